This design comes from an exercise in tuning for small area on the open sky130 flow, not from production work.
In this exercise RTL edits were held to simulation tests only and were not proved equivalent to the original.
The runs stand in the order in which they began. Some may have run side by side, so a run need not build on the results above it, and the first need not be the original design.
Some runs may be left out. An edit can pass the tests and still lose a function that they never use.
Power is estimated from default activity; no workload was simulated.

==> design/flow/design.v <==
module wbt_lz_decoder (
    input  wire        clk,
    input  wire        rst,
    input  wire        start,
    input  wire        clear,
    /*verilator lint_off UNUSEDSIGNAL*/
    input  wire [3:0]  cfg_format,
    /*verilator lint_on UNUSEDSIGNAL*/
    input  wire        cfg_image,
    input  wire [15:0] cfg_base_len,
    input  wire [15:0] cfg_stride,
    input  wire [15:0] cfg_in_len,
    input  wire [15:0] cfg_out_len,
    output wire        in_rd_en,
    output wire [15:0] in_addr,
    input  wire [7:0]  in_rdata,
    output wire        out_we,
    output wire [15:0] out_waddr,
    output wire [7:0]  out_wdata,
    output wire        out_rd_en,
    output wire [15:0] out_raddr,
    input  wire [7:0]  out_rdata,
    output wire [1:0]  state,
    output wire [1:0]  err_kind,
    output wire [3:0]  err_cause,
    output wire [16:0] in_pos,
    output wire [15:0] out_pos,
    output wire [7:0]  bit_buf,
    output wire [3:0]  bit_cnt
);
    localparam [5:0] P_IDLE   = 6'd0,
                     P_INIT   = 6'd1,    
                     P_WSUB   = 6'd2,    
                     P_WEND   = 6'd3,    
                     P_PREFIX = 6'd4,
                     P_ALIGN  = 6'd5,
                     P_TOKEN  = 6'd6,
                     P_KBIT   = 6'd7,
                     P_FBIT   = 6'd8,
                     P_OFFLO  = 6'd9,
                     P_OFFHI  = 6'd10,
                     P_SEL    = 6'd11,
                     P_OCT1   = 6'd12,
                     P_OCT2   = 6'd13,
                     P_OCTX   = 6'd14,
                     P_EBIT   = 6'd15,
                     P_GZERO  = 6'd16,
                     P_GVAL   = 6'd17,
                     P_CHECK  = 6'd18,
                     P_COPY   = 6'd19,
                     P_LIT    = 6'd20,
                     P_DONE   = 6'd32;
    localparam [3:0] C_PREFIX      = 4'd1,
                     C_REFILL      = 4'd4,
                     C_RAW         = 4'd5,
                     C_BAD_PARAM   = 4'd8,
                     C_OFF_ZERO    = 4'd10,
                     C_OFF_BEFORE  = 4'd11,
                     C_LEN_OVERRUN = 4'd12,
                     C_GAMMA_OVF   = 4'd13;
    reg [5:0]  phase;
    reg        pend;            
    reg        one_byte;
    reg        use_ctx;
    reg        wide;            
    reg [15:0] blen;
    reg [15:0] stride;
    reg [15:0] in_len;
    reg [15:0] rem;             
    reg [16:0] ip;
    reg [15:0] cur;
    reg [7:0]  buf_r;
    reg [3:0]  cnt;
    reg [15:0] off;             
    reg        big;             
    reg [15:0] val;             
    reg        ovf;             
    reg [4:0]  zc;              
    reg [1:0]  bm1;             
    wire fin  = phase[5];
    wire busy = !fin && (phase != P_IDLE);
    assign state     = {fin, |phase[4:0]};
    assign err_cause = phase[3:0];
    assign err_kind  = {phase[3], !phase[3] && (phase[3:0] != 4'd0)};
    assign in_pos    = ip;
    assign out_pos   = cur;
    assign bit_buf   = buf_r;
    assign bit_cnt   = cnt;
    wire in_avail = ip < {1'b0, in_len};
    wire rem_zero = (rem == 16'd0);
    wire val_zero = (val == 16'd0);
    wire bit_now  = buf_r[7];
    wire [2:0] sel = val[2:0];
    wire sel_ge3  = sel[2] | (sel[1] & sel[0]);
    wire bit_phase = (phase == P_TOKEN && !rem_zero) || phase == P_KBIT ||
                     phase == P_FBIT || phase == P_SEL || phase == P_EBIT ||
                     phase == P_GZERO || phase == P_GVAL;
    wire take = bit_phase && !pend && (cnt != 4'd0);
    wire pre_more = (phase == P_PREFIX) && (cur != blen) && !rem_zero;
    wire raw_rd   = (phase == P_OFFLO) || (phase == P_OFFHI) || (phase == P_LIT) || pre_more;
    wire copy_more = (phase == P_COPY) && !(val_zero && bm1 == 2'd0);
    assign in_rd_en  = ((bit_phase && cnt == 4'd0) || raw_rd) && !pend && in_avail;
    assign in_addr   = ip[15:0];
    wire [16:0] src = {1'b0, cur} - {1'b0, off};    
    assign out_rd_en = copy_more && !pend;
    assign out_raddr = src[15:0];
    wire wr = pend && (pre_more || phase == P_LIT || phase == P_COPY);
    assign out_we    = wr;
    assign out_waddr = cur;
    assign out_wdata = (phase == P_COPY) ? out_rdata : in_rdata;
    wire add_sub = (phase == P_WSUB) || (phase == P_OCTX && sel == 3'd3);
    wire add_s   = (phase == P_INIT) || (phase == P_OCT1 && wide && sel_ge3) ||
                   (phase == P_OCTX && sel != 3'd3);
    wire [15:0] add_x = (add_s ? stride : blen) ^ {16{add_sub}};
    wire [16:0] asum  = {1'b0, off} + {1'b0, add_x} + {16'd0, add_sub};
    wire        aover = add_sub ? !asum[16] : asum[16];
    wire [16:0] need = {1'b0, val} + {15'd0, bm1};
    wire bad_param = (cfg_image && cfg_base_len == 16'd0) || cfg_format[1];
    always @(posedge clk) begin
        if (rst) begin
            phase <= P_IDLE;
            ip    <= 17'd0;
            cur   <= 16'd0;
            buf_r <= 8'd0;
            cnt   <= 4'd0;
        end else if (start && !busy) begin
            one_byte <= cfg_format[3];
            use_ctx  <= cfg_format[0] & cfg_image;
            blen     <= cfg_image ? cfg_base_len : 16'd1;
            stride   <= cfg_stride;
            in_len   <= cfg_in_len;
            rem      <= cfg_out_len;
            ip       <= 17'd0;
            cur      <= 16'd0;
            buf_r    <= 8'd0;
            cnt      <= 4'd0;
            off      <= 16'd0;
            big      <= 1'b0;
            zc       <= 5'd0;
            pend     <= 1'b0;
            phase    <= bad_param ? {2'b10, C_BAD_PARAM} : P_INIT;
        end else if (clear && fin) begin
            phase <= P_IDLE;
        end else begin
            if (!(phase == P_WSUB || phase == P_GZERO || phase == P_GVAL))
                zc <= 5'd0;
            if (wr) begin
                cur <= cur + 16'd1;
                rem <= rem - 16'd1;
            end
            if (bit_phase) begin
                if (pend) begin
                    buf_r <= in_rdata;
                    cnt   <= 4'd8;
                    ip    <= ip + 17'd1;
                    pend  <= 1'b0;
                end else if (cnt == 4'd0) begin
                    if (!in_avail) phase <= {2'b10, C_REFILL};
                    else           pend  <= 1'b1;
                end else begin
                    buf_r <= {buf_r[6:0], 1'b0};
                    cnt   <= cnt - 4'd1;
                end
            end
            if (raw_rd) begin
                if (pend) begin
                    ip   <= ip + 17'd1;
                    pend <= 1'b0;
                end else if (!in_avail) begin
                    phase <= {2'b10, (phase == P_PREFIX) ? C_PREFIX : C_RAW};
                end else begin
                    pend <= 1'b1;
                end
            end
            case (phase)
                P_INIT: begin
                    off   <= asum[15:0];
                    phase <= P_WSUB;
                end
                P_WSUB: begin
                    off <= asum[15:0];
                    big <= big | aover;
                    zc  <= zc + 5'd1;
                    if (zc == 5'd4) phase <= P_WEND;
                end
                P_WEND: begin
                    wide  <= !big && (off != 16'd0);
                    phase <= P_PREFIX;
                end
                P_PREFIX: begin
                    if (!pre_more) phase <= rem_zero ? P_DONE : P_ALIGN;
                end
                P_ALIGN: begin
                    if (ip[1:0] != 2'd0) ip <= ip + 17'd1;
                    else                 phase <= P_TOKEN;
                end
                P_TOKEN: begin
                    if (rem_zero) begin
                        phase <= P_DONE;
                    end else if (take) begin
                        big <= 1'b0;
                        off <= 16'd0;
                        if (bit_now)       phase <= P_LIT;
                        else if (use_ctx)  phase <= P_KBIT;
                        else if (one_byte) begin bm1 <= 2'd1; phase <= P_OFFLO; end
                        else               phase <= P_FBIT;
                    end
                end
                P_LIT: begin
                    if (pend) phase <= P_TOKEN;
                end
                P_KBIT: begin
                    if (take) begin
                        if (bit_now) begin
                            val   <= 16'd1;
                            bm1   <= (blen == 16'd1) ? 2'd1 : 2'd0;
                            phase <= P_SEL;
                        end else if (one_byte) begin
                            bm1   <= 2'd1;
                            phase <= P_OFFLO;
                        end else begin
                            phase <= P_FBIT;
                        end
                    end
                end
                P_FBIT: begin
                    if (take) begin
                        bm1   <= bit_now ? 2'd1 : 2'd2;
                        phase <= P_OFFLO;
                    end
                end
                P_OFFLO: begin
                    if (pend) begin
                        off   <= {8'd0, in_rdata};
                        phase <= (bm1 == 2'd2) ? P_OFFHI : P_EBIT;
                    end
                end
                P_OFFHI: begin
                    if (pend) begin
                        off[15:8] <= in_rdata;
                        phase     <= P_EBIT;
                    end
                end
                P_SEL: begin
                    if (take) begin
                        val <= {val[14:0], bit_now};
                        if (val[2]) phase <= P_OCT1;
                    end
                end
                P_OCT1: begin
                    off <= asum[15:0];
                    big <= big | aover;
                    if (wide && (sel == 3'd3 || sel == 3'd7)) phase <= P_OCTX;
                    else                                      phase <= P_OCT2;
                end
                P_OCT2: begin
                    if (sel[1:0] == 2'd0 && (!sel[2] || wide)) begin
                        phase <= P_EBIT;
                    end else begin
                        off <= asum[15:0];
                        big <= big | aover;
                        val <= val - 16'd1;
                    end
                end
                P_OCTX: begin
                    off   <= asum[15:0];
                    big   <= big | aover;
                    phase <= P_EBIT;
                end
                P_EBIT: begin
                    if (take) begin
                        ovf <= 1'b0;
                        if (bit_now) begin
                            val   <= 16'd1;
                            phase <= P_CHECK;
                        end else begin
                            phase <= P_GZERO;
                        end
                    end
                end
                P_GZERO: begin
                    if (take) begin
                        if (bit_now) begin
                            val   <= 16'd1;
                            phase <= (zc == 5'd0) ? P_CHECK : P_GVAL;
                        end else if (zc == 5'd31) begin
                            phase <= {2'b10, C_GAMMA_OVF};
                        end else begin
                            zc <= zc + 5'd1;
                        end
                    end
                end
                P_GVAL: begin
                    if (take) begin
                        val <= {val[14:0], bit_now};
                        ovf <= ovf | val[15];
                        zc  <= zc - 5'd1;
                        if (zc == 5'd1) phase <= P_CHECK;
                    end
                end
                P_CHECK: begin
                    if (!big && off == 16'd0)
                        phase <= {2'b10, C_OFF_ZERO};
                    else if (big || src[16])
                        phase <= {2'b10, C_OFF_BEFORE};
                    else if (ovf || need > {1'b0, rem})
                        phase <= {2'b10, C_LEN_OVERRUN};
                    else
                        phase <= P_COPY;
                end
                P_COPY: begin
                    if (pend) begin
                        pend <= 1'b0;
                        if (!val_zero) val <= val - 16'd1;
                        else           bm1 <= bm1 - 2'd1;
                    end else if (copy_more) begin
                        pend <= 1'b1;
                    end else begin
                        phase <= P_TOKEN;
                    end
                end
                default: ;
            endcase
        end
    end
endmodule
==> design/flow/constraint.sdc <==
create_clock -name core_clock -period 6.0 [get_ports {clk}]
set_input_delay 1.2000 -clock core_clock [delete_from_list [all_inputs] [get_ports {clk}]]
set_output_delay 1.2000 -clock core_clock [all_outputs]
set_load 0.01 [all_outputs]
==> design/flow/run.sh <==
#!/bin/bash
# synth_recipe.tcl (not shown) runs the flow's synth.tcl, then flattens the netlist and writes it again
# the make line also repeats each setting of config.mk as NAME=value (left out here)
make -C /OpenROAD-flow-scripts/flow DESIGN_CONFIG=/design/flow/config.mk WORK_HOME=/design/flow/orfs CLKGATE_MAP_FILE= SYNTH_SCRIPT=/design/flow/synth_recipe.tcl finish
==> design/flow/config.mk <==
export PLATFORM = sky130hd
export DESIGN_NAME = wbt_lz_decoder
export DESIGN_NICKNAME = wbt_lz_decoder
export VERILOG_FILES = /design/flow/design.v
export SDC_FILE = /design/flow/constraint.sdc
export NUM_CORES = 4
export LEC_CHECK = 0
export CAP_MARGIN = 20
export CORE_MARGIN = 2
export CORE_UTILIZATION = 40
export SLEW_MARGIN = 20
==> results of run 1 <==
[worst paths after layout]
| check | start | to | slack, ns | cells past startpoint |
|---|---|---|---|---|
| hold reg to reg | buf_r[5]$_SDFFE_PP0P_ | buf_r[5]$_SDFFE_PP0P_ | 0.52 | 2 |
| hold / removal | buf_r[5]$_SDFFE_PP0P_ | buf_r[5]$_SDFFE_PP0P_ | 0.52 | 2 |
| setup / recovery | rem[0]$_DFFE_PP_ | out_we | 0.94 | 9 |
| setup reg to reg | val[0]$_DFFE_PP_ | off[14]$_SDFFCE_PP0P_ | 1.10 | 17 |
[worst register-to-register path, stage by stage, from the launching register on]
cell and delay [ns]:
edfxtp_1 0.51, ha_1 0.33, o21ai_0 0.18, mux2i_1 0.20, a21oi_4 0.32, buf_4 0.30
mux2i_1 0.31, xnor2_1 0.16, ha_1 0.31, nor2b_1 0.15, o21ai_0 0.23, a21boi_0 0.22
o21bai_1 0.17, a21boi_0 0.15, o21ai_0 0.32, a31oi_1 0.21, or3_1 0.36, a32o_1 0.24
[Yosys cell counts, types with 5 or more instances]
cell type / number
a21boi_0: 5
a211oi_1: 19
mux2i_1: 27
edfxtp_1: 109
inv_1: 91
o211ai_1: 10
nor4_1: 25
buf_2: 8
a21o_1: 15
xnor2_1: 69
buf_1: 5
nor2_1: 133
nand3_1: 39
o21ai_0: 69
nor3_1: 39
a32o_1: 5
o31ai_1: 7
buf_4: 41
o21a_1: 11
nor2b_1: 15
dfxtp_1: 51
nand2_1: 138
nand2b_1: 19
and3_1: 15
a21oi_1: 92
or3_1: 15
o22ai_1: 13
or2_2: 8
a31oi_1: 15
and2_1: 22
nand4_1: 23
xor2_1: 37
ha_1: 79
a32oi_1: 5
clkbuf_1: 42
[logic make-up after synthesis]
family                     share of synthesized area [%]
muxes                                               2.21
adders and majority gates                           8.58
buffers and inverters                               7.33
xor gates and xnor gates                            7.59
DFF                                                 35.1
and+or+nand+nor                                     21.7
AOI/OAI and AO/OA                                   17.4
[state kept, by name, summed over array words and instances (netlist names), 2 cells and up]
name    cells
off        16
cnt         4
rem        16
in_len     16
buf_r       8
stride     16
val        16
phase       6
zc          5
cur        16
ip         17
blen       16
bm1         2
[routing by layer]
layer  global-route usage [%]  vias to the layer above  share of wire [%]
met5                        0                        -                  0
met4                     6.06                        0                1.8
met3                     5.13                       49                7.2
met2                     39.5                      383                 45
met1                     34.4                     5267                 46
li1                         -                     5361                  -
[power breakdown]
| part | total [mW] | leakage (nW) | internal, mW | switching (mW) |
|---|---|---|---|---|
| Clock | 1.14 | 0.299 | 0.574 | 0.567 |
| Sequential | 1.56 | 1.43 | 1.40 | 0.157 |
| Combinational | 2.40 | 3.98 | 1.00 | 1.40 |
[cell usage in the layout, fill, tap and decap left out, types with 17 or more instances in the layout]
cell type,n
mux2i_1,27
clkbuf_16,17
edfxtp_1,109
clkdlybuf4s50_1,199
xnor2_1,69
nor4_1,25
nand4_1,23
inv_1,91
buf_4,21
nand2b_1,18
nand3_1,39
ha_1,79
o21ai_0,68
a211oi_1,18
and2_1,22
a21oi_1,92
nand2_1,138
xor2_1,37
nor3_1,38
nor2_1,132
dfxtp_1,51
[through the flow]
stage	setup slack, ns	utilization [%]
2_1_floorplan	1.67	-
3_3_place_gp	1.29	47.3
3_5_place_dp	1.25	47.3
4_1_cts	0.947	49.4
5_1_grt	0.729	49.4
6_report	0.937	49.4
[area by class of cell]
type                       instances  area, um^2
clock inverter                    15         208
inverter                          93         349
tap                              396         495
sequential                       160        4290
fill                            2914       15400
timing repair buffer             220        2150
clock buffer                      17         425
multi-input combinational       1067        7070
==> impl_metrics.yaml, run 1 <==
outcome:
  outcome: "no timing/DRC/antenna violations"
critical_path:
  crit_type: "reg2out"
  crit_chain: "inv_1 -> ha_1 -> nor3b_1 -> and2_0 -> a21oi_1 -> nand2_1 -> a21o_1 -> inv_2 -> clkdlybuf4s50_1"
  cp_max_fo: 6
  crit_buf_inv: 3
  slowest_stage: "nor3b_1"
  slowest_delay_ns: 0.55
  cp.required_ns: 4.80
  cp_top_family: "simple AND/OR/NAND/NOR gates"
  end_kind: "primary output"
  cp.arrival_ns: 3.86
  start_kind: "flop"
logic_synthesis:
  ys_warn_count: 1
  synth_edf_count: 109
  synthCells: 1418
  yosysTopAreaCell: "edfxtp_1"
  syn_nets: 1589
  yosysTopAreaCellShare_pct: 26.8
  synth_ff_type: "edfxtp_1"
  netlist_area_um2: 12200
  synthArstFlopShare_pct: 0
  syn_area_per_cell_um2: 8.62
  yosysSeqAreaShare_pct: 35.1
  synth_seq_cells: 160
  ys_types: 86
  ys_top_cells_by_area: "edfxtp_1 (27%), dfxtp_1 (8.4%), ha_1 (8.1%), xnor2_1 (4.9%), nand2_1 (4.2%)"
layout:
  layout.nets: 1730
  fin_area_um2: 15000
  drive_gt1_share_pct: 5.92
  antenna_cells: 0
  area_growth_pct: 22.6
  instances_no_fill: 1968
power_and_ir_drop:
  peakVddDrop_mv: 0.185
  power.leakage_nw: 5.70
  cellPowerDensity_nw_per_um2: 340
  p_total_mw: 5.10
placed_design:
  dp_hpwl_um: 30400
  dp.cells: 1936
  place_congestion: 0.961
  portBuffers: 199
  place_area_um2: 14400
route:
  drc_errors: 0
  via_per_inst: 5.62
  routed_wl_um: 39200
  wl_per_cell_um: 19.9
  ant_nets: 0
  drtIter0Drc: 839
  drt_pass1_iterations: 6
  vias: 11060
timing:
  rsz0062_at_grt: "no"
  min_period_ns: 5.06
  finalSetupViolations: 0
  finalHoldWorstSlack_ns: 0.524
  fmax_mhz: 198
  relSlewSlack_pct: 32.6
  final_max_slew_viol_count: 0
  hold_viol: 0
  finalSetupTns_ns: 0
  finalClockSkew_ns: 0.0116
  fin_crit_sh_pct: 84.4
  tightest_slew_ns: 1.01
run:
  maxCapViolations: 0
clocking:
  cts-root-buf: "clkbuf_16"
  cts.sinks: 160
  cts_setup_buffers: 0
  numCtsBuffers: 17
  path_clk_slew_ns: 0.07
  post_cts_resized: 0
  clock_latency_ns: 0.44
  clock_path_buffers: 2
  cts_max_level: 4
  cts_tree: "done"
  hold_buffers: 0
global_routing:
  grt_usage_pct: 24.8
  grt_pass1_vias: 10731
  grt_overflow: 0
  grt_max_degree: 50
  grt_pass1_wl_um: 60600
  antenna_found_initial: 0
floorplan:
  die_w_um: 179
  core_um2: 30300
  dieArea_um2: 32000
  initial_core_util_pct: 40.3
  rows: 64
  pin_count: 201
  die_h_um: 179
min_path:
  min_path_type: "reg2reg"
==> run 2: changes to the inputs <==
==> design/flow/design.v (replaced) <==
module wbt_lz_decoder (
    input  wire        clk,
    input  wire        rst,
    input  wire        start,
    input  wire        clear,
    /*verilator lint_off UNUSEDSIGNAL*/
    input  wire [3:0]  cfg_format,
    /*verilator lint_on UNUSEDSIGNAL*/
    input  wire        cfg_image,
    input  wire [15:0] cfg_base_len,
    input  wire [15:0] cfg_stride,
    input  wire [15:0] cfg_in_len,
    input  wire [15:0] cfg_out_len,
    output wire        in_rd_en,
    output wire [15:0] in_addr,
    input  wire [7:0]  in_rdata,
    output wire        out_we,
    output wire [15:0] out_waddr,
    output wire [7:0]  out_wdata,
    output wire        out_rd_en,
    output wire [15:0] out_raddr,
    input  wire [7:0]  out_rdata,
    output wire [1:0]  state,
    output wire [1:0]  err_kind,
    output wire [3:0]  err_cause,
    output wire [16:0] in_pos,
    output wire [15:0] out_pos,
    output wire [7:0]  bit_buf,
    output wire [3:0]  bit_cnt
);
    localparam [5:0] P_IDLE   = 6'd0,
                     P_INIT   = 6'd24,    
                     P_PREFIX = 6'd1,
                     P_ALIGN  = 6'd2,
                     P_TOKEN  = 6'd16,
                     P_KBIT   = 6'd17,
                     P_FBIT   = 6'd18,
                     P_OFFLO  = 6'd29,
                     P_OFFHI  = 6'd30,
                     P_SEL    = 6'd19,
                     P_OCT    = 6'd25,   
                     P_EBIT   = 6'd20,
                     P_GZERO  = 6'd21,
                     P_GVAL   = 6'd22,
                     P_GSHL   = 6'd26,   
                     P_CHK0   = 6'd3,
                     P_CHKP   = 6'd27,   
                     P_COPY   = 6'd4,
                     P_LIT    = 6'd28,
                     P_DONE   = 6'd32;
    localparam [3:0] C_PREFIX      = 4'd1,
                     C_REFILL      = 4'd4,
                     C_RAW         = 4'd5,
                     C_BAD_PARAM   = 4'd8,
                     C_OFF_ZERO    = 4'd10,
                     C_OFF_BEFORE  = 4'd11,
                     C_LEN_OVERRUN = 4'd12,
                     C_GAMMA_OVF   = 4'd13;
    reg [5:0]  phase;
    reg        pend;            
    reg        stp;             
    reg        act;             
    reg [3:0]  k;               
    reg [15:0] rem;             
    reg [15:0] inl;             
    reg [15:0] bl;              
    reg [15:0] st;              
    reg [15:0] val;             
    reg [15:0] ip;
    reg        ip16;
    reg [15:0] cur;
    reg [15:0] off;             
    reg [7:0]  buf_r;
    reg [3:0]  cnt;
    reg        one_byte;
    reg        use_ctx;
    reg        b_is1;           
    reg        wide;            
    reg        avail;           
    reg        pre_end;         
    reg        big;             
    reg        ovf;             
    reg        fresh;           
    reg [4:0]  zc;              
    reg [1:0]  bm1;             
    reg        c_ip, c_cur, b_rem, c_val, c_off, c_oct;
    reg        eq_ip, eq_cb, lt;
    reg        d1, d2, d3, ds, dv;
    wire fin  = phase[5];
    wire busy = !fin && (phase != P_IDLE);
    wire take_start = start && !busy && !rst;
    assign state     = {fin, |phase[4:0]};
    assign err_cause = phase[3:0];
    assign err_kind  = {phase[3], !phase[3] && (phase[3:0] != 4'd0)};
    assign in_pos    = {ip16, ip};
    assign out_pos   = cur;
    assign bit_buf   = buf_r;
    assign bit_cnt   = cnt;
    wire k0  = (k == 4'd0);
    wire k1  = (k == 4'd1);
    wire k15 = (k == 4'd15);
    wire pend_last = act && k15;            
    wire rem_zero = (rem == 16'd0);
    wire val_zero = (val == 16'd0);
    wire off_zero = (off == 16'd0);
    wire bit_now  = buf_r[7];
    wire [2:0] sel = zc[2:0];
    wire pass_ph = (phase[5:2] == 4'b0110);
    wire bit_phase = (phase[5:3] == 3'b010) && (phase[2:0] != 3'd7) &&
                     !(phase[2:0] == 3'd0 && rem_zero);
    wire raw_phase = (phase[5:2] == 4'b0111) && (phase[1:0] != 2'd3);
    wire pre_more  = (phase == P_PREFIX) && !pre_end && !rem_zero;
    wire idle_sub  = !pend && !stp;
    wire take      = bit_phase && idle_sub && (cnt != 4'd0);
    assign in_rd_en  = idle_sub && avail && ((bit_phase && cnt == 4'd0) || raw_phase || pre_more);
    assign in_addr   = ip;
    assign out_rd_en = (phase == P_COPY) && idle_sub && !val_zero;
    assign out_raddr = off;
    wire   wr        = pend && (phase == P_PREFIX || phase == P_LIT || phase == P_COPY);
    assign out_we    = wr;
    assign out_waddr = cur;
    assign out_wdata = (phase == P_COPY) ? out_rdata : in_rdata;
    wire step_act     = act && !pass_ph;
    wire ip_inc   = step_act && (phase != P_COPY);
    wire out_step = step_act && (phase == P_PREFIX || phase == P_LIT || phase == P_COPY);
    wire cpy_step = step_act && (phase == P_COPY);
    wire oct_mode = act && (phase == P_OCT || phase == P_INIT);
    wire chk_mode = act && (phase == P_CHKP);
    wire shl_mode = act && (phase == P_GSHL);
    wire cin_ip  = k0 | c_ip;
    wire ip_new  = ip[0] ^ (ip_inc & cin_ip);
    wire eqi     = (k0 | eq_ip) & (ip_new == inl[0]);
    wire cin_cur = k0 | c_cur;
    wire cur_new = cur[0] ^ (out_step & cin_cur);
    wire eqc     = (k0 | eq_cb) & (cur_new == bl[0]);
    wire bin_rem = k0 | b_rem;
    wire rem_new = rem[0] ^ (out_step & bin_rem);
    wire vs      = fresh ? k0 : val[0];
    wire bmk     = k0 ? bm1[0] : (k1 ? bm1[1] : 1'b0);
    wire [1:0] vadd = {1'b0, vs} + {1'b0, bmk} + {1'b0, !k0 & c_val};
    wire bin_val = k0 | c_val;
    reg  val_new;
    always @(*) begin
        if (cpy_step)      val_new = val[0] ^ bin_val;
        else if (chk_mode) val_new = vadd[0];
        else if (shl_mode) val_new = dv;
        else               val_new = val[0];
    end
    wire sel_ge3 = sel[2] | (sel[1] & sel[0]);
    wire wsel    = (phase == P_OCT) && wide && sel_ge3;
    wire nsel    = (phase == P_OCT) && !(wide && sel_ge3);
    wire t_init  = (phase == P_INIT);
    wire o_sub   = wsel && (sel == 3'd3);
    wire o_t0    = t_init || (nsel && !sel[0]) || (wsel && (sel == 3'd3 || sel == 3'd5));
    wire o_t1    = (nsel && (sel[1] ^ sel[0])) || (wsel && sel == 3'd6);
    wire o_t2    = t_init || (nsel && (sel[2] ^ (sel[1] & sel[0])));
    wire o_t3    = nsel && (sel == 3'd7);
    wire o_s0    = wsel && (sel != 3'd7);
    wire o_s1    = wsel && (sel == 3'd7);
    wire [1:0] ocin = k0 ? {1'b0, o_sub} : {c_oct, c_off};
    wire [2:0] osum = {2'b0, o_s0 & st[0]} + {2'b0, o_s1 & ds} +
                      {2'b0, o_t0 & (bl[0] ^ o_sub)} + {2'b0, o_t1 & d1} +
                      {2'b0, o_t2 & d2} + {2'b0, o_t3 & d3} + {1'b0, ocin};
    wire o_hi    = (o_sub ? 1'b0 : (osum[2:1] != 2'd0)) |
                   (o_t1 & bl[0]) | (o_t2 & (bl[0] | d1)) |
                   (o_t3 & (bl[0] | d1 | d2)) | (o_s1 & st[0]);
    wire cin_off = k0 | c_off;
    wire bo_in   = !k0 & c_off;
    wire sub_b   = (!cur[0] & off[0]) | (!(cur[0] ^ off[0]) & bo_in);
    reg  off_new;
    always @(*) begin
        if (cpy_step)      off_new = off[0] ^ cin_off;
        else if (chk_mode) off_new = cur[0] ^ off[0] ^ bo_in;
        else if (oct_mode) off_new = osum[0];
        else               off_new = off[0];
    end
    wire lt_a    = chk_mode ? rem[0] : osum[0];
    wire lt_b    = chk_mode ? vadd[0] : st[0];
    wire lt_new  = (!lt_a & lt_b) | (!(lt_a ^ lt_b) & !k0 & lt);
    wire bad_param = (cfg_image && cfg_base_len == 16'd0) || cfg_format[1];
    always @(posedge clk) begin
        k <= take_start ? 4'd0 : k + 4'd1;
        if (take_start) begin
            rem <= cfg_out_len;
            inl <= cfg_in_len;
            bl  <= cfg_image ? cfg_base_len : 16'd1;
            st  <= cfg_stride;
        end else begin
            rem <= {rem_new, rem[15:1]};
            inl <= {inl[0], inl[15:1]};
            bl  <= {bl[0], bl[15:1]};
            st  <= {st[0], st[15:1]};
        end
        val <= {val_new, val[15:1]};
    end
    always @(posedge clk) begin
        if (rst || take_start) begin
            ip   <= 16'd0;
            ip16 <= 1'b0;
            cur  <= 16'd0;
        end else if (act) begin
            ip  <= {ip_new, ip[15:1]};
            cur <= {cur_new, cur[15:1]};
            if (ip_inc && k15 && ip[0] && cin_ip) ip16 <= 1'b1;
        end
    end
    always @(posedge clk) begin
        if (act) begin
            off <= {off_new, off[15:1]};
        end else if (phase == P_OFFLO && pend) begin
            off <= {8'd0, in_rdata};
        end else if (phase == P_OFFHI && pend) begin
            off[15:8] <= in_rdata;
        end
    end
    always @(posedge clk) begin
        c_ip  <= ip[0] & cin_ip;
        eq_ip <= eqi;
        c_cur <= cur[0] & cin_cur;
        eq_cb <= eqc;
        b_rem <= !rem[0] & bin_rem;
        c_val <= chk_mode ? vadd[1] : (!val[0] & bin_val);
        if (cpy_step)      c_off <= off[0] & cin_off;
        else if (chk_mode) c_off <= sub_b;
        else               c_off <= osum[1];
        c_oct <= osum[2];
        lt    <= lt_new;
        d1    <= oct_mode ? bl[0] : 1'b0;
        d2    <= oct_mode ? d1 : 1'b0;
        d3    <= oct_mode ? d2 : 1'b0;
        ds    <= oct_mode ? st[0] : 1'b0;
    end
    always @(posedge clk) begin
        if (rst) begin
            phase <= P_IDLE;
            buf_r <= 8'd0;
            cnt   <= 4'd0;
            act   <= 1'b0;
        end else if (take_start) begin
            one_byte <= cfg_format[3];
            use_ctx  <= cfg_format[0] & cfg_image;
            b_is1    <= !cfg_image || (cfg_base_len == 16'd1);
            avail    <= (cfg_in_len != 16'd0);
            pre_end  <= 1'b0;
            buf_r    <= 8'd0;
            cnt      <= 4'd0;
            pend     <= 1'b0;
            stp      <= 1'b0;
            act      <= 1'b0;
            phase    <= bad_param ? {2'b10, C_BAD_PARAM} : P_INIT;
        end else if (clear && fin) begin
            phase <= P_IDLE;
        end else begin
            if (act) act <= !k15;
            else     act <= k15 && (pass_ph || stp) && busy;
            if (!(phase == P_SEL || phase == P_GZERO || phase == P_GVAL ||
                  phase == P_GSHL || phase == P_OCT || phase == P_KBIT))
                zc <= 5'd0;
            if (pend_last && !pass_ph) begin
                stp <= 1'b0;
                if (ip_inc && eqi) avail <= 1'b0;
                if (out_step) pre_end <= eqc;
            end
            if (bit_phase && !stp) begin
                if (pend) begin
                    buf_r <= in_rdata;
                    cnt   <= 4'd8;
                    pend  <= 1'b0;
                    stp   <= 1'b1;
                end else if (cnt == 4'd0) begin
                    if (!avail) phase <= {2'b10, C_REFILL};
                    else        pend  <= 1'b1;
                end else begin
                    buf_r <= {buf_r[6:0], 1'b0};
                    cnt   <= cnt - 4'd1;
                end
            end
            if ((raw_phase || pre_more) && !stp) begin
                if (pend) begin
                    pend <= 1'b0;
                    stp  <= 1'b1;
                end else if (!avail) begin
                    phase <= {2'b10, (phase == P_PREFIX) ? C_PREFIX : C_RAW};
                end else begin
                    pend <= 1'b1;
                end
            end
            case (phase)
                P_INIT: begin
                    if (pend_last) begin
                        wide  <= lt_new && !o_hi;
                        phase <= P_PREFIX;
                    end
                end
                P_PREFIX: begin
                    if (!stp && !pend && !pre_more) phase <= rem_zero ? P_DONE : P_ALIGN;
                end
                P_ALIGN: begin
                    if (!stp) begin
                        if (ip[1:0] != 2'd0) stp   <= 1'b1;
                        else                 phase <= P_TOKEN;
                    end
                end
                P_TOKEN: begin
                    if (rem_zero && !stp) begin
                        phase <= P_DONE;
                    end else if (take) begin
                        if (bit_now)       phase <= P_LIT;
                        else if (use_ctx)  phase <= P_KBIT;
                        else if (one_byte) begin bm1 <= 2'd1; phase <= P_OFFLO; end
                        else               phase <= P_FBIT;
                    end
                end
                P_LIT: begin
                    if (pend_last) phase <= P_TOKEN;
                end
                P_KBIT: begin
                    if (take) begin
                        if (bit_now) begin
                            zc    <= 5'd1;
                            bm1   <= b_is1 ? 2'd1 : 2'd0;
                            phase <= P_SEL;
                        end else if (one_byte) begin
                            bm1   <= 2'd1;
                            phase <= P_OFFLO;
                        end else begin
                            phase <= P_FBIT;
                        end
                    end
                end
                P_FBIT: begin
                    if (take) begin
                        bm1   <= bit_now ? 2'd1 : 2'd2;
                        phase <= P_OFFLO;
                    end
                end
                P_OFFLO: begin
                    if (pend) big <= 1'b0;
                    if (pend_last) phase <= (bm1 == 2'd2) ? P_OFFHI : P_EBIT;
                end
                P_OFFHI: begin
                    if (pend_last) phase <= P_EBIT;
                end
                P_SEL: begin
                    if (take) begin
                        zc <= {zc[3:0], bit_now};
                        if (zc[2]) phase <= P_OCT;
                    end
                end
                P_OCT: begin
                    if (pend_last) begin
                        big   <= o_hi;
                        phase <= P_EBIT;
                    end
                end
                P_EBIT: begin
                    if (take) begin
                        ovf   <= 1'b0;
                        fresh <= 1'b1;
                        phase <= bit_now ? P_CHK0 : P_GZERO;
                    end
                end
                P_GZERO: begin
                    if (take) begin
                        if (bit_now) begin
                            phase <= (zc == 5'd0) ? P_CHK0 : P_GVAL;
                        end else if (zc == 5'd31) begin
                            phase <= {2'b10, C_GAMMA_OVF};
                        end else begin
                            zc <= zc + 5'd1;
                        end
                    end
                end
                P_GVAL: begin
                    if (take) begin
                        dv    <= bit_now;
                        zc    <= zc - 5'd1;
                        phase <= P_GSHL;
                    end
                end
                P_GSHL: begin
                    if (act) dv <= vs;
                    if (pend_last) begin
                        fresh <= 1'b0;
                        ovf   <= ovf | vs;
                        phase <= (zc == 5'd0) ? P_CHK0 : P_GVAL;
                    end
                end
                P_CHK0: begin
                    if (!big && off_zero) phase <= {2'b10, C_OFF_ZERO};
                    else                  phase <= P_CHKP;
                end
                P_CHKP: begin
                    if (pend_last) begin
                        fresh <= 1'b0;
                        if (big || sub_b)
                            phase <= {2'b10, C_OFF_BEFORE};
                        else if (ovf || vadd[1] || lt_new)
                            phase <= {2'b10, C_LEN_OVERRUN};
                        else
                            phase <= P_COPY;
                    end
                end
                P_COPY: begin
                    if (!stp) begin
                        if (pend) begin
                            pend <= 1'b0;
                            stp  <= 1'b1;
                        end else if (val_zero) begin
                            phase <= P_TOKEN;
                        end else begin
                            pend <= 1'b1;
                        end
                    end
                end
                default: ;
            endcase
        end
    end
endmodule
--- a/design/flow/config.mk
+++ b/design/flow/config.mk
@@ -7,5 +7,5 @@
 export LEC_CHECK = 0
 export CAP_MARGIN = 20
 export CORE_MARGIN = 2
-export CORE_UTILIZATION = 40
+export CORE_UTILIZATION = 50
 export SLEW_MARGIN = 20
==> run 2 against run 1 <==
Against the previous run: clock-buffer cell count rose by 1; critical path depth rose by 7; hold slack got worse by 0.17 ns; first-iteration DRC count fell by 21%; final cell count fell by 24%; clock power barely moved; routed wire length fell by 31%; sequential share of layout area rose by 5.2 points; register-to-register slack got worse by 0.28 ns; largest power group is now registers.
==> impl_metrics.yaml, run 2 <==
outcome:
  outcome: "no timing/DRC/antenna violations"
logic_synthesis:
  syn_area_per_cell_um2: 8.55
  synthArstFlopShare_pct: 0
  synth_edf_count: 35
  yosysTopAreaCellShare_pct: 31.2
  netlist_area_um2: 9550
  yosys-top-cells-count: "nand2_1 (258), dfxtp_1 (149), nor2_1 (104), buf_4 (47), mux2i_1 (42)"
  ys_warn_count: 1
  yosysSeqAreaShare_pct: 42.3
  ys_types: 98
  ys_top_cells_by_area: "dfxtp_1 (31%), edfxtp_1 (11%), nand2_1 (10%), mux2i_1 (4.4%), nor2_1 (4.1%)"
  syn_nets: 1229
  yosysTopAreaCell: "dfxtp_1"
  synthMostInstantiatedCell: "nand2_1"
  synth_ff_type: "dfxtp_1"
  synth_seq_cells: 184
  synthCells: 1117
min_path:
  min_path_type: "reg2reg"
placed_design:
  place_area_um2: 11300
  place_ws_ns: 0.932
  dp.cells: 1458
  dp_hpwl_um: 19500
  place_congestion: 1.00
  portBuffers: 199
global_routing:
  grt_usage_pct: 26.6
  antenna_found_initial: 0
  grt_pass1_vias: 7921
  grt_pass1_wl_um: 42100
  grt_overflow: 0
  grt_max_degree: 67
route:
  drc_errors: 0
  routed_wl_um: 27000
  drtIter0Drc: 665
  wl_per_cell_um: 18.1
  ant_nets: 0
  via_per_inst: 5.68
  drt_pass1_iterations: 5
  vias: 8463
clocking:
  cts_max_level: 4
  cts-root-buf: "clkbuf_16"
  clock_path_buffers: 2
  cts.sinks: 184
  clock_latency_ns: 0.44
  numCtsBuffers: 17
  cts_tree: "done"
  hold_buffers: 0
  cts_setup_buffers: 0
  path_clk_slew_ns: 0.07
  post_cts_resized: 0
timing:
  min_period_ns: 5.18
  rsz0062_at_grt: "no"
  finalSetupViolations: 0
  tightest_slew_ns: 1.12
  fmax_mhz: 193
  fin_ws_ns: 0.821
  final_max_slew_viol_count: 0
  hold_viol: 0
  relSlewSlack_pct: 24.9
  finalClockSkew_ns: 0.00811
  finalSetupTns_ns: 0
  fin_crit_sh_pct: 86.3
critical_path:
  end_kind: "flop"
  start_kind: "flop"
  cp_max_fo: 17
  cp.required_ns: 6.33
  crit_type: "reg2reg"
  cp.arrival_ns: 5.51
layout:
  fin_area_um2: 11900
  area_growth_pct: 25.0
  layout_commonest_cell: "nand2_1"
  layout.nets: 1355
  mostFrequentLayoutCells: "nand2_1 (258), clkdlybuf4s50_1 (199), dfxtp_1 (148)"
  drive_gt1_share_pct: 7.25
  instances_no_fill: 1490
  final_util_pct: 63.8
  antenna_cells: 0
power_and_ir_drop:
  peakVddDrop_mv: 0.236
  cellPowerDensity_nw_per_um2: 380
  power.leakage_nw: 4.60
floorplan:
  rows: 50
  pin_count: 201
  die_w_um: 142
  dieArea_um2: 20200
  die_h_um: 142
  initial_core_util_pct: 51.0
  core_um2: 18700
run:
  maxCapViolations: 0
-- run 2: cell types whose count changed in the layout (fill, tap and decap cells not counted), moves of 32 or more --
cell / previous run / this run
a21oi_1: 92 / 39
edfxtp_1: 109 / 35
dfxtp_1: 51 / 148
inv_1: 91 / 26
o21ai_0: 68 / 32
xor2_1: 37 / 5
nand2_1: 138 / 258
ha_1: 79 / 17
xnor2_1: 69 / 7
-- run 2: final timing paths --
| path | startpoint | endpoint | slack (ns) | cells past startpoint |
|---|---|---|---|---|
| worst max-delay path | phase[0]$_SDFF_PP0_ | phase[5]$_SDFF_PP0_ | 0.82 | 16 |
| worst min-delay path | val[3]$_DFF_P_ | val[2]$_DFF_P_ | 0.35 | 0 |
| worst max register to register | phase[0]$_SDFF_PP0_ | phase[5]$_SDFF_PP0_ | 0.82 | 16 |
| worst min register to register | val[3]$_DFF_P_ | val[2]$_DFF_P_ | 0.35 | 0 |
-- run 2: where the power goes --
group | internal (mW) | total [mW] | switching [mW]
registers | 1.56 | 1.76 | 0.207
logic | 0.616 | 1.61 | 0.996
clock network | 0.613 | 1.16 | 0.548
total | 2.79 | 4.54 | 1.75
-- run 2: stage by stage --
stage / power, mW / hold slack, ns
after floorplan: 2.90 / 0.331
after global routing: 4.80 / 0.362
after CTS: 4.53 / 0.351
after detailed placement: 3.37 / 0.339
final: 4.54 / 0.352
after global placement: 3.36 / 0.334
-- run 2: worst max-delay path: stages (launching register included) --
cell       delay [ns]
dfxtp_1          0.67
buf_4            0.32
nand2b_1         0.26
nor2_1           0.31
nand3_1          0.15
a32oi_1          0.29
fa_1             0.45
fa_1             0.51
fa_1             0.45
nand2_1          0.08
o21ai_0          0.09
ha_1             0.28
a31oi_1          0.24
a21oi_1          0.20
a2111oi_0        0.42
o21ai_0          0.13
a31o_1           0.21
-- run 2: cells by family after synthesis --
| kind of cell | after synthesis | share of synthesized area [%] |
|---|---|---|
| flip-flops | 184 | 42.3 |
| AO/OA/AOI/OAI | 184 | 13.9 |
| XOR/XNOR | 14 | 1.44 |
| multiplexers | 50 | 5.35 |
| adder cells (fa/ha/maj) | 24 | 3.59 |
| buffers and inverters | 136 | 7.84 |
| AND/OR/NAND/NOR | 525 | 25.7 |
-- run 2: cell type report --
type                       instances  area (um^2)
sequential                       184         4040
clock buffer                      18          439
fill                            1660         6770
inverter                          28          105
multi-input combinational        797         4770
tap                              234          293
clock inverter                    14          175
timing repair buffer             215         2110
-- run 2: metal layers --
layer  track usage (%)  vias up  wire [um]
met5                 0        -          0
met4              10.5        0        740
met3              6.43       50       2140
met2              41.7      345      12400
met1              35.4     3955      11700
li1                  -     4113          -
==> run 3: changes to the inputs <==
--- a/design/flow/design.v
+++ b/design/flow/design.v
@@ -230,191 +230,132 @@
         d3    <= oct_mode ? d2 : 1'b0;
         ds    <= oct_mode ? st[0] : 1'b0;
     end
+    wire rd_phase = raw_phase || pre_more;           
+    wire need_in  = (bit_phase && cnt == 4'd0) || rd_phase;
+    wire e_in     = idle_sub && need_in && !avail;
+    wire e_gamma  = (phase == P_GZERO) && take && !bit_now && (zc == 5'd31);
+    wire e_zero   = (phase == P_CHK0) && !big && off_zero;
+    wire chk_end  = (phase == P_CHKP) && pend_last;
+    wire e_before = chk_end && (big || sub_b);
+    wire e_len    = chk_end && !(big || sub_b) && (ovf || vadd[1] || lt_new);
+    wire failing  = e_in || e_gamma || e_zero || e_before || e_len;
+    wire [3:0] cause;
+    assign cause[3] = e_gamma || e_zero || e_before || e_len;
+    assign cause[2] = (e_in && !(phase == P_PREFIX || bit_phase)) || (e_in && bit_phase) || e_gamma || e_len;
+    assign cause[1] = e_zero || e_before;
+    assign cause[0] = (e_in && !bit_phase) || e_before || e_gamma;
+    reg [5:0] nxt;
+    always @(*) begin
+        nxt = phase;
+        case (phase)
+            P_INIT:   if (pend_last) nxt = P_PREFIX;
+            P_PREFIX: if (idle_sub && !pre_more) nxt = rem_zero ? P_DONE : P_ALIGN;
+            P_ALIGN:  if (!stp && ip[1:0] == 2'd0) nxt = P_TOKEN;
+            P_TOKEN: begin
+                if (rem_zero && !stp) nxt = P_DONE;
+                else if (take) begin
+                    if (bit_now)       nxt = P_LIT;
+                    else if (use_ctx)  nxt = P_KBIT;
+                    else if (one_byte) nxt = P_OFFLO;
+                    else               nxt = P_FBIT;
+                end
+            end
+            P_LIT:    if (pend_last) nxt = P_TOKEN;
+            P_KBIT:   if (take) nxt = bit_now ? P_SEL : (one_byte ? P_OFFLO : P_FBIT);
+            P_FBIT:   if (take) nxt = P_OFFLO;
+            P_OFFLO:  if (pend_last) nxt = (bm1 == 2'd2) ? P_OFFHI : P_EBIT;
+            P_OFFHI:  if (pend_last) nxt = P_EBIT;
+            P_SEL:    if (take && zc[2]) nxt = P_OCT;
+            P_OCT:    if (pend_last) nxt = P_EBIT;
+            P_EBIT:   if (take) nxt = bit_now ? P_CHK0 : P_GZERO;
+            P_GZERO:  if (take && bit_now) nxt = (zc == 5'd0) ? P_CHK0 : P_GVAL;
+            P_GVAL:   if (take) nxt = P_GSHL;
+            P_GSHL:   if (pend_last) nxt = (zc == 5'd0) ? P_CHK0 : P_GVAL;
+            P_CHK0:   nxt = P_CHKP;
+            P_CHKP:   if (pend_last) nxt = P_COPY;
+            P_COPY:   if (idle_sub && val_zero) nxt = P_TOKEN;
+            default: ;
+        endcase
+    end
     always @(posedge clk) begin
-        if (rst) begin
+        if (rst)
+            phase <= P_IDLE;
+        else if (take_start)
+            phase <= bad_param ? {2'b10, C_BAD_PARAM} : P_INIT;
+        else if (clear && fin)
             phase <= P_IDLE;
+        else if (failing)
+            phase <= {2'b10, cause};
+        else
+            phase <= nxt;
+    end
+    wire rd_done = pend && (bit_phase || rd_phase || phase == P_COPY);
+    always @(posedge clk) begin
+        if (rst) begin
+            act <= 1'b0;
+        end else if (take_start) begin
+            pend <= 1'b0;
+            stp  <= 1'b0;
+            act  <= 1'b0;
+        end else begin
+            act <= act ? !k15 : (k15 && (pass_ph || stp));
+            if (pend_last) stp <= 1'b0;
+            else if (rd_done) stp <= 1'b1;
+            else if (phase == P_ALIGN && !stp && ip[1:0] != 2'd0) stp <= 1'b1;
+            if (rd_done) pend <= 1'b0;
+            else if (idle_sub && ((need_in && avail) || (phase == P_COPY && !val_zero))) pend <= 1'b1;
+        end
+    end
+    always @(posedge clk) begin
+        if (rst || take_start) begin
             buf_r <= 8'd0;
             cnt   <= 4'd0;
-            act   <= 1'b0;
-        end else if (take_start) begin
+        end else if (bit_phase && pend) begin
+            buf_r <= in_rdata;
+            cnt   <= 4'd8;
+        end else if (take) begin
+            buf_r <= {buf_r[6:0], 1'b0};
+            cnt   <= cnt - 4'd1;
+        end
+    end
+    always @(posedge clk) begin
+        if (phase == P_KBIT) zc <= 5'd1;
+        else if (phase == P_SEL) begin
+            if (take) zc <= {zc[3:0], bit_now};
+        end else if (phase == P_GZERO) begin
+            if (take && !bit_now) zc <= zc + 5'd1;
+        end else if (phase == P_GVAL) begin
+            if (take) zc <= zc - 5'd1;
+        end else if (!(phase == P_OCT || phase == P_GSHL))
+            zc <= 5'd0;
+    end
+    always @(posedge clk) begin
+        if (take_start) begin
             one_byte <= cfg_format[3];
             use_ctx  <= cfg_format[0] & cfg_image;
             b_is1    <= !cfg_image || (cfg_base_len == 16'd1);
             avail    <= (cfg_in_len != 16'd0);
             pre_end  <= 1'b0;
-            buf_r    <= 8'd0;
-            cnt      <= 4'd0;
-            pend     <= 1'b0;
-            stp      <= 1'b0;
-            act      <= 1'b0;
-            phase    <= bad_param ? {2'b10, C_BAD_PARAM} : P_INIT;
-        end else if (clear && fin) begin
-            phase <= P_IDLE;
-        end else begin
-            if (act) act <= !k15;
-            else     act <= k15 && (pass_ph || stp) && busy;
-            if (!(phase == P_SEL || phase == P_GZERO || phase == P_GVAL ||
-                  phase == P_GSHL || phase == P_OCT || phase == P_KBIT))
-                zc <= 5'd0;
-            if (pend_last && !pass_ph) begin
-                stp <= 1'b0;
-                if (ip_inc && eqi) avail <= 1'b0;
-                if (out_step) pre_end <= eqc;
-            end
-            if (bit_phase && !stp) begin
-                if (pend) begin
-                    buf_r <= in_rdata;
-                    cnt   <= 4'd8;
-                    pend  <= 1'b0;
-                    stp   <= 1'b1;
-                end else if (cnt == 4'd0) begin
-                    if (!avail) phase <= {2'b10, C_REFILL};
-                    else        pend  <= 1'b1;
-                end else begin
-                    buf_r <= {buf_r[6:0], 1'b0};
-                    cnt   <= cnt - 4'd1;
-                end
-            end
-            if ((raw_phase || pre_more) && !stp) begin
-                if (pend) begin
-                    pend <= 1'b0;
-                    stp  <= 1'b1;
-                end else if (!avail) begin
-                    phase <= {2'b10, (phase == P_PREFIX) ? C_PREFIX : C_RAW};
-                end else begin
-                    pend <= 1'b1;
-                end
-            end
-            case (phase)
-                P_INIT: begin
-                    if (pend_last) begin
-                        wide  <= lt_new && !o_hi;
-                        phase <= P_PREFIX;
-                    end
-                end
-                P_PREFIX: begin
-                    if (!stp && !pend && !pre_more) phase <= rem_zero ? P_DONE : P_ALIGN;
-                end
-                P_ALIGN: begin
-                    if (!stp) begin
-                        if (ip[1:0] != 2'd0) stp   <= 1'b1;
-                        else                 phase <= P_TOKEN;
-                    end
-                end
-                P_TOKEN: begin
-                    if (rem_zero && !stp) begin
-                        phase <= P_DONE;
-                    end else if (take) begin
-                        if (bit_now)       phase <= P_LIT;
-                        else if (use_ctx)  phase <= P_KBIT;
-                        else if (one_byte) begin bm1 <= 2'd1; phase <= P_OFFLO; end
-                        else               phase <= P_FBIT;
-                    end
-                end
-                P_LIT: begin
-                    if (pend_last) phase <= P_TOKEN;
-                end
-                P_KBIT: begin
-                    if (take) begin
-                        if (bit_now) begin
-                            zc    <= 5'd1;
-                            bm1   <= b_is1 ? 2'd1 : 2'd0;
-                            phase <= P_SEL;
-                        end else if (one_byte) begin
-                            bm1   <= 2'd1;
-                            phase <= P_OFFLO;
-                        end else begin
-                            phase <= P_FBIT;
-                        end
-                    end
-                end
-                P_FBIT: begin
-                    if (take) begin
-                        bm1   <= bit_now ? 2'd1 : 2'd2;
-                        phase <= P_OFFLO;
-                    end
-                end
-                P_OFFLO: begin
-                    if (pend) big <= 1'b0;
-                    if (pend_last) phase <= (bm1 == 2'd2) ? P_OFFHI : P_EBIT;
-                end
-                P_OFFHI: begin
-                    if (pend_last) phase <= P_EBIT;
-                end
-                P_SEL: begin
-                    if (take) begin
-                        zc <= {zc[3:0], bit_now};
-                        if (zc[2]) phase <= P_OCT;
-                    end
-                end
-                P_OCT: begin
-                    if (pend_last) begin
-                        big   <= o_hi;
-                        phase <= P_EBIT;
-                    end
-                end
-                P_EBIT: begin
-                    if (take) begin
-                        ovf   <= 1'b0;
-                        fresh <= 1'b1;
-                        phase <= bit_now ? P_CHK0 : P_GZERO;
-                    end
-                end
-                P_GZERO: begin
-                    if (take) begin
-                        if (bit_now) begin
-                            phase <= (zc == 5'd0) ? P_CHK0 : P_GVAL;
-                        end else if (zc == 5'd31) begin
-                            phase <= {2'b10, C_GAMMA_OVF};
-                        end else begin
-                            zc <= zc + 5'd1;
-                        end
-                    end
-                end
-                P_GVAL: begin
-                    if (take) begin
-                        dv    <= bit_now;
-                        zc    <= zc - 5'd1;
-                        phase <= P_GSHL;
-                    end
-                end
-                P_GSHL: begin
-                    if (act) dv <= vs;
-                    if (pend_last) begin
-                        fresh <= 1'b0;
-                        ovf   <= ovf | vs;
-                        phase <= (zc == 5'd0) ? P_CHK0 : P_GVAL;
-                    end
-                end
-                P_CHK0: begin
-                    if (!big && off_zero) phase <= {2'b10, C_OFF_ZERO};
-                    else                  phase <= P_CHKP;
-                end
-                P_CHKP: begin
-                    if (pend_last) begin
-                        fresh <= 1'b0;
-                        if (big || sub_b)
-                            phase <= {2'b10, C_OFF_BEFORE};
-                        else if (ovf || vadd[1] || lt_new)
-                            phase <= {2'b10, C_LEN_OVERRUN};
-                        else
-                            phase <= P_COPY;
-                    end
-                end
-                P_COPY: begin
-                    if (!stp) begin
-                        if (pend) begin
-                            pend <= 1'b0;
-                            stp  <= 1'b1;
-                        end else if (val_zero) begin
-                            phase <= P_TOKEN;
-                        end else begin
-                            pend <= 1'b1;
-                        end
-                    end
-                end
-                default: ;
-            endcase
+        end else if (pend_last && !pass_ph) begin
+            if (ip_inc && eqi) avail <= 1'b0;
+            if (out_step) pre_end <= eqc;
+        end
+        if (phase == P_INIT && pend_last) wide <= lt_new && !o_hi;
+        if (take) begin
+            if (phase == P_TOKEN) bm1 <= 2'd1;
+            if (phase == P_KBIT)  bm1 <= (bit_now && !b_is1) ? 2'd0 : 2'd1;
+            if (phase == P_FBIT)  bm1 <= bit_now ? 2'd1 : 2'd2;
+        end
+        if (phase == P_OFFLO) big <= 1'b0;
+        else if (phase == P_OCT && pend_last) big <= o_hi;
+        if (phase == P_EBIT) begin
+            ovf   <= 1'b0;
+            fresh <= 1'b1;
+        end else if (pend_last && (phase == P_GSHL || phase == P_CHKP)) begin
+            fresh <= 1'b0;
+            ovf   <= ovf | vs;
         end
+        if (phase == P_GVAL && take) dv <= bit_now;
+        else if (shl_mode) dv <= vs;
     end
 endmodule
==> run 3 against run 2 <==
Against the previous run: still clean on timing, DRC and antenna; worst setup slack worse by 0.30 ns; maximum frequency down 5.5%; clock power rose by 4%; die area shrank 6.5%; core utilization is 1.7 points higher; via count shrank 8.7%; final cell count is 5.2% lower; synthesized cell count is 6.9% lower; power is 19% lower; hold slack better by 0.00050 ns; combinational power is 49% lower; critical path depth grew 4; largest power group unchanged.
==> impl_metrics.yaml, run 3 <==
clocking:
  cts-root-buf: "clkbuf_16"
  numCtsBuffers: 17
  clock_latency_ns: 0.44
  path_clk_slew_ns: 0.07
  cts_setup_buffers: 0
  cts_tree: "done"
  post_cts_resized: 0
  cts_max_level: 4
  cts.sinks: 184
  clock_path_buffers: 2
  hold_buffers: 0
layout:
  multi_input_area_um2: 4330
  mostFrequentLayoutCells: "nand2_1 (248), clkdlybuf4s50_1 (199), dfxtp_1 (157)"
  layout_commonest_cell: "nand2_1"
  layout.area.seq_um2: 3950
  antenna_cells: 0
  final_util_pct: 65.5
  layout.nets: 1287
  drive_gt1_share_pct: 7.32
  nFillCells: 1479
  area_growth_pct: 27.7
  fin_area_um2: 11400
logic_synthesis:
  yosys-top-cells-count: "nand2_1 (248), dfxtp_1 (158), nor2_1 (103), buf_4 (43), o21ai_0 (43)"
  syn_area_per_cell_um2: 8.57
  ys_warn_count: 1
  yosysTopAreaCellShare_pct: 35.5
  synth_seq_cells: 184
  synthCells: 1040
  syn_nets: 1152
  ys_top_cells_by_area: "dfxtp_1 (35%), nand2_1 (10%), edfxtp_1 (8.8%), nor2_1 (4.3%), mux2i_1 (4.2%)"
  ys_types: 84
  synthArstFlopShare_pct: 0
  synthMostInstantiatedCell: "nand2_1"
  netlist_area_um2: 8910
  synth_ff_type: "dfxtp_1"
  yosysSeqAreaShare_pct: 44.3
  synth_edf_count: 26
  yosysTopAreaCell: "dfxtp_1"
timing:
  finalSetupTns_ns: 0
  finalSetupViolations: 0
  finalHoldWorstSlack_ns: 0.353
  min_period_ns: 5.48
  fmax_mhz: 183
  rsz0062_at_grt: "no"
  final_max_slew_viol_count: 0
  finalClockSkew_ns: 0.0115
  hold_viol: 0
  tightest_slew_ns: 0.867
  fin_crit_sh_pct: 91.3
  relSlewSlack_pct: 41.7
placed_design:
  dp_hpwl_um: 17100
  portBuffers: 199
  place_congestion: 0.918
  place_area_um2: 10700
critical_path:
  cp.required_ns: 6.36
  start_kind: "flop"
  cp.arrival_ns: 5.84
  cp_max_fo: 8
  crit_type: "reg2reg"
  end_kind: "flop"
power_and_ir_drop:
  peakVddDrop_mv: 0.288
  power.leakage_nw: 4.43
  cellPowerDensity_nw_per_um2: 322
floorplan:
  die_h_um: 138
  pin_count: 201
  initial_core_util_pct: 51.3
  rows: 48
  die_w_um: 138
  dieArea_um2: 18900
  core_um2: 17400
global_routing:
  grt_use_met3_pct: 7.03
  met2_usage_pct: 39.1
  grt_usage_pct: 25.1
  grt_pass1_wl_um: 36700
  grtUsageMet1_pct: 33.1
  grt_max_degree: 83
  grt_pass1_vias: 7098
  antenna_found_initial: 0
  grt.busiest_layer: "met2"
  grt_overflow: 0
route:
  drc_errors: 0
  drt_pass1_iterations: 5
  wl_per_cell_um: 16.7
  via_per_inst: 5.47
  vias: 7730
  ant_nets: 0
  routed_wl_um: 23600
  drtIter0Drc: 666
run:
  maxCapViolations: 0
min_path:
  min_path_type: "reg2reg"
outcome:
  outcome: "no timing/DRC/antenna violations"
[run 3: routing by layer]
metal	share of wire, %	up-vias
met1	44	3576
li1	-	3808
met3	7.4	50
met2	46	296
met4	2.8	0
met5	0	-
[run 3: per-stage QoR]
step           power [mW]  cells  setup slack [ns]
2_1_floorplan        2.22   1040              1.03
3_3_place_gp         2.47   1381             0.635
3_5_place_dp         2.48   1381             0.560
4_1_cts              3.69   1413             0.524
5_1_grt              3.87   1413            0.0888
6_report             3.66   1413             0.521
[run 3: kinds of logic (layout without fill, tap and decap cells)]
logic type,after synthesis,count (layout),synth area share [%]
buf+inv,121,269,7.16
mux,46,46,5.29
flops,184,184,44.3
compound gates,151,151,11.6
simple gates,500,500,26.5
xor+xnor,15,15,1.47
fa+ha+maj,23,23,3.73
[run 3: where the power goes]
part	internal (mW)	leakage, nW	switching (mW)
clock network	0.674	0.314	0.532
logic	0.355	2.58	0.465
registers	1.51	1.54	0.123
total	2.54	4.43	1.12
[run 3: final timing paths]
kind | slack [ns] | depth (start not counted) | startpoint | to
min reg2reg | 0.35 | 0 | val[9]$_DFF_P_ | val[8]$_DFF_P_
min | 0.35 | 0 | val[9]$_DFF_P_ | val[8]$_DFF_P_
max | 0.52 | 20 | zc[0]$_SDFFE_PP1P_ | phase[2]$_SDFFE_PP0P_
max reg2reg | 0.52 | 20 | zc[0]$_SDFFE_PP1P_ | phase[2]$_SDFFE_PP0P_
[run 3: layout make-up]
cell class / instances / area share [%]
clock buffer: 20 / 4.11
clock inverter: 12 / 1.52
inverter: 26 / 0.858
multi-input combinational: 735 / 38.1
sequential: 184 / 34.7
tap: 225 / 2.47
timing repair buffer: 211 / 18.3
[run 3: critical path, stage by stage (launching register included)]
cell and delay, ns:
dfxtp_1 0.46, ha_1 0.29, inv_1 0.08, ha_1 0.18, nor2b_1 0.17, nor3b_4 0.37
nand2_1 0.14, xnor2_1 0.16, o21ai_0 0.14, fa_1 0.57, fa_1 0.43, fa_1 0.50
nand2_1 0.08, o21ai_0 0.08, ha_1 0.31, a31oi_4 0.20, a311oi_1 0.17, or3_4 0.41
nand2b_2 0.25, nor2_4 0.19, mux2i_1 0.20
==> run 4: changes to the inputs <==
--- a/design/flow/config.mk
+++ b/design/flow/config.mk
@@ -8,4 +8,5 @@
 export CAP_MARGIN = 20
 export CORE_MARGIN = 2
 export CORE_UTILIZATION = 50
+export CTS_BUF_LIST = sky130_fd_sc_hd__clkbuf_8
 export SLEW_MARGIN = 20
==> run 4 against run 3 <==
Against the previous run: clock power decreased by 22%; power decreased by 7.3%; synthesized area unchanged; die area unchanged; routed wire length decreased by 0.44%; clock skew increased by 0.0027 ns; sequential power about the same; maximum frequency decreased by 0.51%; hold slack improved by 0.0018 ns; flip-flop and latch count unchanged; critical path type unchanged; largest cell class unchanged.
==> impl_metrics.yaml, run 4 <==
layout:
  nFillCells: 1517
  layout.nets: 1287
  mostFrequentLayoutCells: "nand2_1 (248), clkdlybuf4s50_1 (199), dfxtp_1 (157)"
  drive_gt1_share_pct: 7.32
  area_growth_pct: 25.6
  fin_area_um2: 11200
  layout_commonest_cell: "nand2_1"
  antenna_cells: 0
global_routing:
  grt_overflow: 0
  grt_pass1_wl_um: 36700
  antenna_found_initial: 0
  grt_max_degree: 83
  grt_usage_pct: 25.1
  grt_pass1_vias: 7128
clocking:
  cts_max_level: 4
  clock_path_buffers: 2
  cts-root-buf: "clkbuf_8"
  path_clk_slew_ns: 0.10
  numCtsBuffers: 17
  cts.sinks: 184
  cts_tree: "done"
  clock_latency_ns: 0.47
  post_cts_resized: 0
  cts_setup_buffers: 0
  hold_buffers: 0
floorplan:
  initial_core_util_pct: 51.3
  pin_count: 201
  dieArea_um2: 18900
  die_h_um: 138
  core_um2: 17400
  rows: 48
  die_w_um: 138
placed_design:
  place_congestion: 0.918
  portBuffers: 199
  place_area_um2: 10700
  dp_hpwl_um: 17100
logic_synthesis:
  synthArstFlopShare_pct: 0
  synthMuxAreaShare_pct: 5.29
  yosysTopAreaCell: "dfxtp_1"
  synth_comb_area_leader: "simple AND/OR/NAND/NOR gates"
  syn_nets: 1152
  synth-adder-area-share_pct: 3.73
  ys_types: 84
  synth_seq_cells: 184
  synth-simple-area-share_pct: 26.5
  netlist_area_um2: 8910
  yosys-top-cells-count: "nand2_1 (248), dfxtp_1 (158), nor2_1 (103), buf_4 (43), o21ai_0 (43)"
  synth-xor-area-share_pct: 1.47
  yosysTopAreaCellShare_pct: 35.5
  ys_top_cells_by_area: "dfxtp_1 (35%), nand2_1 (10%), edfxtp_1 (8.8%), nor2_1 (4.3%), mux2i_1 (4.2%)"
  synth_edf_count: 26
  synth_ff_type: "dfxtp_1"
  synthCells: 1040
  synth_compound_area_share_pct: 11.6
  yosysSeqAreaShare_pct: 44.3
  ys_warn_count: 1
  syn_area_per_cell_um2: 8.57
  synthMostInstantiatedCell: "nand2_1"
route:
  wl_per_cell_um: 16.6
  drc_errors: 0
  via_per_inst: 5.44
  drt_pass1_iterations: 8
  drtIter0Drc: 664
  routed_wl_um: 23500
  vias: 7688
  ant_nets: 0
run:
  maxCapViolations: 0
power_and_ir_drop:
  power.leakage_nw: 4.34
  peakVddDrop_mv: 0.242
  p_total_mw: 3.39
  cellPowerDensity_nw_per_um2: 303
timing:
  finalSetupTns_ns: 0
  hold_viol: 0
  rsz0062_at_grt: "no"
  finalSetupViolations: 0
  final_max_slew_viol_count: 0
  tightest_slew_ns: 0.882
  min_period_ns: 5.51
  fmax_mhz: 182
  relSlewSlack_pct: 41.2
  fin_crit_sh_pct: 91.8
  finalClockSkew_ns: 0.0142
critical_path:
  start_kind: "flop"
  cp.arrival_ns: 5.90
  cp.required_ns: 6.39
  end_kind: "flop"
  cp_max_fo: 8
  crit_type: "reg2reg"
outcome:
  outcome: "no timing/DRC/antenna violations"
min_path:
  min_path_type: "reg2reg"
[run 4: cell counts after synthesis]
Identical to the previous run, type by type.
[run 4: area by class of cell]
| cell class | instances | area [um^2] | share of cell area (%) |
|---|---|---|---|
| Multi-Input combinational cell | 735 | 4330 | 38.7 |
| Sequential cell | 184 | 3950 | 35.3 |
| Timing Repair Buffer | 211 | 2080 | 18.6 |
| Tap cell | 225 | 282 | 2.52 |
| Clock buffer | 18 | 248 | 2.21 |
| Clock inverter | 14 | 206 | 1.85 |
| Inverter | 26 | 97.6 | 0.872 |
[run 4: cell families after synthesis]
group	count (synthesis)
compound gates	151
xor+xnor	15
fa+ha+maj	23
buf+inv	121
flops	184
mux	46
simple gates	500
[run 4: stage by stage]
stage	utilization (%)	std cells	worst slack [ns]	hold slack, ns
floorplan	-	1040	1.03	0.331
global placement	61.9	1381	0.635	0.335
detailed placement	61.9	1381	0.560	0.339
CTS	64.5	1413	0.520	0.359
global route	64.5	1413	0.0634	0.367
finish	64.5	1413	0.493	0.355
[run 4: path summary, 6_finish.rpt]
path / cells after the start / endpoint / slack (ns) / start
setup / recovery: 20 / phase[2]$_SDFFE_PP0P_ / 0.49 / zc[0]$_SDFFE_PP1P_
hold reg to reg: 0 / val[10]$_DFF_P_ / 0.35 / val[11]$_DFF_P_
hold / removal: 0 / val[10]$_DFF_P_ / 0.35 / val[11]$_DFF_P_
setup reg to reg: 20 / phase[2]$_SDFFE_PP0P_ / 0.49 / zc[0]$_SDFFE_PP1P_
[run 4: power breakdown]
| part | switching [mW] | internal (mW) | total (mW) |
|---|---|---|---|
| Combinational | 0.465 | 0.355 | 0.820 |
| Sequential | 0.123 | 1.51 | 1.63 |
| Clock | 0.494 | 0.445 | 0.939 |
[run 4: worst max-delay path, stage by stage (launching register included)]
cell	delay, ns
dfxtp_1	0.47
ha_1	0.29
inv_1	0.08
ha_1	0.18
nor2b_1	0.17
nor3b_4	0.38
nand2_1	0.14
xnor2_1	0.17
o21ai_0	0.14
fa_1	0.57
fa_1	0.43
fa_1	0.50
nand2_1	0.08
o21ai_0	0.08
ha_1	0.31
a31oi_4	0.20
a311oi_1	0.18
or3_4	0.41
nand2b_2	0.25
nor2_4	0.19
mux2i_1	0.20
[run 4: per-layer routing]
| layer | wire length, um | GRT usage, % | up-vias |
|---|---|---|---|
| met5 | 0 | 0 | - |
| met4 | 731 | 9.51 | 0 |
| met3 | 1920 | 7.62 | 52 |
| met2 | 10700 | 38.7 | 284 |
| met1 | 10100 | 33.0 | 3547 |
| li1 | - | - | 3805 |
==> run 5: changes to the inputs <==
--- a/design/flow/design.v
+++ b/design/flow/design.v
@@ -30,7 +30,7 @@
 );
     localparam [5:0] P_IDLE   = 6'd0,
                      P_INIT   = 6'd24,    
-                     P_PREFIX = 6'd1,
+                     P_PREFIX = 6'd31,
                      P_ALIGN  = 6'd2,
                      P_TOKEN  = 6'd16,
                      P_KBIT   = 6'd17,
@@ -77,14 +77,13 @@
     reg        b_is1;           
     reg        wide;            
     reg        avail;           
-    reg        pre_end;         
     reg        big;             
     reg        ovf;             
     reg        fresh;           
     reg [4:0]  zc;              
     reg [1:0]  bm1;             
     reg        c_ip, c_cur, b_rem, c_val, c_off, c_oct;
-    reg        eq_ip, eq_cb, lt;
+    reg        eq_ip, lt;
     reg        d1, d2, d3, ds, dv;
     wire fin  = phase[5];
     wire busy = !fin && (phase != P_IDLE);
@@ -109,7 +108,8 @@
     wire bit_phase = (phase[5:3] == 3'b010) && (phase[2:0] != 3'd7) &&
                      !(phase[2:0] == 3'd0 && rem_zero);
     wire raw_phase = (phase[5:2] == 4'b0111) && (phase[1:0] != 2'd3);
-    wire pre_more  = (phase == P_PREFIX) && !pre_end && !rem_zero;
+    wire rdg_phase = (phase[5:2] == 4'b0111);
+    wire pre_more  = (phase == P_PREFIX) && !val_zero && !rem_zero;
     wire idle_sub  = !pend && !stp;
     wire take      = bit_phase && idle_sub && (cnt != 4'd0);
     assign in_rd_en  = idle_sub && avail && ((bit_phase && cnt == 4'd0) || raw_phase || pre_more);
@@ -124,6 +124,7 @@
     wire ip_inc   = step_act && (phase != P_COPY);
     wire out_step = step_act && (phase == P_PREFIX || phase == P_LIT || phase == P_COPY);
     wire cpy_step = step_act && (phase == P_COPY);
+    wire vdec     = step_act && (phase == P_COPY || phase == P_PREFIX);
     wire oct_mode = act && (phase == P_OCT || phase == P_INIT);
     wire chk_mode = act && (phase == P_CHKP);
     wire shl_mode = act && (phase == P_GSHL);
@@ -132,7 +133,6 @@
     wire eqi     = (k0 | eq_ip) & (ip_new == inl[0]);
     wire cin_cur = k0 | c_cur;
     wire cur_new = cur[0] ^ (out_step & cin_cur);
-    wire eqc     = (k0 | eq_cb) & (cur_new == bl[0]);
     wire bin_rem = k0 | b_rem;
     wire rem_new = rem[0] ^ (out_step & bin_rem);
     wire vs      = fresh ? k0 : val[0];
@@ -141,7 +141,8 @@
     wire bin_val = k0 | c_val;
     reg  val_new;
     always @(*) begin
-        if (cpy_step)      val_new = val[0] ^ bin_val;
+        if (vdec)          val_new = val[0] ^ bin_val;
+        else if (act && phase == P_INIT) val_new = b_is1 ? k0 : bl[0];    
         else if (chk_mode) val_new = vadd[0];
         else if (shl_mode) val_new = dv;
         else               val_new = val[0];
@@ -183,7 +184,7 @@
         if (take_start) begin
             rem <= cfg_out_len;
             inl <= cfg_in_len;
-            bl  <= cfg_image ? cfg_base_len : 16'd1;
+            bl  <= cfg_base_len;    
             st  <= cfg_stride;
         end else begin
             rem <= {rem_new, rem[15:1]};
@@ -217,7 +218,6 @@
         c_ip  <= ip[0] & cin_ip;
         eq_ip <= eqi;
         c_cur <= cur[0] & cin_cur;
-        eq_cb <= eqc;
         b_rem <= !rem[0] & bin_rem;
         c_val <= chk_mode ? vadd[1] : (!val[0] & bin_val);
         if (cpy_step)      c_off <= off[0] & cin_off;
@@ -334,13 +334,13 @@
             one_byte <= cfg_format[3];
             use_ctx  <= cfg_format[0] & cfg_image;
             b_is1    <= !cfg_image || (cfg_base_len == 16'd1);
-            avail    <= (cfg_in_len != 16'd0);
-            pre_end  <= 1'b0;
         end else if (pend_last && !pass_ph) begin
             if (ip_inc && eqi) avail <= 1'b0;
-            if (out_step) pre_end <= eqc;
         end
-        if (phase == P_INIT && pend_last) wide <= lt_new && !o_hi;
+        if (phase == P_INIT && pend_last) begin
+            wide  <= lt_new && !o_hi;
+            avail <= !eqi;       
+        end
         if (take) begin
             if (phase == P_TOKEN) bm1 <= 2'd1;
             if (phase == P_KBIT)  bm1 <= (bit_now && !b_is1) ? 2'd0 : 2'd1;
==> run 5 against run 4 <==
Against the previous run: still clean on timing, DRC and antenna; sequential power increased by 5%; synthesized area down 1.9%; clock-buffer cell count shrank 1; synthesized cell count fell by 11%; die area is 1.9% lower; clock power down 8.7%; power rose by 9.8%; largest power group unchanged; highest routed layer unchanged.
==> impl_metrics.yaml, run 5 <==
timing:
  fmax_mhz: 183
  finalSetupViolations: 0
  relSlewSlack_pct: 32.6
  finalSetupTns_ns: 0
  finalHoldWorstSlack_ns: 0.353
  tightest_slew_ns: 1.00
  min_period_ns: 5.46
  rsz0062_at_grt: "no"
  final_max_slew_viol_count: 0
  finalClockSkew_ns: 0.0192
  fin_crit_sh_pct: 91.0
  hold_viol: 0
placed_design:
  portBuffers: 199
  dp_hpwl_um: 16200
  place_congestion: 0.948
  dp.cells: 1277
power_and_ir_drop:
  power.leakage_nw: 4.09
  p_total_mw: 3.73
  peakVddDrop_mv: 0.203
  cellPowerDensity_nw_per_um2: 337
route:
  vias: 7261
  drtIter0Drc: 489
  via_per_inst: 5.55
  wl_per_cell_um: 17.0
  drc_errors: 0
  ant_nets: 0
  drt_pass1_iterations: 5
  routed_wl_um: 22200
critical_path:
  end_kind: "flop"
  cp.arrival_ns: 5.82
  slowest_delay_ns: 0.52
  start_kind: "flop"
  crit_chain: "ha_1 -> inv_1 -> ha_1 -> nand2b_1 -> nor3_1 -> buf_4 -> nand2_1 -> xnor2_1 -> nand2_1 -> fa_1 -> fa_1 -> fa_1 -> nand2_1 -> o21ai_0 -> ha_1 -> a311o_1 -> a32oi_2 -> and2b_4 -> nand2_4 -> or2_1 -> o32ai_1"
  slowest_stage: "fa_1"
  cp_max_fo: 7
  cp.required_ns: 6.36
  crit_type: "reg2reg"
logic_synthesis:
  synth_edf_count: 26
  netlist_area_um2: 8740
  synth_ff_type: "dfxtp_1"
  synthArstFlopShare_pct: 0
  synth_seq_cells: 182
  ys_warn_count: 1
  yosys-top-cells-count: "dfxtp_1 (156), nand2_1 (114), nor2_1 (95), mux2_2 (56), buf_4 (40)"
  ys_top_cells_by_area: "dfxtp_1 (36%), edfxtp_1 (8.9%), mux2_2 (7.2%), nand2_1 (4.9%), mux2i_1 (4.5%)"
  yosysTopAreaCellShare_pct: 35.7
  yosysSeqAreaShare_pct: 44.7
  synthCells: 926
  yosysTopAreaCell: "dfxtp_1"
  synthMostInstantiatedCell: "dfxtp_1"
  syn_nets: 1038
  ys_types: 81
  syn_area_per_cell_um2: 9.44
layout:
  layout.nets: 1183
  nFillCells: 1474
  area_growth_pct: 26.5
  antenna_cells: 0
  final_util_pct: 64.4
  layout_commonest_cell: "clkdlybuf4s50_1"
  instances_no_fill: 1309
  mostFrequentLayoutCells: "clkdlybuf4s50_1 (199), dfxtp_1 (155), nand2_1 (114)"
  drive_gt1_share_pct: 11.9
clocking:
  numCtsBuffers: 17
  cts_setup_buffers: 0
  path_clk_slew_ns: 0.11
  post_cts_resized: 0
  cts_tree: "done"
  clock_latency_ns: 0.47
  cts_max_level: 4
  cts.sinks: 182
  clock_path_buffers: 2
  hold_buffers: 0
  cts-root-buf: "clkbuf_8"
floorplan:
  core_um2: 17200
  initial_core_util_pct: 50.9
  dieArea_um2: 18600
  pin_count: 201
  die_h_um: 136
  rows: 48
  die_w_um: 136
global_routing:
  grt_max_degree: 60
  grt_usage_pct: 23.9
  grt_pass1_wl_um: 35000
  antenna_found_initial: 0
  grt_pass1_vias: 6895
  grt_overflow: 0
min_path:
  min_path_type: "reg2reg"
outcome:
  outcome: "no timing/DRC/antenna violations"
run:
  maxCapViolations: 0
run 5: cell count changes after synthesis, sizes merged, moves of 8 or more:
cell | previous run | this run
a211oi | 8 | 16
mux2 | 9 | 56
nand2 | 248 | 115
nor2 | 104 | 95
nor4 | 25 | 16
o21ai | 45 | 34
run 5: path summary, 6_finish.rpt:
check	end	cells past startpoint	start	slack [ns]
worst max-delay path	phase[2]$_SDFFE_PP0P_	21	zc[0]$_SDFFE_PP1P_	0.54
worst min-delay path	val[10]$_DFF_P_	0	val[11]$_DFF_P_	0.35
worst max register to register	phase[2]$_SDFFE_PP0P_	21	zc[0]$_SDFFE_PP1P_	0.54
worst min register to register	val[10]$_DFF_P_	0	val[11]$_DFF_P_	0.35
run 5: area by class of cell:
class	count	area (um^2)	area share, %
multi-input combinational	626	4220	38.2
sequential	182	3910	35.3
tap	225	282	2.55
clock inverter	15	193	1.74
clock buffer	17	234	2.12
inverter	28	105	0.951
timing repair buffer	216	2120	19.2
run 5: layer usage:
metal	vias to the layer above	GRT usage (%)	wire (um)
met5	-	0	0
met4	0	8.68	509
met3	43	5.22	1470
met2	270	37.1	10100
met1	3416	32.7	10100
li1	3532	-	-
run 5: critical path, delay by kind of cell, from the launching register on:
kind	cells	cell delay, ns
xor+xnor	1	0.14
compound gates	4	0.96
flops	1	0.47
fa+ha+maj	6	2.29
buf+inv	2	0.25
simple gates	8	1.22
run 5: kinds of logic after synthesis:
logic type | share of synthesized area, %
mux | 11.7
compound gates | 12.0
simple gates | 19.4
buf+inv | 7.19
xor+xnor | 1.26
fa+ha+maj | 3.81
flops | 44.7
run 5: report_power, final:
part           internal (mW)  switching (mW)
Sequential              1.53           0.176
Combinational          0.576           0.585
Clock                  0.356           0.501
run 5: stage by stage:
step | instance area (um^2) | setup WS (ns)
floorplan | 8740 | 0.769
global placement | 10600 | 0.779
detailed placement | 10600 | 0.651
CTS | 11100 | 0.611
global route | 11100 | 0.301
finish | 11100 | 0.539

[re-timing with driven ports]
In the flow no input, the clock included, has a driving cell. The finished layouts below were timed again as built, in two steps. Step 1 (the two cells are an assumption about what drives the block):
set clk [get_ports {clk}]
set_driving_cell -lib_cell sky130_fd_sc_hd__clkbuf_16 $clk
set_driving_cell -lib_cell sky130_fd_sc_hd__buf_2 [delete_from_list [all_inputs] $clk]
Step 2 moves the port delays by t, midway between the first and last clock arrival at a register: inputs arrive t later, outputs are due t later. That takes back most of the time a late clock gives input paths. a / b / c = ideal ports / drivers / drivers and shift; a / b = the first two.
| run | t, ns | setup slack, ns | worst slew at a driven data input, ns | cell pins on the clock port's net |
|---|---|---|---|---|
| run 1 | 0.482 | 0.937 / 0.887 / 1.100 | 0.07 | 1 |
| run 2 | 0.481 | 0.821 / 0.821 / 0.821 | 0.05 | 1 |
| run 3 | 0.475 | 0.521 / 0.521 / 0.521 | 0.05 | 1 |
| run 4 | 0.500 | 0.493 / 0.493 / 0.493 | 0.05 | 1 |
| run 5 | 0.499 | 0.539 / 0.539 / 0.539 | 0.05 | 1 |
After both steps every run listed still meets setup and hold.
